This design comes from an exercise in tuning for small area, a short achievable clock period and few clock cycles on the open sky130 flow, not from production work.
Where RTL was checked, it was by simulation tests only, not by an equivalence proof against the original.
Runs are listed by start time; runs that overlapped did not see each other's results, and the first one shown may already differ from the original design.
The series may have gaps, and a smaller design here may also do less where the tests do not look.
Function not checked in runs 5 to 7: the RTL went through the layout flow alone.

<file path="flow/config.mk">
export PLATFORM = sky130hd
export DESIGN_NAME = riw16_core
export DESIGN_NICKNAME = riw16_core
export VERILOG_FILES = /design/flow/design.v
export SDC_FILE = /design/flow/constraint.sdc
export NUM_CORES = 4
export LEC_CHECK = 0
export CAP_MARGIN = 20
export CORE_MARGIN = 2
export CORE_UTILIZATION = 40
export SLEW_MARGIN = 20
</file>
<file path="flow/constraint.sdc">
create_clock -name core_clock -period 8.0 [get_ports {clk}]
set_input_delay 1.6000 -clock core_clock [delete_from_list [all_inputs] [get_ports {clk}]]
set_output_delay 1.6000 -clock core_clock [all_outputs]
set_load 0.01 [all_outputs]
</file>
<file path="flow/design.v">
module riw16_core (
    input  wire        clk,
    input  wire        rst,           
    output reg         mem_req,
    output reg         mem_we,
    output reg  [15:0] mem_addr,
    output reg  [15:0] mem_wdata,
    input  wire        mem_ready,
    input  wire [15:0] mem_rdata,
    input  wire        st_attached,
    input  wire        st_openable,
    input  wire        st_too_big,
    output reg         out_valid,
    output reg  [7:0]  out_byte,
    output reg         halted,
    output reg  [7:0]  status
);
    localparam OP_LOCT   = 4'h0;
    localparam OP_UOCT   = 4'h1;
    localparam OP_LOAD   = 4'h2;
    localparam OP_STORE  = 4'h3;
    localparam OP_ADD    = 4'h4;
    localparam OP_SUB    = 4'h5;
    localparam OP_AND    = 4'h6;
    localparam OP_OR     = 4'h7;
    localparam OP_XOR    = 4'h8;
    localparam OP_NOR    = 4'h9;
    localparam OP_SHIFT  = 4'hA;
    localparam OP_CMPA   = 4'hB;
    localparam OP_CMPS   = 4'hC;
    localparam OP_BRANCH = 4'hD;
    localparam [15:0] PORT_CHAROUT  = 16'hFFFF;
    localparam [15:0] PORT_CHARIN   = 16'hFFFE;
    localparam [15:0] PORT_HALT     = 16'hFFFD;
    localparam [15:0] PORT_STOREIO  = 16'hFFFC;
    localparam [15:0] PORT_STOREMSW = 16'hFFFB;
    localparam [15:0] PORT_STORELSW = 16'hFFFA;
    localparam S_FETCH = 2'd0;
    localparam S_EXEC  = 2'd1;
    localparam S_MEM   = 2'd2;
    localparam S_HALT  = 2'd3;
    reg [1:0]  state;
    reg [15:0] ir;
    reg [15:0] x [0:15];      
    reg [15:0] ea;            
    reg [15:0] sdata;         
    wire [3:0] op   = ir[15:12];
    wire [3:0] fa   = ir[11:8];
    wire [3:0] fb   = ir[7:4];
    wire [3:0] fc   = ir[3:0];
    wire [7:0] imm8 = ir[7:0];
    wire [15:0] ra = x[fa];
    wire [15:0] rb = x[fb];
    wire [15:0] rc = x[fc];
    wire [15:0] sum  = rb + rc;
    wire [15:0] diff = rb - rc;
    wire [15:0] shl  = rb << rc[3:0];
    wire [15:0] shr  = rb >> rc[3:0];
    function [3:0] flags;
        input [15:0] r;
        input [15:0] a;
        input [15:0] b;
        begin
            flags[3] = (r < a) || (r < b);
            flags[2] = (a[15] == b[15]) && (r[15] != a[15]);
            flags[1] = r[15];
            flags[0] = (r == 16'h0000);
        end
    endfunction
    reg        wr_en;
    reg [15:0] wr_val;
    always @(*) begin
        wr_en  = 1'b1;
        wr_val = ra;
        case (op)
            OP_LOCT:   wr_val = {ra[15:8], imm8};
            OP_UOCT:   wr_val = {imm8, ra[7:0]};
            OP_ADD:    wr_val = sum;
            OP_SUB:    wr_val = diff;
            OP_AND:    wr_val = rb & rc;
            OP_OR:     wr_val = rb | rc;
            OP_XOR:    wr_val = rb ^ rc;
            OP_NOR:    wr_val = rb | rc;      
            OP_SHIFT:  wr_val = rc[15] ? shl : shr;
            OP_CMPA:   wr_val = {ra[15:4], flags(sum, rb, rc)};
            OP_CMPS:   wr_val = {ra[15:4], flags(diff, rb, rc)};
            default:   wr_en  = 1'b0;         
        endcase
    end
    wire branch_taken = (op == OP_BRANCH) && ((rb[3:0] & fc) == fc);
    wire        chr_pass = (sdata >= 16'd32 && sdata <= 16'd126) || (sdata == 16'd10);
    wire        chr_del  = (sdata == 16'd127);
    wire        is_store_port = (ea == PORT_STOREIO) || (ea == PORT_STOREMSW) ||
                                (ea == PORT_STORELSW);
    wire        mem_is_store = (op == OP_STORE);
    integer i;
    always @(posedge clk) begin
        if (rst) begin
            state     <= S_FETCH;
            ir        <= 16'h0000;
            ea        <= 16'h0000;
            sdata     <= 16'h0000;
            out_valid <= 1'b0;
            out_byte  <= 8'h00;
            halted    <= 1'b0;
            status    <= 8'h00;
            for (i = 0; i < 16; i = i + 1)
                x[i] <= 16'h0000;
        end else begin
            out_valid <= 1'b0;
            case (state)
                S_FETCH: begin
                    if (mem_ready) begin
                        ir    <= mem_rdata;
                        x[15] <= x[15] + 16'd1;
                        state <= S_EXEC;
                    end
                end
                S_EXEC: begin
                    if (op == OP_LOAD || op == OP_STORE) begin
                        ea    <= sum;
                        sdata <= ra;
                        state <= S_MEM;
                    end else begin
                        if (wr_en)
                            x[fa] <= wr_val;
                        if (branch_taken)
                            x[15] <= ra;
                        state <= S_FETCH;
                    end
                end
                S_MEM: begin
                    if (mem_ready) begin
                        state <= S_FETCH;
                        if (!mem_is_store)
                            x[fa] <= mem_rdata;
                        if (ea == PORT_HALT) begin
                            halted <= 1'b1;
                            status <= 8'd255;
                            state  <= S_HALT;
                        end else if (is_store_port) begin
                            if (!st_attached) begin
                                out_valid <= 1'b1;
                                out_byte  <= 8'h07;
                            end else if (!st_openable) begin
                                halted <= 1'b1;
                                status <= 8'd4;
                                state  <= S_HALT;
                            end else if (st_too_big) begin
                                halted <= 1'b1;
                                status <= 8'd5;
                                state  <= S_HALT;
                            end
                        end else if (mem_is_store && ea == PORT_CHAROUT) begin
                            if (chr_pass) begin
                                out_valid <= 1'b1;
                                out_byte  <= sdata[7:0];
                            end else if (chr_del) begin
                                out_valid <= 1'b1;
                                out_byte  <= 8'h08;
                            end
                        end
                    end
                end
                default: ;    
            endcase
        end
    end
    always @(*) begin
        mem_req   = 1'b0;
        mem_we    = 1'b0;
        mem_addr  = x[15];
        mem_wdata = sdata;
        case (state)
            S_FETCH: mem_req = 1'b1;
            S_MEM: begin
                mem_req  = 1'b1;
                mem_we   = mem_is_store;
                mem_addr = ea;
            end
            default: ;
        endcase
    end
endmodule
</file>
<file path="flow/run.sh">
#!/bin/bash
# synth_recipe.tcl (not shown) runs the flow's synth.tcl, then flattens the netlist and writes it again
# the make line also repeats each setting of config.mk as NAME=value (left out here)
make -C /OpenROAD-flow-scripts/flow DESIGN_CONFIG=/design/flow/config.mk WORK_HOME=/design/flow/orfs CLKGATE_MAP_FILE= SYNTH_SCRIPT=/design/flow/synth_recipe.tcl finish
</file>
==> metrics.csv, run 1 <==
stage,metric,value,unit
setup_path,Worst EP arrival,7.98,ns
floorplan,Die Y,250.0,um
clocking,clock-pin slew on the worst setup and hold paths,0.06,ns
synthesis,Synth cell types,88,
synthesis,Syn Inst Count,2187,
placement,Inst Count DP,2980,
timing,skew final,0.05639,ns
layout,share of cells above drive strength 1,20.26,%
floorplan,Die Wd,250.0,um
flow_run,Max Cap Violations,0,
synthesis,Yosys warning total,1,
global_route,Total GRT Usage,33.30,%
global_route,total congestion overflow,0,
synthesis,cell taking the most area after synthesis,edfxtp_1,
route,Via Count,20970,
setup_path,r2r endpoint,x[15][3],
timing,Worst Tran Pin Value,1.250,ns
layout,most frequent cells in the layout,"309 x nor2_1, 256 x edfxtp_1, 220 x mux4_2",
timing,Final Hold Fails,0,
route,Post-Route WL,104400,um
placement,routability congestion estimate,1.014,
clocking,Post-CTS Setup Bufs,0,
synthesis,sequential area share after synthesis,37.86,%
route,vias per cell,6.870,
route,DRC viols,0,
floorplan,Ports,74,
clocking,CTS Buf Count,40,
synthesis,ranking of synthesized cells by area,"edfxtp_1 32%, mux4_2 20%, dfxtp_1 6.1%, ha_1 5.7%, nor2_1 4.8%",
placement,Detailed Place HPWL,74710,um
synthesis,Yosys top cell area share,31.75,%
clocking,"Clk Latency, worst-skew pair",0.62,ns
route,drt wl/cell,34.21,um
timing,post-route minimum period,7.658,ns
clocking,H-tree depth,2,
setup_path,Startpoint Class,register,
floorplan,CORE AREA,0.06013,mm^2
setup_path,max incr delay on CP,0.89,ns
floorplan,overall die area,0.06252,mm^2
placement,input/output buffers,73,
hold_path,worst min path class,register to register,
setup_path,"setup slack, reg-to-reg",0.34,ns
synthesis,Post-synth ARST share,0,%
clocking,# resized after CTS,0,
layout,non-filler instance count after layout,3052,
synthesis,Post-synth EDFFs,256,
timing,TNS Setup,0,ns
setup_path,cells along the critical path,and2_1 > a22oi_1 > nand2_1 > inv_1 > ha_1 > a2111oi_0 > a21boi_0 > nor3_1 > or2_2 > ha_1 > nand4_1 > o41ai_1 > a21oi_1 > nor4bb_1 > a31oi_1 > nor3_2 > buf_4 > a21oi_1,
layout,"commonest non-fill, non-tap cell in the layout",nor2_1,
clocking,CTS tree,built,
hold_path,WHS Endpoint,out_byte[7],
global_route,initial antenna violation count,1,
timing,Worst slew margin,15.46,%
route,1st-pass router iterations,9,
clocking,CTS max path bufs,3,
status,status,"complete, no violations",
timing,RSZ-0062 raised after global routing,no,
route,iteration-0 DRC count of the detailed router,2758,
synthesis,mean post-synth cell area,11.07,um^2
timing,top achievable clock speed,0.1306,GHz
setup_path,R2R depth,18,
setup_path,Critical Path RT,8.32,ns
setup_path,"Slowest-stage cell, CP",dfxtp_1,
timing,fin. max-slew vios,0,
global_route,largest net degree at the start of global routing,50,
layout,area growth from synthesis to layout,13.46,%
timing,period utilization,95.73,%
placement,Placement Setup Slack,0.7384,ns
floorplan,initial core utilization,40.27,%
synthesis,post-synthesis register bit count,330,
floorplan,Site Rows,90,
timing,final setup fails,0,
hold_path,Hold Crit Depth,1,
global_route,number of global-route vias before repair,20450,
global_route,first-pass GRT wire length,149600,um
synthesis,mapped cell area,0.02422,mm^2
synthesis,Main synth FF type,edfxtp_1,
synthesis,Mapped Nets,2321,
clocking,clk sinks,330,
timing,final worst slack,0.3416,ns
clocking,"Hold-fix buffers, CTS",0,
route,"antenna viol nets, final",0,
clocking,CTS root buf,clkbuf_16,
setup_path,CP max FO,16,
layout,n_diodes,0,
layout,number of nets in the layout,2374,
setup_path,kind of critical path,register to register,
hold_path,Hold Crit Start,out_byte[7],
setup_path,critical path endpoint category,register,
## per-layer routing
layer,routed length (um),vias to the layer above,GRT usage (%)
met1,38420,10490,42.98
met4,6871,0,18.87
met3,11650,321,7.301
li1,-,8610,-
met2,47470,1551,51.97
met5,0,-,0
## cells in the mapped netlist (all sizes together), types with 26 or more instances
master	count
nand3	26
ha	110
nor2	310
o21ai	51
clkbuf	97
nor3	75
a22o	26
nand2b	38
a22oi	40
edfxtp	256
inv	58
buf	76
mux2i	67
a211oi	41
dfxtp	74
nand2	155
a21oi	117
mux4	220
## critical path, delay by kind of cell, from the launching register on
family,cells,cell delay [ns]
adders and majority gates,2,0.86
DFF,1,0.89
buffers and inverters,2,0.44
AOI/OAI and AO/OA,7,2.45
and+or+nand+nor,7,2.70
## worst max path at each step
| stage | end | slack (ns) |
|---|---|---|
| global route | x[15][3] | 0.19 |
| global placement | x[15][3] | 0.66 |
| finish | x[15][3] | 0.34 |
| floorplan | x[10][3] | 1.49 |
| detailed placement | x[15][3] | 0.74 |
| CTS | x[15][3] | 0.61 |
## sequential cells by signal (all words and copies together), names as in the netlist, named ones only
register / count
out_valid: 1
ir: 16
out_byte: 8
x: 256
sdata: 16
status: 3
ea: 16
state: 2
## layout make-up
| cell class | instances | area, um^2 |
|---|---|---|
| fillers | 5540 | 32660 |
| multi-input cells | 1624 | 14090 |
| flip-flops and latches | 330 | 9185 |
| repair buffers | 184 | 1584 |
| clock buffers | 49 | 1090 |
| well taps | 782 | 978.4 |
| clock inverters | 23 | 320.3 |
| inverters | 60 | 225.2 |
## stage by stage
stage / cell area, um^2 / utilization [%] / hold WS (ns)
6_report: 27480 / 45.69 / 0.4752
5_1_grt: 27480 / 45.69 / 0.4966
4_1_cts: 27480 / 45.69 / 0.4805
3_5_place_dp: 26070 / 43.35 / 0.4722
3_3_place_gp: 26060 / 43.34 / 0.4610
2_1_floorplan: 24220 / - / 0.4457
## kinds of logic after synthesis
| group | Yosys count | share of synthesized area, % |
|---|---|---|
| adder cells (fa/ha/maj) | 112 | 5.849 |
| multiplexers | 306 | 24.11 |
| XOR/XNOR | 32 | 1.157 |
| AND/OR/NAND/NOR | 725 | 13.77 |
| AO/OA/AOI/OAI | 449 | 12.98 |
| flip-flops | 330 | 37.86 |
| buffers and inverters | 233 | 4.263 |
Testbench counts, summed over its fixed seeds: cycles 288,258.
Power of run 1 is not shown: the default activity estimate is doubtful for this run.
==> inputs of run 2 (changes only) <==
==> flow/design.v (replaced) <==
module riw16_core (
    input  wire        clk,
    input  wire        rst,           
    output reg         mem_req,
    output reg         mem_we,
    output reg  [15:0] mem_addr,
    output reg  [15:0] mem_wdata,
    input  wire        mem_ready,
    input  wire [15:0] mem_rdata,
    input  wire        st_attached,
    input  wire        st_openable,
    input  wire        st_too_big,
    output reg         out_valid,
    output reg  [7:0]  out_byte,
    output reg         halted,
    output reg  [7:0]  status
);
    localparam OP_LOCT   = 4'h0;
    localparam OP_UOCT   = 4'h1;
    localparam OP_LOAD   = 4'h2;
    localparam OP_STORE  = 4'h3;
    localparam OP_ADD    = 4'h4;
    localparam OP_SUB    = 4'h5;
    localparam OP_AND    = 4'h6;
    localparam OP_OR     = 4'h7;
    localparam OP_XOR    = 4'h8;
    localparam OP_NOR    = 4'h9;
    localparam OP_SHIFT  = 4'hA;
    localparam OP_CMPA   = 4'hB;
    localparam OP_CMPS   = 4'hC;
    localparam OP_BRANCH = 4'hD;
    reg [15:0] pc;         
    reg [15:0] ir;         
    reg        iv;
    reg        m;          
    reg [15:0] ea;         
    reg [3:0]  wa;         
    reg        is_st;      
    reg        hz;         
    reg [3:0]  rbs;        
    reg [3:0]  rcs;        
    reg        st255;      
    reg        st5;        
    wire [3:0] op   = ir[15:12];
    wire [3:0] fa   = ir[11:8];
    wire [3:0] fc   = ir[3:0];
    wire [7:0] imm8 = ir[7:0];
    reg  [14:0] we_hi, we_md, we_lo;
    reg  [15:0] wd;
    wire [15:0] xv [0:15];
    assign xv[15] = pc;
    genvar g;
    generate
        for (g = 0; g < 15; g = g + 1) begin : R
            reg [15:0] q;
            always @(posedge clk) begin
                if (we_hi[g]) q[15:8] <= wd[15:8];
                if (we_md[g]) q[7:4]  <= wd[7:4];
                if (we_lo[g]) q[3:0]  <= wd[3:0];
            end
            assign xv[g] = q;
        end
    endgenerate
    wire [15:0] rb = xv[rbs];
    wire [15:0] rc = xv[rcs];
    wire        sub  = (op == OP_SUB) || (op == OP_CMPS);
    wire [16:0] s    = {1'b0, rb} + {1'b0, rc ^ {16{sub}}} + {16'd0, sub};
    wire [15:0] r    = s[15:0];
    wire [15:0] shin = rc[15] ? rb : {rb[0], rb[1], rb[2], rb[3], rb[4], rb[5], rb[6], rb[7],
                                      rb[8], rb[9], rb[10], rb[11], rb[12], rb[13], rb[14], rb[15]};
    wire [15:0] shl  = shin << rc[3:0];
    wire [15:0] shv  = rc[15] ? shl : {shl[0], shl[1], shl[2], shl[3], shl[4], shl[5], shl[6], shl[7],
                                       shl[8], shl[9], shl[10], shl[11], shl[12], shl[13], shl[14], shl[15]};
    wire cy_add = s[16];
    wire cy_sub = s[16] ? (rc != 16'd0) : (rc[15] && (rb < {rc[14:0], 1'b0}));
    wire [3:0] fl = { sub ? cy_sub : cy_add,
                      (rb[15] == rc[15]) && (r[15] != rb[15]),
                      r[15],
                      r == 16'd0 };
    reg [15:0] alu;
    always @(*) begin
        case (op)
            OP_ADD, OP_SUB:  alu = r;
            OP_AND:          alu = rb & rc;
            OP_XOR:          alu = rb ^ rc;
            OP_SHIFT:        alu = shv;
            OP_OR, OP_NOR:   alu = rb | rc;
            default:         alu = {r[15:4], fl};    
        endcase
    end
    wire [15:0] ex_val = { (op == OP_UOCT) ? imm8 : alu[15:8],
                           (op == OP_LOCT) ? imm8 : alu[7:0] };
    wire wr_hi = (op == OP_UOCT) || (op >= OP_ADD && op <= OP_SHIFT);
    wire wr_md = (op == OP_LOCT) || (op >= OP_ADD && op <= OP_SHIFT);
    wire wr_lo = (op == OP_LOCT) || (op >= OP_ADD && op <= OP_CMPS);
    wire is_ldst  = (op == OP_LOAD) || (op == OP_STORE);
    wire taken    = (op == OP_BRANCH) && ((rb[3:0] & fc) == fc);
    wire exec     = iv && !m;
    wire wr15_any = (fa == 4'd15) && (wr_lo || wr_hi);
    wire p_out  = (ea == 16'hFFFF);
    wire p_halt = (ea == 16'hFFFD);
    wire p_stor = (ea >= 16'hFFFA) && (ea <= 16'hFFFC);
    wire chr_pass = (rb >= 16'd32 && rb <= 16'd126) || (rb == 16'd10);
    wire chr_del  = (rb == 16'd127);
    reg [15:0] pc_n, ir_n, ea_n;
    reg        iv_n, m_n, is_st_n, hz_n;
    reg [3:0]  wa_n;
    reg        halt_n, st255_n, st5_n, ov_n;
    reg [7:0]  ob_n;
    always @(*) begin
        mem_req   = !halted;
        mem_we    = m && is_st;
        mem_wdata = rb;
        mem_addr  = m ? ea : (exec && taken) ? rc : pc;
        pc_n = pc; ir_n = ir; iv_n = iv; m_n = m; ea_n = ea; wa_n = wa;
        is_st_n = is_st; hz_n = hz;
        halt_n = halted; st255_n = st255; st5_n = st5;
        ov_n = 1'b0; ob_n = out_byte;
        we_hi = 15'd0; we_md = 15'd0; we_lo = 15'd0;
        wd = m ? mem_rdata : ex_val;
        if (halted) begin
        end else if (m) begin
            if (mem_ready) begin
                m_n = 1'b0;
                if (!is_st) begin
                    if (wa == 4'd15) begin
                        pc_n = mem_rdata;
                        iv_n = 1'b0;
                    end else begin
                        we_hi[wa] = 1'b1; we_md[wa] = 1'b1; we_lo[wa] = 1'b1;
                    end
                end else if (hz && iv) begin
                    ir_n = rb;
                end
                if (p_halt) begin
                    halt_n = 1'b1; st255_n = 1'b1;
                end else if (p_stor) begin
                    if (!st_attached) begin
                        ov_n = 1'b1; ob_n = 8'h07;
                    end else if (!st_openable) begin
                        halt_n = 1'b1;
                    end else if (st_too_big) begin
                        halt_n = 1'b1; st5_n = 1'b1;
                    end
                end else if (is_st && p_out) begin
                    if (chr_pass) begin
                        ov_n = 1'b1; ob_n = rb[7:0];
                    end else if (chr_del) begin
                        ov_n = 1'b1; ob_n = 8'h08;
                    end
                end
            end
        end else if (!iv) begin
            if (mem_ready) begin
                ir_n = mem_rdata; iv_n = 1'b1; pc_n = pc + 16'd1;
            end
        end else begin
            if (fa != 4'd15) begin
                we_hi[fa] = wr_hi; we_md[fa] = wr_md; we_lo[fa] = wr_lo;
            end
            if (is_ldst) begin
                m_n = 1'b1; ea_n = r; wa_n = fa; is_st_n = (op == OP_STORE);
                hz_n = (r == pc);
                if (mem_ready && !(op == OP_STORE && fa == 4'd15)) begin
                    ir_n = mem_rdata; iv_n = 1'b1; pc_n = pc + 16'd1;
                end else begin
                    iv_n = 1'b0;
                end
            end else if (wr15_any) begin
                pc_n = { wr_hi ? ex_val[15:8] : pc[15:8],
                         wr_md ? ex_val[7:4]  : pc[7:4],
                         wr_lo ? ex_val[3:0]  : pc[3:0] };
                iv_n = 1'b0;
            end else if (mem_ready) begin
                ir_n = mem_rdata; iv_n = 1'b1; pc_n = mem_addr + 16'd1;
            end else begin
                iv_n = 1'b0; pc_n = mem_addr;
            end
        end
        if (rst) begin
            we_hi = {15{1'b1}}; we_md = {15{1'b1}}; we_lo = {15{1'b1}};
            wd = 16'd0;
        end
    end
    always @(*) begin
        status = st255 ? 8'd255 : halted ? (st5 ? 8'd5 : 8'd4) : 8'd0;
    end
    wire [3:0] nop = ir_n[15:12];
    always @(posedge clk) begin
        if (rst) begin
            pc <= 16'd0; iv <= 1'b0; m <= 1'b0;
            halted <= 1'b0; st255 <= 1'b0; st5 <= 1'b0;
            out_valid <= 1'b0; out_byte <= 8'h00;
        end else begin
            pc <= pc_n; iv <= iv_n; m <= m_n;
            halted <= halt_n; st255 <= st255_n; st5 <= st5_n;
            out_valid <= ov_n; out_byte <= ob_n;
        end
        ir <= ir_n; ea <= ea_n; wa <= wa_n; is_st <= is_st_n; hz <= hz_n;
        rbs <= m_n ? wa_n : ir_n[7:4];
        rcs <= (nop == OP_BRANCH) ? ir_n[11:8] : ir_n[3:0];
    end
endmodule
==> run 2 against run 1 <==
Worst setup slack improved by 0.57 ns; die area fell by 7.4%; sequential share of layout area rose by 1.4 points; global-route usage rose by 9.3 points; synthesized area fell by 7.5%; count of clock-buffer cells in the layout fell by 5.
==> metrics.csv, run 2 <==
stage,metric,value,unit,change
layout,fill count,5294,,-4.4%
setup_path,CP Launch Point,rbs[3],,
route,"antenna viol nets, final",0,,unchanged
synthesis,sequential area share after synthesis,39.79,%,+1.9 points
floorplan,initial core utilization,40.56,%,+0.29 points
setup_path,"Slowest-stage cell, CP",o22a_1,,
timing,Worst Tran Pin Value,1.271,ns,+0.02035 ns
layout,area growth from synthesis to layout,14.46,%,
timing,post-route minimum period,7.091,ns,-0.5673 ns
floorplan,Die Wd,240.6,um,-3.8%
setup_path,Worst EP arrival,5.49,ns,-2.49 ns
synthesis,Post-synth EDFFs,258,,+0.78%
flow_run,Max Cap Violations,0,,unchanged
layout,Top reg by flops,R.q,,
clocking,CTS Buf Count,37,,-7.5%
floorplan,overall die area,0.05789,mm^2,-7.4%
clocking,CTS max path bufs,3,,unchanged
setup_path,cells along the critical path,buf_4 > and2_1 > a211oi_1 > nor3_1 > o22a_1 > inv_1 > a221oi_4 > nand2_4 > a31oi_1 > o21ai_0 > clkdlybuf4s50_1,,
setup_path,Worst R2R Start,rcs[2],,
route,1st-pass router iterations,6,,-3
synthesis,cell taking the most area after synthesis,edfxtp_1,,
route,Via Count,23300,,+11%
route,iteration-0 DRC count of the detailed router,3987,,+45%
floorplan,Ports,74,,unchanged
layout,most frequent cells in the layout,"258 x edfxtp_1, 195 x a21oi_1, 179 x nor2_1",,
route,DRC viols,0,,unchanged
route,vias per cell,7.121,,+3.7%
setup_path,max incr delay on CP,0.74,ns,-0.15 ns
synthesis,Yosys warning total,1,,unchanged
layout,share of cells above drive strength 1,13.76,%,-6.5 points
timing,fin. max-slew vios,0,,unchanged
synthesis,synth cell count leaders,"258 x edfxtp_1, 195 x a21oi_1, 181 x nor2_1",,
timing,Worst slew margin,15.12,%,-0.33 points
timing,Final Hold Fails,0,,unchanged
floorplan,CORE AREA,0.05520,mm^2,-8.2%
setup_path,kind of cell adding the most delay to the critical path,compound AO/OA/AOI/OAI gates,,
clocking,H-tree depth,2,,unchanged
timing,TNS Setup,0,ns,unchanged
floorplan,Die Y,240.6,um,-3.8%
setup_path,"setup slack, reg-to-reg",1.20,ns,+0.86 ns
clocking,"Clk Latency, worst-skew pair",0.59,ns,-0.03 ns
placement,input/output buffers,73,,unchanged
layout,Largest register FFs,240,,-6.3%
clocking,CTS root buf,clkbuf_16,,
route,Post-Route WL,124900,um,+20%
global_route,total congestion overflow,0,,unchanged
synthesis,Mapped Nets,2510,,+8.1%
synthesis,Syn Inst Count,2418,,+11%
synthesis,mean post-synth cell area,9.260,um^2,-16%
hold_path,Hold Crit Start,out_byte[6],,
synthesis,Synth cell types,114,,+30%
clocking,clk sinks,316,,-4.2%
placement,routability congestion estimate,1.102,,+8.7%
clocking,Post-CTS Setup Bufs,0,,unchanged
global_route,largest net degree at the start of global routing,88,,+76%
clocking,clock-pin slew on the worst setup and hold paths,0.06,ns,about the same
global_route,Total GRT Usage,42.56,%,+9.3 points
timing,top achievable clock speed,0.1410,GHz,+8.0%
setup_path,critical path endpoint category,output port,,
timing,RSZ-0062 raised after global routing,no,,
setup_path,kind of critical path,register to output port,,
global_route,number of global-route vias before repair,21540,,+5.3%
setup_path,CP max FO,26,,+10
timing,skew final,0.03074,ns,-0.02565 ns
hold_path,worst min path class,register to register,,
clocking,# resized after CTS,0,,unchanged
synthesis,ranking of synthesized cells by area,"edfxtp_1 35%, dfxtp_1 5.2%, a21oi_1 4.4%, ha_1 3.9%, o21ai_0 3.2%",,
synthesis,post-synthesis register bit count,316,,-4.2%
synthesis,Post-synth ARST share,0,%,unchanged
global_route,first-pass GRT wire length,170900,um,+14%
layout,"commonest non-fill, non-tap cell in the layout",edfxtp_1,,
floorplan,Site Rows,86,,-4.4%
layout,number of nets in the layout,2585,,+8.9%
synthesis,Yosys top cell area share,34.60,%,+2.9 points
status,status,"complete, no violations",,
timing,period utilization,88.64,%,-7.1 points
timing,final worst slack,0.9089,ns,+0.5673 ns
setup_path,Startpoint Class,register,,
placement,Placement Setup Slack,1.681,ns,+0.9430 ns
synthesis,Main synth FF type,edfxtp_1,,
route,drt wl/cell,38.19,um,+12%
timing,final setup fails,0,,unchanged
global_route,initial antenna violation count,5,,+4
synthesis,mapped cell area,0.02239,mm^2,-7.5%
setup_path,Bufs and invs on worst path,3,,+1
clocking,CTS tree,built,,
clocking,"Hold-fix buffers, CTS",0,,unchanged
synthesis,"count leader, synth",edfxtp_1,,
setup_path,Critical Path RT,6.40,ns,-1.92 ns
placement,Detailed Place HPWL,94360,um,+26%
[run 2: path summary, 6_finish.rpt]
kind                               endpoint  cells past startpoint
worst max-delay path            mem_addr[7]                     11
worst min-delay path            out_byte[6]                      2
worst max register to register   R[4].q[10]                     19
worst min register to register  out_byte[6]                      2
[run 2: cell type report]
| type | instances | area (um^2) | share of cell area [%] |
|---|---|---|---|
| inverter | 92 | 347.8 | 1.357 |
| clock inverter | 23 | 239.0 | 0.9325 |
| sequential | 316 | 8925 | 34.82 |
| antenna | 3 | 7.507 | 0.02929 |
| tap | 748 | 935.9 | 3.652 |
| timing repair buffer | 219 | 1829 | 7.138 |
| multi-input combinational | 1827 | 12360 | 48.24 |
| clock buffer | 44 | 982.2 | 3.832 |
[run 2: through the flow]
| step | hold WS, ns | std cells | util, % | cell area (um^2) |
|---|---|---|---|---|
| after CTS | 0.4572 | 3269 | 46.39 | 25610 |
| after global placement | 0.4440 | 3201 | 44.12 | 24360 |
| after detailed placement | 0.4492 | 3202 | 44.18 | 24390 |
| after floorplan | 0.4375 | 2418 | - | 22390 |
| final | 0.4559 | 3272 | 46.43 | 25630 |
| after global routing | 0.4792 | 3269 | 46.41 | 25620 |
[run 2: logic make-up after synthesis]
logic type | count (synthesis) | share of synthesized area, %
compound gates | 814 | 25.36
xor+xnor | 71 | 2.777
fa+ha+maj | 70 | 3.945
buf+inv | 275 | 5.560
flops | 316 | 39.79
mux | 106 | 5.308
simple gates | 766 | 17.27
[run 2: worst min-delay path: stages (launching register included)]
cell	delay [ns]
dfxtp_1	0.30
nand2_1	0.05
a21oi_1	0.05
[run 2: metal layers]
| metal | routed length, um | share of wire, % | track usage (%) | vias up |
|---|---|---|---|---|
| met5 | 134 | 0.11 | 1.684 | - |
| met4 | 10410 | 8.3 | 28.99 | 2 |
| met3 | 16850 | 13 | 13.90 | 518 |
| met2 | 50260 | 40 | 59.87 | 2030 |
| met1 | 47300 | 38 | 55.15 | 11280 |
| li1 | - | - | - | 9471 |
Testbench counts for the RTL of run 2, summed over its fixed seeds: cycles 162,730.
Power of run 2 is not shown: the default activity estimate is doubtful for this run.
==> inputs of run 3 (changes only) <==
--- a/flow/config.mk
+++ b/flow/config.mk
@@ -6,6 +6,8 @@
 export NUM_CORES = 4
 export LEC_CHECK = 0
+export ABC_CLOCK_PERIOD_IN_PS = 4500
 export CAP_MARGIN = 20
 export CORE_MARGIN = 2
 export CORE_UTILIZATION = 40
+export SETUP_SLACK_MARGIN = 3.0
 export SLEW_MARGIN = 20
==> run 3 against run 2 <==
Still clean; worst setup slack better by 1.6 ns; sequential share of layout area is 4.5 points lower; sequential cell count is the same; design area rose by 15%; clock skew decreased by 0.0081 ns; non-clock buffer count up 212; critical path type is now register to register.
==> metrics.csv, run 3 <==
stage,metric,value,unit,change
global_route,initial antenna violation count,3,,-2
layout,Reg area,0.008944,mm^2,+0.21%
clocking,CTS root buf,clkbuf_16,,
placement,routability congestion estimate,1.099,,-0.25%
setup_path,cells along the critical path,buf_6 > buf_6 > clkinvlp_4 > a311o_1 > a22oi_2 > buf_6 > a21oi_4 > buf_12 > mux2i_4 > fa_2 > nor2b_1 > o21a_1 > o21ai_2 > nand2_2 > a221o_1 > a2111o_1 > and3_4 > or4_4 > nor4_4 > a41oi_4 > a211oi_4 > buf_4 > buf_8,,
layout,most frequent cells in the layout,"258 x edfxtp_1, 232 x buf_4, 183 x a21oi_1",,
synthesis,"count leader, synth",edfxtp_1,,
floorplan,Die Y,240.6,um,unchanged
layout,number of nets in the layout,2801,,+8.4%
setup_path,Critical Path RT,8.43,ns,+2.03 ns
timing,RSZ-0062 raised after global routing,yes,,
layout,area of the multi-input gates,0.01363,mm^2,+10%
route,Via Count,24640,,+5.7%
setup_path,CP max FO,8,,-69%
setup_path,R2R depth,23,,+4
synthesis,mapped cell area,0.02239,mm^2,unchanged
clocking,CTS max path bufs,3,,unchanged
setup_path,critical path endpoint category,register,,
route,1st-pass router iterations,9,,+3
floorplan,Ports,74,,unchanged
floorplan,Die Wd,240.6,um,unchanged
synthesis,Syn Inst Count,2418,,unchanged
setup_path,Worst EP arrival,5.91,ns,+0.42 ns
flow_run,Max Cap Violations,0,,unchanged
hold_path,Hold Crit Depth,2,,unchanged
route,Post-Route WL,129100,um,+3.3%
synthesis,post-synthesis register bit count,316,,unchanged
timing,final hold slack,0.4621,ns,+0.006184 ns
synthesis,ranking of synthesized cells by area,"edfxtp_1 35%, dfxtp_1 5.2%, a21oi_1 4.4%, ha_1 3.9%, o21ai_0 3.2%",,
setup_path,"Slowest-stage cell, CP",or4_4,,
timing,Worst slew margin,17.50,%,+2.4 points
layout,Largest register FFs,240,,unchanged
clocking,clock-pin slew on the worst setup and hold paths,0.06,ns,about the same
layout,fill count,4993,,-5.7%
global_route,largest net degree at the start of global routing,81,,-8.0%
placement,Detailed Place HPWL,90560,um,-4.0%
synthesis,Mapped Nets,2510,,unchanged
timing,post-route minimum period,5.476,ns,-1.615 ns
route,"antenna viol nets, final",0,,unchanged
synthesis,Post-synth ARST share,0,%,unchanged
timing,skew final,0.02259,ns,-0.008150 ns
setup_path,max incr delay on CP,0.53,ns,-0.21 ns
status,status,"complete, no violations",,
clocking,CTS tree,built,,
clocking,H-tree depth,2,,unchanged
setup_path,most frequent CP cell,buf_6,,
synthesis,Post-synth EDFFs,258,,unchanged
layout,"commonest non-fill, non-tap cell in the layout",edfxtp_1,,
synthesis,sequential area share after synthesis,39.79,%,unchanged
hold_path,worst min path class,register to register,,
floorplan,CORE AREA,0.05520,mm^2,unchanged
layout,area growth from synthesis to layout,31.75,%,
timing,top achievable clock speed,0.1826,GHz,+30%
global_route,number of global-route vias before repair,22520,,+4.5%
synthesis,synth cell count leaders,"258 x edfxtp_1, 195 x a21oi_1, 181 x nor2_1",,
route,DRC viols,0,,unchanged
route,iteration-0 DRC count of the detailed router,3910,,-1.9%
synthesis,Yosys warning total,1,,unchanged
placement,input/output buffers,73,,unchanged
timing,Worst Tran Pin Value,1.225,ns,-0.04593 ns
global_route,first-pass GRT wire length,175900,um,+2.9%
setup_path,kind of critical path,register to register,,
global_route,total congestion overflow,0,,unchanged
clocking,clk sinks,316,,unchanged
setup_path,Startpoint Class,register,,
global_route,Total GRT Usage,43.50,%,+0.94 points
layout,final core occ,53.44,%,+7.0 points
timing,TNS Setup,0,ns,unchanged
timing,fin. max-slew vios,0,,unchanged
layout,share of cells above drive strength 1,27.83,%,+14 points
route,vias per cell,7.068,,-0.74%
synthesis,Main synth FF type,edfxtp_1,,
layout,Top reg by flops,R.q,,
floorplan,Site Rows,86,,unchanged
synthesis,mean post-synth cell area,9.260,um^2,unchanged
synthesis,Yosys top cell area share,34.60,%,unchanged
timing,final setup fails,0,,unchanged
clocking,CTS Buf Count,38,,+2.7%
timing,period utilization,68.45,%,-20 points
synthesis,cell taking the most area after synthesis,edfxtp_1,,
synthesis,Synth cell types,114,,unchanged
timing,Final Hold Fails,0,,unchanged
route,drt wl/cell,37.04,um,-3.0%
clocking,"Hold-fix buffers, CTS",0,,unchanged
floorplan,initial core utilization,40.56,%,unchanged
clocking,"Clk Latency, worst-skew pair",0.58,ns,about the same
layout,n_diodes,0,,-3
floorplan,overall die area,0.05789,mm^2,unchanged
[run 3: changes by cell type in the layout (fill, tap and decap cells not counted), moves of 15 or more]
cell,delta
o21ai_0,-15
clkdlybuf4s50_1,-23
buf_4,+87
buf_6,+82
buf_12,+25
nor3_1,-15
o21ai_2,+15
[run 3: layer usage]
| layer | wire [um] | global-route usage (%) |
|---|---|---|
| met2 | 50760 | 59.91 |
| met5 | 44 | 0 |
| met1 | 50650 | 60.21 |
| met4 | 8578 | 22.32 |
| met3 | 19090 | 14.61 |
[run 3: final timing paths]
path / startpoint / end / slack (ns)
worst max register to register: rbs[1] / R[2].q[0] / 2.52
worst min register to register: out_byte[4] / out_byte[4] / 0.46
worst max-delay path: rbs[1] / R[2].q[0] / 2.52
worst min-delay path: out_byte[4] / out_byte[4] / 0.46
[run 3: final cells by class]
| class | instances | area share (%) |
|---|---|---|
| timing repair inverter | 1 | 0.01696 |
| timing repair buffer | 431 | 14.61 |
| multi-input combinational | 1829 | 46.22 |
| clock buffer | 46 | 3.537 |
| tap | 748 | 3.172 |
| clock inverter | 23 | 0.8440 |
| sequential | 316 | 30.32 |
| inverter | 92 | 1.285 |
[run 3: cell families (layout without fill, tap and decap cells)]
family / Yosys count / after routing / synth area share, %
AOI/OAI and AO/OA: 814 / 815 / 25.36
and+or+nand+nor: 766 / 767 / 17.27
xor gates and xnor gates: 71 / 71 / 2.777
buffers and inverters: 275 / 593 / 5.560
adders and majority gates: 70 / 70 / 3.945
muxes: 106 / 106 / 5.308
DFF: 316 / 316 / 39.79
[run 3: metrics by stage]
step                      cells  area (um^2)  worst slack (ns)
after global placement     3177        24250             1.222
after global routing       3486        29500             2.470
after CTS                  3444        28660             2.667
after detailed placement   3177        24250             1.028
final                      3486        29500             2.524
after floorplan            2418        22560             2.781
[run 3: repair_timing]
item | in CTS | in global routing
pin swaps | 77 | 41
cloned | 14 | 0
gates resized for setup | 390 | 116
setup buffers | 184 | 41
endpoints found under the setup margin | 298 | 270
[run 3: worst max-delay path, delay by kind of cell (launching register included)]
| family | cells | cell delay [ns] |
|---|---|---|
| fa+ha+maj | 1 | 0.25 |
| mux | 1 | 0.16 |
| simple gates | 5 | 1.10 |
| flops | 1 | 0.42 |
| buf+inv | 7 | 1.10 |
| compound gates | 9 | 2.25 |
Power of run 3 is not shown: the default activity estimate is doubtful for this run.
==> inputs of run 4 (changes only) <==
--- a/flow/design.v
+++ b/flow/design.v
@@ -37,7 +37,6 @@
     reg [3:0]  wa;         
     reg        is_st;      
-    reg        hz;         
-    reg [3:0]  rbs;        
-    reg [3:0]  rcs;        
+    reg [15:0] rbs;        
+    reg [15:0] rcs;        
     reg        st255;      
     reg        st5;        
@@ -62,8 +61,17 @@
         end
     endgenerate
-    wire [15:0] rb = xv[rbs];
-    wire [15:0] rc = xv[rcs];
+    reg  [15:0] rb, rc;
+    integer k;
+    always @(*) begin
+        rb = 16'd0;
+        rc = 16'd0;
+        for (k = 0; k < 16; k = k + 1) begin
+            rb = rb | (xv[k] & {16{rbs[k]}});
+            rc = rc | (xv[k] & {16{rcs[k]}});
+        end
+    end
     wire        sub  = (op == OP_SUB) || (op == OP_CMPS);
-    wire [16:0] s    = {1'b0, rb} + {1'b0, rc ^ {16{sub}}} + {16'd0, sub};
+    wire [17:0] s2   = {1'b0, rb, 1'b1} + {1'b0, rc ^ {16{sub}}, sub};
+    wire [16:0] s    = s2[17:1];
     wire [15:0] r    = s[15:0];
     wire [15:0] shin = rc[15] ? rb : {rb[0], rb[1], rb[2], rb[3], rb[4], rb[5], rb[6], rb[7],
@@ -72,4 +80,7 @@
     wire [15:0] shv  = rc[15] ? shl : {shl[0], shl[1], shl[2], shl[3], shl[4], shl[5], shl[6], shl[7],
                                        shl[8], shl[9], shl[10], shl[11], shl[12], shl[13], shl[14], shl[15]};
+    wire [15:0] bx = rb ^ rc;
+    wire [15:0] bo = rb | rc;
+    wire z = sub ? (bx == 16'd0) : (bx == {bo[14:0], 1'b0});
     wire cy_add = s[16];
     wire cy_sub = s[16] ? (rc != 16'd0) : (rc[15] && (rb < {rc[14:0], 1'b0}));
@@ -77,5 +88,5 @@
                       (rb[15] == rc[15]) && (r[15] != rb[15]),
                       r[15],
-                      r == 16'd0 };
+                      z };
     reg [15:0] alu;
     always @(*) begin
@@ -100,9 +111,12 @@
     wire p_out  = (ea == 16'hFFFF);
     wire p_halt = (ea == 16'hFFFD);
-    wire p_stor = (ea >= 16'hFFFA) && (ea <= 16'hFFFC);
-    wire chr_pass = (rb >= 16'd32 && rb <= 16'd126) || (rb == 16'd10);
-    wire chr_del  = (rb == 16'd127);
+    wire p_stor = (ea[15:3] == 13'h1FFF) && (ea[2:0] == 3'd2 || ea[2:0] == 3'd3 || ea[2:0] == 3'd4);
+    wire lo7    = (rb[15:7] == 9'd0);
+    wire chr_del  = lo7 && (rb[6:0] == 7'h7F);
+    wire chr_pass = lo7 && (((rb[6] || rb[5]) && !chr_del) || (rb[6:0] == 7'd10));
     reg [15:0] pc_n, ir_n, ea_n;
-    reg        iv_n, m_n, is_st_n, hz_n;
+    reg        iv_n, m_n, is_st_n;
+    reg [15:0] fbase;
+    wire [15:0] pc_inc = (m ? pc : fbase) + 16'd1;
     reg [3:0]  wa_n;
     reg        halt_n, st255_n, st5_n, ov_n;
@@ -112,7 +126,8 @@
         mem_we    = m && is_st;
         mem_wdata = rb;
-        mem_addr  = m ? ea : (exec && taken) ? rc : pc;
+        fbase     = (exec && taken) ? rc : pc;
+        mem_addr  = m ? ea : fbase;
         pc_n = pc; ir_n = ir; iv_n = iv; m_n = m; ea_n = ea; wa_n = wa;
-        is_st_n = is_st; hz_n = hz;
+        is_st_n = is_st;
         halt_n = halted; st255_n = st255; st5_n = st5;
         ov_n = 1'b0; ob_n = out_byte;
@@ -123,4 +138,6 @@
             if (mem_ready) begin
                 m_n = 1'b0;
+                if (iv)
+                    pc_n = pc_inc;       
                 if (!is_st) begin
                     if (wa == 4'd15) begin
@@ -130,5 +147,5 @@
                         we_hi[wa] = 1'b1; we_md[wa] = 1'b1; we_lo[wa] = 1'b1;
                     end
-                end else if (hz && iv) begin
+                end else if (iv && ea == pc) begin
                     ir_n = rb;
                 end
@@ -153,5 +170,5 @@
         end else if (!iv) begin
             if (mem_ready) begin
-                ir_n = mem_rdata; iv_n = 1'b1; pc_n = pc + 16'd1;
+                ir_n = mem_rdata; iv_n = 1'b1; pc_n = pc_inc;
             end
         end else begin
@@ -161,7 +178,6 @@
             if (is_ldst) begin
                 m_n = 1'b1; ea_n = r; wa_n = fa; is_st_n = (op == OP_STORE);
-                hz_n = (r == pc);
-                if (mem_ready && !(op == OP_STORE && fa == 4'd15)) begin
-                    ir_n = mem_rdata; iv_n = 1'b1; pc_n = pc + 16'd1;
+                if (mem_ready) begin
+                    ir_n = mem_rdata; iv_n = 1'b1;
                 end else begin
                     iv_n = 1'b0;
@@ -173,7 +189,7 @@
                 iv_n = 1'b0;
             end else if (mem_ready) begin
-                ir_n = mem_rdata; iv_n = 1'b1; pc_n = mem_addr + 16'd1;
+                ir_n = mem_rdata; iv_n = 1'b1; pc_n = pc_inc;
             end else begin
-                iv_n = 1'b0; pc_n = mem_addr;
+                iv_n = 1'b0; pc_n = fbase;
             end
         end
@@ -197,7 +213,7 @@
             out_valid <= ov_n; out_byte <= ob_n;
         end
-        ir <= ir_n; ea <= ea_n; wa <= wa_n; is_st <= is_st_n; hz <= hz_n;
-        rbs <= m_n ? wa_n : ir_n[7:4];
-        rcs <= (nop == OP_BRANCH) ? ir_n[11:8] : ir_n[3:0];
+        ir <= ir_n; ea <= ea_n; wa <= wa_n; is_st <= is_st_n;
+        rbs <= 16'd1 << (m_n ? wa_n : ir_n[7:4]);
+        rcs <= 16'd1 << ((nop == OP_BRANCH) ? ir_n[11:8] : ir_n[3:0]);
     end
 endmodule
--- a/flow/config.mk
+++ b/flow/config.mk
@@ -6,5 +6,4 @@
 export NUM_CORES = 4
 export LEC_CHECK = 0
-export ABC_CLOCK_PERIOD_IN_PS = 4500
 export CAP_MARGIN = 20
 export CORE_MARGIN = 2
==> run 4 against run 3 <==
Critical path depth decreased by 13; design area decreased by 15%; routed wire length decreased by 19%; synthesized area decreased by 4.1%; sequential cell count increased by 23; worst hold slack improved by 0.014 ns; synthesized cell count decreased by 6.7%; count of clock-buffer cells in the layout decreased by 1; core utilization decreased by 6.0 points; global-route usage decreased by 7.3 points; critical endpoint is now mem_addr[6].
==> metrics.csv, run 4 <==
stage,metric,value,unit,change
synthesis,multiplexer area fraction after synthesis,2.702,%,-2.6 points
route,1st-pass router iterations,7,,-2
synthesis,XOR/XNOR share of the synthesized area,3.384,%,+0.61 points
synthesis,mean post-synth cell area,9.527,um^2,+2.9%
setup_path,CP max FO,7,,-1
clocking,clk sinks,339,,+7.3%
synthesis,largest family of logic cells by synthesized area,compound AO/OA/AOI/OAI gates,,
setup_path,R2R depth,15,,-35%
clocking,H-tree depth,2,,unchanged
clocking,"Clk Latency, worst-skew pair",0.59,ns,about the same
layout,number of nets in the layout,2391,,-15%
route,metal1 wirelength,37880,um,-25%
synthesis,post-synthesis simple-gate area fraction,13.94,%,-3.3 points
synthesis,synth cell count leaders,"257 x edfxtp_1, 194 x nor2_1, 157 x nand2_1",,
clocking,CTS tree,built,,
flow_run,Max Cap Violations,0,,unchanged
route,drt wl/cell,34.58,um,-6.7%
clocking,"Hold-fix buffers, CTS",0,,unchanged
layout,"commonest non-fill, non-tap cell in the layout",edfxtp_1,,
floorplan,initial core utilization,40.64,%,+0.076 points
synthesis,Mapped Nets,2347,,-6.5%
floorplan,Site Rows,84,,-2.3%
global_route,initial antenna violation count,6,,+3
synthesis,Yosys top cell area share,35.92,%,+1.3 points
layout,Top reg by flops,R.q,,
synthesis,sequential area share after synthesis,43.56,%,+3.8 points
placement,input/output buffers,73,,unchanged
route,vias per cell,6.998,,-0.99%
placement,routability congestion estimate,1.044,,-5.0%
timing,final setup fails,0,,unchanged
setup_path,"setup slack, reg-to-reg",3.03,ns,+0.51 ns
synthesis,cell taking the most area after synthesis,edfxtp_1,,
setup_path,Worst R2R Start,pc[9],,
route,"antenna viol nets, final",0,,unchanged
route,iteration-0 DRC count of the detailed router,3110,,-20%
floorplan,Die Y,235.8,um,-2.0%
setup_path,Worst EP arrival,3.54,ns,-2.37 ns
route,DRC viols,0,,unchanged
clocking,CTS Buf Count,37,,-2.6%
synthesis,Post-synth ARST share,0,%,unchanged
setup_path,kind of critical path,register to output port,,
layout,area growth from synthesis to layout,16.86,%,
floorplan,CORE AREA,0.05287,mm^2,-4.2%
synthesis,Syn Inst Count,2255,,-6.7%
hold_path,WHS Endpoint,st5,,
layout,fill count,4936,,-1.1%
global_route,total congestion overflow,0,,unchanged
layout,share of cells above drive strength 1,14.44,%,-13 points
synthesis,Post-synth EDFFs,257,,-0.39%
synthesis,Adder-Cell Fraction of Synth Area,4.077,%,+0.13 points
synthesis,Main synth FF type,edfxtp_1,,
layout,Largest register FFs,240,,unchanged
route,Via Count,21110,,-14%
floorplan,Ports,74,,unchanged
hold_path,worst min path class,register to register,,
floorplan,Die Wd,235.8,um,-2.0%
synthesis,"count leader, synth",edfxtp_1,,
global_route,number of global-route vias before repair,19780,,-12%
route,metal2 WL,44400,um,-13%
timing,top achievable clock speed,0.1945,GHz,+6.5%
global_route,first-pass GRT wire length,144700,um,-18%
route,met3 WL post-DR,11560,um,-39%
synthesis,ranking of synthesized cells by area,"edfxtp_1 36%, dfxtp_1 7.6%, ha_1 4.1%, a221oi_1 4.0%, a22o_1 3.9%",,
placement,Detailed Place HPWL,74950,um,-17%
synthesis,Yosys warning total,1,,unchanged
timing,RSZ-0062 raised after global routing,yes,,
setup_path,Critical Path RT,6.40,ns,-2.03 ns
clocking,CTS max path bufs,3,,unchanged
timing,skew final,0.04174,ns,+0.01915 ns
status,status,"complete, no violations",,
layout,most frequent cells in the layout,"257 x edfxtp_1, 184 x nor2_1, 156 x nand2_1",,
route,Post-Route WL,104300,um,-19%
setup_path,Startpoint Class,register,,
timing,Worst slew margin,18.13,%,+0.64 points
clocking,clock-pin slew on the worst setup and hold paths,0.06,ns,about the same
clocking,CTS root buf,clkbuf_16,,
setup_path,critical path endpoint category,output port,,
timing,TNS Setup,0,ns,unchanged
hold_path,Hold Crit Start,st5,,
synthesis,post-synthesis register bit count,339,,+7.3%
timing,Final Hold Fails,0,,unchanged
setup_path,r2r endpoint,R[0].q[12],,
global_route,largest net degree at the start of global routing,92,,+14%
synthesis,post-synthesis compound-gate area fraction,26.82,%,+1.5 points
floorplan,overall die area,0.05558,mm^2,-4.0%
synthesis,Synth cell types,79,,-31%
hold_path,Hold Crit Depth,2,,unchanged
timing,period utilization,64.28,%,-4.2 points
timing,Worst Tran Pin Value,1.225,ns,+0.0008719 ns
timing,post-route minimum period,5.142,ns,-0.3336 ns
synthesis,mapped cell area,0.02148,mm^2,-4.1%
route,Max Used Layer,met5,,
global_route,Total GRT Usage,36.20,%,-7.3 points
timing,fin. max-slew vios,0,,unchanged
[run 4: what timing repair did]
action	4_1_cts	5_1_grt
gates cloned	1	3
pin swaps	9	15
gates resized for setup	87	75
setup buffers	27	18
endpoints found under the setup margin	273	186
[run 4: metrics by stage]
step	util, %	setup WS (ns)	cells	hold slack [ns]	area [um^2]
6_report	47.49	2.858	3016	0.4763	25110
5_1_grt	47.49	2.818	3015	0.4960	25100
4_1_cts	46.53	2.941	2994	0.4796	24600
3_5_place_dp	43.18	1.526	2899	0.4683	22830
3_3_place_gp	43.15	1.738	2898	0.4525	22810
2_1_floorplan	-	3.185	2255	0.4409	21480
[run 4: layer usage]
layer / GRT usage (%) / up-vias
met2: 54.98 / 1704
met1: 44.34 / 10100
met5: 0 / -
met4: 28.86 / 4
met3: 8.208 / 517
li1: - / 8779
[run 4: worst max-delay path by stage]
stage | start | endpoint | slack [ns] | cells past startpoint
floorplan | rcs[1] | R[0].q[3] | 3.19 | 17
global placement | rcs[0] | R[2].q[14] | 1.74 | 16
detailed placement | rcs[3] | R[11].q[14] | 1.53 | 16
CTS | rcs[1] | mem_addr[13] | 2.94 | 9
global route | rbs[5] | mem_addr[6] | 2.82 | 11
finish | R[8].q[0] | mem_addr[6] | 2.86 | 10
[run 4: kinds of logic after synthesis]
family                   Yosys count
AO/OA/AOI/OAI                    811
buffers and inverters            271
AND/OR/NAND/NOR                  626
flip-flops                       339
multiplexers                      55
adder cells (fa/ha/maj)           70
XOR/XNOR                          83
[run 4: area by class of cell]
type	instances	area (um^2)	share of cell area, %
antenna	1	2.502	0.009967
clock buffer	45	977.2	3.892
clock inverter	22	305.3	1.216
inverter	68	282.8	1.126
multi-input combinational	1647	11380	45.33
sequential	339	9400	37.44
tap	688	860.8	3.429
timing repair buffer	206	1897	7.555
[run 4: worst max-delay path, cell delays in order, from the launching register on]
cell and delay, ns:
edfxtp_1 0.48, a22o_1 0.27, a221oi_1 0.30, and4_4 0.32, a222oi_1 0.11, buf_4 0.21, buf_4 0.16, nand3_1 0.12
o21ai_2 0.12, o21ai_0 0.28, clkdlybuf4s50_1 0.60
Testbench counts for the RTL of run 4, summed over its fixed seeds: cycles 162,452.
Power of run 4 is not shown: the default activity estimate is doubtful for this run.
==> inputs of run 5 (changes only) <==
--- a/flow/design.v
+++ b/flow/design.v
@@ -33,20 +33,76 @@
     reg [15:0] ir;         
     reg        iv;
+    reg [15:0] opb;        
+    reg [15:0] opc;        
     reg        m;          
     reg [15:0] ea;         
     reg [3:0]  wa;         
     reg        is_st;      
-    reg [15:0] rbs;        
-    reg [15:0] rcs;        
+    reg [15:0] sdata;      
     reg        st255;      
     reg        st5;        
+    reg        ubr;        
     wire [3:0] op   = ir[15:12];
     wire [3:0] fa   = ir[11:8];
     wire [3:0] fc   = ir[3:0];
     wire [7:0] imm8 = ir[7:0];
+    wire       exec = iv && !m;
+    reg         d_sub;                 
+    wire        sub  = d_sub;
+    wire [17:0] s2   = {1'b0, opb, 1'b1} + {1'b0, opc ^ {16{sub}}, sub};
+    wire [16:0] s    = s2[17:1];
+    wire [15:0] r    = s[15:0];
+    wire [15:0] shin = opc[15] ? opb : {opb[0], opb[1], opb[2], opb[3], opb[4], opb[5], opb[6], opb[7],
+                                        opb[8], opb[9], opb[10], opb[11], opb[12], opb[13], opb[14], opb[15]};
+    wire [15:0] shl  = shin << opc[3:0];
+    wire [15:0] shv  = opc[15] ? shl : {shl[0], shl[1], shl[2], shl[3], shl[4], shl[5], shl[6], shl[7],
+                                        shl[8], shl[9], shl[10], shl[11], shl[12], shl[13], shl[14], shl[15]};
+    wire [15:0] bx = opb ^ opc;
+    wire [15:0] bo = opb | opc;
+    wire z = sub ? (bx == 16'd0) : (bx == {bo[14:0], 1'b0});
+    wire cy_add = s[16];
+    wire cy_sub = s[16] ? (opc != 16'd0) : (opc[15] && (opb < {opc[14:0], 1'b0}));
+    wire [3:0] fl = { sub ? cy_sub : cy_add,
+                      (opb[15] == opc[15]) && (r[15] != opb[15]),
+                      r[15],
+                      z };
+    reg [15:0] alu;
+    always @(*) begin
+        case (op)
+            OP_ADD, OP_SUB:  alu = r;
+            OP_AND:          alu = opb & opc;
+            OP_XOR:          alu = bx;
+            OP_SHIFT:        alu = shv;
+            OP_OR, OP_NOR:   alu = bo;
+            default:         alu = {r[15:4], fl};    
+        endcase
+    end
+    wire [15:0] ex_val = { (op == OP_UOCT) ? imm8 : alu[15:8],
+                           (op == OP_LOCT) ? imm8 : alu[7:0] };
+    wire wr_hi = (op == OP_UOCT) || (op >= OP_ADD && op <= OP_SHIFT);
+    wire wr_md = (op == OP_LOCT) || (op >= OP_ADD && op <= OP_SHIFT);
+    wire wr_lo = (op == OP_LOCT) || (op >= OP_ADD && op <= OP_CMPS);
+    wire is_ldst  = (op == OP_LOAD) || (op == OP_STORE);
+    wire taken    = (op == OP_BRANCH) && ((opb[3:0] & fc) == fc);
+    wire wr15_any = (fa == 4'd15) && (wr_lo || wr_hi);
+    wire ex_wr    = exec && !halted && (fa != 4'd15);
+    wire p_out  = (ea == 16'hFFFF);
+    wire p_halt = (ea == 16'hFFFD);
+    wire p_stor = (ea[15:3] == 13'h1FFF) && (ea[2:0] == 3'd2 || ea[2:0] == 3'd3 || ea[2:0] == 3'd4);
+    wire lo7    = (sdata[15:7] == 9'd0);
+    wire chr_del  = lo7 && (sdata[6:0] == 7'h7F);
+    wire chr_pass = lo7 && (((sdata[6] || sdata[5]) && !chr_del) || (sdata[6:0] == 7'd10));
+    reg [15:0] fbase;
+    always @(*) begin
+        fbase     = (exec && ubr) ? opc : pc;
+        mem_req   = !halted;
+        mem_we    = m && is_st;
+        mem_wdata = sdata;
+        mem_addr  = m ? ea : fbase;
+    end
+    wire [15:0] pc_inc = (m ? pc : fbase) + 16'd1;
     reg  [14:0] we_hi, we_md, we_lo;
     reg  [15:0] wd;
     wire [15:0] xv [0:15];
-    assign xv[15] = pc;
     genvar g;
     generate
@@ -61,71 +117,44 @@
         end
     endgenerate
+    wire        f_br  = (mem_rdata[15:12] == OP_BRANCH);
+    wire        i_br  = (ir[15:12] == OP_BRANCH);
+    wire        st_rd = exec && (op == OP_STORE);
+    wire [3:0]  fb_f  = mem_rdata[7:4];
+    wire [3:0]  fc_f  = f_br ? mem_rdata[11:8] : mem_rdata[3:0];
+    wire [3:0]  fb_i  = st_rd ? ir[11:8] : ir[7:4];
+    wire [3:0]  fc_i  = i_br ? ir[11:8] : ir[3:0];
+    wire        use_i = m || st_rd;
+    wire [15:0] selb  = use_i ? (16'd1 << fb_i) : (16'd1 << fb_f);
+    wire [15:0] selc  = m     ? (16'd1 << fc_i) : (16'd1 << fc_f);
+    wire [3:0]  nb    = use_i ? fb_i : fb_f;
+    wire [3:0]  nc    = m     ? fc_i : fc_f;
+    wire [15:0] r15b  = st_rd ? pc : pc_inc;
     reg  [15:0] rb, rc;
     integer k;
     always @(*) begin
-        rb = 16'd0;
-        rc = 16'd0;
-        for (k = 0; k < 16; k = k + 1) begin
-            rb = rb | (xv[k] & {16{rbs[k]}});
-            rc = rc | (xv[k] & {16{rcs[k]}});
-        end
-    end
-    wire        sub  = (op == OP_SUB) || (op == OP_CMPS);
-    wire [17:0] s2   = {1'b0, rb, 1'b1} + {1'b0, rc ^ {16{sub}}, sub};
-    wire [16:0] s    = s2[17:1];
-    wire [15:0] r    = s[15:0];
-    wire [15:0] shin = rc[15] ? rb : {rb[0], rb[1], rb[2], rb[3], rb[4], rb[5], rb[6], rb[7],
-                                      rb[8], rb[9], rb[10], rb[11], rb[12], rb[13], rb[14], rb[15]};
-    wire [15:0] shl  = shin << rc[3:0];
-    wire [15:0] shv  = rc[15] ? shl : {shl[0], shl[1], shl[2], shl[3], shl[4], shl[5], shl[6], shl[7],
-                                       shl[8], shl[9], shl[10], shl[11], shl[12], shl[13], shl[14], shl[15]};
-    wire [15:0] bx = rb ^ rc;
-    wire [15:0] bo = rb | rc;
-    wire z = sub ? (bx == 16'd0) : (bx == {bo[14:0], 1'b0});
-    wire cy_add = s[16];
-    wire cy_sub = s[16] ? (rc != 16'd0) : (rc[15] && (rb < {rc[14:0], 1'b0}));
-    wire [3:0] fl = { sub ? cy_sub : cy_add,
-                      (rb[15] == rc[15]) && (r[15] != rb[15]),
-                      r[15],
-                      z };
-    reg [15:0] alu;
-    always @(*) begin
-        case (op)
-            OP_ADD, OP_SUB:  alu = r;
-            OP_AND:          alu = rb & rc;
-            OP_XOR:          alu = rb ^ rc;
-            OP_SHIFT:        alu = shv;
-            OP_OR, OP_NOR:   alu = rb | rc;
-            default:         alu = {r[15:4], fl};    
-        endcase
-    end
-    wire [15:0] ex_val = { (op == OP_UOCT) ? imm8 : alu[15:8],
-                           (op == OP_LOCT) ? imm8 : alu[7:0] };
-    wire wr_hi = (op == OP_UOCT) || (op >= OP_ADD && op <= OP_SHIFT);
-    wire wr_md = (op == OP_LOCT) || (op >= OP_ADD && op <= OP_SHIFT);
-    wire wr_lo = (op == OP_LOCT) || (op >= OP_ADD && op <= OP_CMPS);
-    wire is_ldst  = (op == OP_LOAD) || (op == OP_STORE);
-    wire taken    = (op == OP_BRANCH) && ((rb[3:0] & fc) == fc);
-    wire exec     = iv && !m;
-    wire wr15_any = (fa == 4'd15) && (wr_lo || wr_hi);
-    wire p_out  = (ea == 16'hFFFF);
-    wire p_halt = (ea == 16'hFFFD);
-    wire p_stor = (ea[15:3] == 13'h1FFF) && (ea[2:0] == 3'd2 || ea[2:0] == 3'd3 || ea[2:0] == 3'd4);
-    wire lo7    = (rb[15:7] == 9'd0);
-    wire chr_del  = lo7 && (rb[6:0] == 7'h7F);
-    wire chr_pass = lo7 && (((rb[6] || rb[5]) && !chr_del) || (rb[6:0] == 7'd10));
+        rb = r15b & {16{selb[15]}};
+        rc = pc_inc & {16{selc[15]}};
+        for (k = 0; k < 15; k = k + 1) begin
+            rb = rb | (xv[k] & {16{selb[k]}});
+            rc = rc | (xv[k] & {16{selc[k]}});
+        end
+    end
+    wire        ld_fw = m && !is_st;
+    wire        fwb   = ld_fw ? (nb == wa) : (ex_wr && nb == fa);
+    wire        fwc   = ld_fw ? (nc == wa) : (ex_wr && nc == fa);
+    wire [2:0]  grp   = ld_fw ? 3'b111 : {wr_hi, wr_md, wr_lo};
+    wire [15:0] fwv   = ld_fw ? mem_rdata : ex_val;
+    wire [15:0] opb_n = { (fwb && grp[2]) ? fwv[15:8] : rb[15:8],
+                          (fwb && grp[1]) ? fwv[7:4]  : rb[7:4],
+                          (fwb && grp[0]) ? fwv[3:0]  : rb[3:0] };
+    wire [15:0] opc_n = { (fwc && grp[2]) ? fwv[15:8] : rc[15:8],
+                          (fwc && grp[1]) ? fwv[7:4]  : rc[7:4],
+                          (fwc && grp[0]) ? fwv[3:0]  : rc[3:0] };
     reg [15:0] pc_n, ir_n, ea_n;
     reg        iv_n, m_n, is_st_n;
-    reg [15:0] fbase;
-    wire [15:0] pc_inc = (m ? pc : fbase) + 16'd1;
     reg [3:0]  wa_n;
     reg        halt_n, st255_n, st5_n, ov_n;
     reg [7:0]  ob_n;
     always @(*) begin
-        mem_req   = !halted;
-        mem_we    = m && is_st;
-        mem_wdata = rb;
-        fbase     = (exec && taken) ? rc : pc;
-        mem_addr  = m ? ea : fbase;
         pc_n = pc; ir_n = ir; iv_n = iv; m_n = m; ea_n = ea; wa_n = wa;
         is_st_n = is_st;
@@ -148,5 +177,6 @@
                     end
                 end else if (iv && ea == pc) begin
-                    ir_n = rb;
+                    pc_n = pc;
+                    iv_n = 1'b0;
                 end
                 if (p_halt) begin
@@ -162,5 +192,5 @@
                 end else if (is_st && p_out) begin
                     if (chr_pass) begin
-                        ov_n = 1'b1; ob_n = rb[7:0];
+                        ov_n = 1'b1; ob_n = sdata[7:0];
                     end else if (chr_del) begin
                         ov_n = 1'b1; ob_n = 8'h08;
@@ -183,4 +213,6 @@
                     iv_n = 1'b0;
                 end
+            end else if (taken && !ubr) begin
+                pc_n = opc; iv_n = 1'b0;
             end else if (wr15_any) begin
                 pc_n = { wr_hi ? ex_val[15:8] : pc[15:8],
@@ -202,5 +234,4 @@
         status = st255 ? 8'd255 : halted ? (st5 ? 8'd5 : 8'd4) : 8'd0;
     end
-    wire [3:0] nop = ir_n[15:12];
     always @(posedge clk) begin
         if (rst) begin
@@ -214,6 +245,10 @@
         end
         ir <= ir_n; ea <= ea_n; wa <= wa_n; is_st <= is_st_n;
-        rbs <= 16'd1 << (m_n ? wa_n : ir_n[7:4]);
-        rcs <= 16'd1 << ((nop == OP_BRANCH) ? ir_n[11:8] : ir_n[3:0]);
+        opb <= opb_n;
+        opc <= opc_n;
+        if (!m)
+            sdata <= rb;
+        ubr <= (ir_n[15:12] == OP_BRANCH) && (ir_n[3:0] == 4'd0);
+        d_sub <= (ir_n[15:12] == OP_SUB) || (ir_n[15:12] == OP_CMPS);
     end
 endmodule
--- a/flow/config.mk
+++ b/flow/config.mk
@@ -9,4 +9,4 @@
 export CORE_MARGIN = 2
 export CORE_UTILIZATION = 40
-export SETUP_SLACK_MARGIN = 3.0
+export SETUP_SLACK_MARGIN = 3.8
 export SLEW_MARGIN = 20
==> run 5 against run 4 <==
Critical endpoint is now opc[1]; register-to-register slack improved by 0.81 ns; final cell count rose by 10%; fmax rose by 23%; synthesized cell count rose by 6.4%; non-clock buffer count rose by 35; critical path depth rose by 2; core utilization rose by 0.65 points.
==> metrics.csv, run 5 <==
stage,metric,value,unit,change
setup_path,kind of critical path,primary input to register,,
synthesis,largest family of logic cells by synthesized area,compound AO/OA/AOI/OAI gates,,
timing,final setup fails,0,,unchanged
status,status,"complete, no violations",,
clocking,"Clk Latency, worst-skew pair",0.59,ns,about the same
layout,number of nets in the layout,2614,,+9.3%
clocking,CTS max path bufs,3,,unchanged
setup_path,"setup slack, reg-to-reg",3.84,ns,+0.81 ns
route,drt wl/cell,37.35,um,+8.0%
floorplan,Ports,74,,unchanged
floorplan,initial core utilization,40.47,%,-0.17 points
setup_path,Worst EP arrival,4.68,ns,+1.14 ns
synthesis,sequential area share after synthesis,42.83,%,-0.73 points
timing,Final Hold Fails,0,,unchanged
synthesis,Main synth FF type,edfxtp_1,,
hold_path,Hold Crit Start,out_byte[7],,
timing,fin. max-slew vios,0,,unchanged
clocking,CTS root buf,clkbuf_16,,
synthesis,Post-synth ARST share,0,%,unchanged
clocking,clk sinks,357,,+5.3%
floorplan,Die Y,245.6,um,+4.2%
route,DRC viols,0,,unchanged
synthesis,Yosys top cell area share,36.66,%,+0.73 points
hold_path,worst min path class,register to register,,
layout,most frequent cells in the layout,"285 x edfxtp_1, 207 x a21oi_1, 184 x nand2_1",,
timing,Worst slew margin,23.36,%,+5.2 points
route,metal2 WL,53510,um,+21%
synthesis,Synth cell types,109,,+38%
clocking,H-tree depth,2,,unchanged
global_route,total congestion overflow,0,,unchanged
setup_path,r2r endpoint,R[7].q[15],,
timing,top achievable clock speed,0.2401,GHz,+23%
layout,"commonest non-fill, non-tap cell in the layout",edfxtp_1,,
timing,skew final,0.01534,ns,-0.02639 ns
floorplan,Die Wd,245.6,um,+4.2%
hold_path,WHS Endpoint,out_byte[7],,
placement,routability congestion estimate,1.081,,+3.5%
synthesis,ranking of synthesized cells by area,"edfxtp_1 37%, dfxtp_1 6.2%, a21oi_1 4.5%, ha_1 3.8%, mux2i_1 3.7%",,
timing,TNS Setup,0,ns,unchanged
synthesis,multiplexer area fraction after synthesis,7.272,%,+4.6 points
layout,Top reg by flops,R.q,,
route,Post-Route WL,124000,um,+19%
route,met3 WL post-DR,14460,um,+25%
synthesis,synth cell count leaders,"285 x edfxtp_1, 212 x a21oi_1, 196 x nor2_1",,
timing,final worst slack,3.836,ns,+0.9777 ns
layout,area growth from synthesis to layout,18.97,%,
route,vias per cell,6.982,,-0.23%
global_route,number of global-route vias before repair,21740,,+9.9%
setup_path,R2R depth,12,,-3
flow_run,Max Cap Violations,0,,unchanged
hold_path,Hold Crit Depth,1,,-1
clocking,CTS tree,built,,
global_route,Total GRT Usage,40.28,%,+4.1 points
clocking,"Hold-fix buffers, CTS",0,,unchanged
timing,RSZ-0062 raised after global routing,yes,,
synthesis,post-synthesis simple-gate area fraction,15.65,%,+1.7 points
setup_path,CP max FO,7,,unchanged
floorplan,Site Rows,88,,+4.8%
synthesis,mean post-synth cell area,9.732,um^2,+2.1%
layout,Largest register FFs,240,,unchanged
route,1st-pass router iterations,8,,+1
setup_path,Critical Path RT,8.52,ns,+2.12 ns
route,Via Count,23190,,+9.9%
layout,share of cells above drive strength 1,16.46,%,+2.0 points
global_route,largest net degree at the start of global routing,68,,-26%
placement,Detailed Place HPWL,91370,um,+22%
synthesis,post-synthesis register bit count,357,,+5.3%
clocking,CTS Buf Count,42,,+14%
route,Max Used Layer,met5,,
global_route,first-pass GRT wire length,170700,um,+18%
setup_path,Worst R2R Start,d_sub,,
synthesis,Yosys warning total,1,,unchanged
floorplan,CORE AREA,0.05770,mm^2,+9.1%
synthesis,"count leader, synth",edfxtp_1,,
timing,period utilization,52.05,%,-12 points
setup_path,critical path endpoint category,register,,
route,"antenna viol nets, final",0,,unchanged
synthesis,Adder-Cell Fraction of Synth Area,3.751,%,-0.33 points
floorplan,overall die area,0.06032,mm^2,+8.5%
route,iteration-0 DRC count of the detailed router,3663,,+18%
setup_path,CP Launch Point,mem_rdata[14],,
synthesis,Syn Inst Count,2399,,+6.4%
placement,Placement Setup Slack,1.944,ns,+0.4181 ns
synthesis,cell taking the most area after synthesis,edfxtp_1,,
route,metal1 wirelength,45460,um,+20%
timing,Worst Tran Pin Value,1.145,ns,-0.08011 ns
global_route,initial antenna violation count,5,,-1
timing,post-route minimum period,4.164,ns,-0.9777 ns
synthesis,XOR/XNOR share of the synthesized area,4.185,%,+0.80 points
synthesis,Post-synth EDFFs,285,,+11%
setup_path,Startpoint Class,primary input,,
placement,input/output buffers,73,,unchanged
synthesis,Mapped Nets,2491,,+6.1%
synthesis,post-synthesis compound-gate area fraction,21.96,%,-4.9 points
clocking,clock-pin slew on the worst setup and hold paths,0.06,ns,about the same
synthesis,mapped cell area,0.02335,mm^2,+8.7%
[run 5: stage by stage]
stage	area [um^2]	std cells	hold WS [ns]	utilization, %
final	27780	3321	0.4723	48.14
after global routing	27770	3317	0.4969	48.13
after CTS	27370	3306	0.4786	47.44
after detailed placement	25200	3166	0.4680	43.67
after global placement	25110	3162	0.4571	43.52
after floorplan	23350	2399	0.4244	-
[run 5: worst max path at each step]
stage	end	slack (ns)	cells past startpoint
floorplan	R[0].q[13]	4.00	13
detailed placement	opc[15]	1.94	12
global route	mem_addr[13]	3.78	5
finish	opc[1]	3.84	12
global placement	opc[9]	1.70	10
CTS	R[6].q[15]	3.62	12
[run 5: logic make-up (layout without fill, tap and decap cells)]
family | Yosys count | count (layout)
compound gates | 752 | 752
simple gates | 729 | 733
flops | 357 | 357
buf+inv | 237 | 385
mux | 144 | 145
xor+xnor | 110 | 110
fa+ha+maj | 70 | 70
other cells | 0 | 4
[run 5: repair_timing]
action / 4_1_cts / 5_1_grt
resized for setup: 69 / 51
endpoints found under the setup margin: 172 / 201
endpoints found under the hold margin: 0 / 0
cloned: 4 / 2
pin swaps: 15 / 10
setup buffers: 62 / 9
[run 5: routing by layer]
layer / global-route usage [%] / up-vias
li1: - / 9508
met1: 49.88 / 11180
met4: 26.54 / 2
met2: 61.43 / 1956
met3: 11.23 / 541
met5: 0 / -
[run 5: area by class of cell]
| type | instances | area, um^2 |
|---|---|---|
| Fill cell | 5380 | 29920 |
| Multi-Input combinational cell | 1810 | 12960 |
| Sequential cell | 357 | 10010 |
| Timing Repair Buffer | 241 | 2201 |
| Clock buffer | 52 | 1130 |
| Tap cell | 765 | 957.2 |
| Inverter | 70 | 274.0 |
| Clock inverter | 22 | 230.2 |
| Antenna cell | 4 | 10.01 |
[run 5: worst max-delay path, stage by stage]
cell and delay [ns]:
dlygate4sd2_1 0.35, nand4b_1 0.13, buf_4 0.19, buf_4 0.16, mux2i_2 0.16, mux2_4 0.39
buf_4 0.18, nor4_4 0.63, buf_6 0.26, a222oi_1 0.12, o21ai_0 0.27, o31a_1 0.22
Power of run 5 is not shown: the default activity estimate is doubtful for this run.
==> inputs of run 6 (changes only) <==
--- a/flow/config.mk
+++ b/flow/config.mk
@@ -9,4 +9,4 @@
 export CORE_MARGIN = 2
 export CORE_UTILIZATION = 40
-export SETUP_SLACK_MARGIN = 3.8
+export SETUP_SLACK_MARGIN = 3.0
 export SLEW_MARGIN = 20
==> run 6 against run 5 <==
First-iteration DRC count hardly changed; worst hold slack hardly changed; die area stayed put; sequential cell count stayed put; still clean on timing, DRC and antenna; routed wire length is 2.0% lower; highest routed layer unchanged; final cell count is 2.1% lower; synthesized area stayed put.
==> metrics.csv, run 6 <==
stage,metric,value,unit,change
status,status,"complete, no violations",,
layout,fill count,5472,,+1.7%
synthesis,largest family of logic cells by synthesized area,compound AO/OA/AOI/OAI gates,,
floorplan,Ports,74,,unchanged
route,1st-pass router iterations,9,,+1
placement,routability congestion estimate,1.081,,unchanged
clocking,H-tree depth,2,,unchanged
global_route,Total GRT Usage,39.47,%,-0.82 points
timing,post-route minimum period,5.076,ns,+0.9116 ns
placement,input/output buffers,73,,unchanged
global_route,first-pass GRT wire length,167500,um,-1.9%
synthesis,Mapped Nets,2491,,unchanged
setup_path,Startpoint Class,register,,
layout,"commonest non-fill, non-tap cell in the layout",edfxtp_1,,
synthesis,"count leader, synth",edfxtp_1,,
clocking,"Hold-fix buffers, CTS",0,,unchanged
timing,Worst Tran Pin Value,1.208,ns,+0.06271 ns
synthesis,ranking of synthesized cells by area,"edfxtp_1 37%, dfxtp_1 6.2%, a21oi_1 4.5%, ha_1 3.8%, mux2i_1 3.7%",,
clocking,CTS Buf Count,42,,unchanged
setup_path,Critical Path RT,8.46,ns,-0.06 ns
route,"antenna viol nets, final",0,,unchanged
timing,final worst slack,2.924,ns,-0.9116 ns
synthesis,Post-synth EDFFs,285,,unchanged
setup_path,Worst R2R Start,m,,
synthesis,post-synthesis simple-gate area fraction,15.65,%,unchanged
synthesis,multiplexer area fraction after synthesis,7.272,%,unchanged
layout,final core occ,46.32,%,-1.8 points
layout,Top reg by flops,R.q,,
setup_path,kind of critical path,register to register,,
timing,skew final,0.02959,ns,+0.01425 ns
setup_path,CP max FO,45,,+38
floorplan,Site Rows,88,,unchanged
hold_path,Hold Crit Depth,1,,unchanged
route,drt wl/cell,37.42,um,+0.19%
global_route,initial antenna violation count,5,,unchanged
route,vias per cell,6.996,,+0.20%
hold_path,worst min path class,register to register,,
layout,share of cells above drive strength 1,12.77,%,-3.7 points
hold_path,Hold Crit Start,out_byte[7],,
floorplan,initial core utilization,40.47,%,unchanged
route,Via Count,22740,,-1.9%
synthesis,post-synthesis compound-gate area fraction,21.96,%,unchanged
timing,final hold slack,0.4725,ns,+0.0002210 ns
timing,TNS Setup,0,ns,unchanged
global_route,total congestion overflow,0,,unchanged
clocking,clk sinks,357,,unchanged
setup_path,Worst EP arrival,5.54,ns,+0.86 ns
timing,Final Hold Fails,0,,unchanged
synthesis,cell taking the most area after synthesis,edfxtp_1,,
layout,number of nets in the layout,2544,,-2.7%
floorplan,Die Wd,245.6,um,unchanged
route,DRC viols,0,,unchanged
synthesis,synth cell count leaders,"285 x edfxtp_1, 212 x a21oi_1, 196 x nor2_1",,
route,Post-Route WL,121600,um,-2.0%
synthesis,Yosys warning total,1,,unchanged
layout,Largest register FFs,240,,unchanged
floorplan,overall die area,0.06032,mm^2,unchanged
timing,final setup fails,0,,unchanged
flow_run,Max Cap Violations,0,,unchanged
placement,Detailed Place HPWL,91370,um,unchanged
timing,fin. max-slew vios,0,,unchanged
layout,most frequent cells in the layout,"285 x edfxtp_1, 211 x a21oi_1, 187 x nand2_1",,
clocking,CTS max path bufs,3,,unchanged
timing,Worst slew margin,19.17,%,-4.2 points
floorplan,CORE AREA,0.05770,mm^2,unchanged
clocking,clock-pin slew on the worst setup and hold paths,0.05,ns,about the same
floorplan,Die Y,245.6,um,unchanged
clocking,CTS root buf,clkbuf_16,,
setup_path,R2R depth,12,,unchanged
global_route,number of global-route vias before repair,21190,,-2.5%
timing,RSZ-0062 raised after global routing,yes,,
synthesis,Post-synth ARST share,0,%,unchanged
synthesis,Syn Inst Count,2399,,unchanged
clocking,CTS tree,built,,
synthesis,Synth cell types,109,,unchanged
route,iteration-0 DRC count of the detailed router,3662,,-0.027%
timing,period utilization,63.45,%,+11 points
synthesis,post-synthesis register bit count,357,,unchanged
synthesis,Adder-Cell Fraction of Synth Area,3.751,%,unchanged
placement,Placement Setup Slack,1.944,ns,unchanged
global_route,largest net degree at the start of global routing,68,,unchanged
layout,area growth from synthesis to layout,14.46,%,
synthesis,Yosys top cell area share,36.66,%,unchanged
synthesis,XOR/XNOR share of the synthesized area,4.185,%,unchanged
synthesis,Main synth FF type,edfxtp_1,,
synthesis,mean post-synth cell area,9.732,um^2,unchanged
synthesis,sequential area share after synthesis,42.83,%,unchanged
setup_path,CP Launch Point,m,,
clocking,"Clk Latency, worst-skew pair",0.60,ns,about the same
synthesis,mapped cell area,0.02335,mm^2,unchanged
setup_path,critical path endpoint category,register,,
timing,top achievable clock speed,0.1970,GHz,-18%
## run 6: cell counts after synthesis
No cell type changed its count.
## run 6: layout make-up
| cell class | count | area, um^2 | area share (%) |
|---|---|---|---|
| clock inverters | 22 | 230.2 | 0.8615 |
| multi-input cells | 1805 | 12610 | 47.20 |
| well taps | 765 | 957.2 | 3.582 |
| repair buffers | 176 | 1516 | 5.675 |
| clock buffers | 52 | 1130 | 4.228 |
| inverters | 70 | 262.8 | 0.9832 |
| flip-flops and latches | 357 | 10010 | 37.45 |
| diodes | 3 | 7.507 | 0.02809 |
## run 6: worst paths after layout
check	end	slack [ns]
min reg2reg	out_byte[7]	0.47
max reg2reg	opb[11]	2.92
min	out_byte[7]	0.47
max	opb[11]	2.92
## run 6: worst max-delay path: stages (launching register included)
cell and delay [ns]:
dfxtp_4 0.50, inv_2 0.54, buf_4 0.75, o21ai_4 0.22, o221a_2 0.32, buf_4 0.29
nor4_2 1.04, buf_4 0.38, a22o_1 0.18, a221oi_1 0.11, o2111ai_1 0.14, nor2_1 0.11
mux2i_1 0.27
## run 6: per-layer routing
metal | wire (um) | vias up | track usage [%]
met5 | 25 | - | 0
met3 | 13550 | 465 | 9.975
li1 | - | 9354 | -
met4 | 8928 | 4 | 22.94
met2 | 53620 | 1814 | 61.56
met1 | 45490 | 11100 | 49.56
## run 6: cell families after synthesis
| kind of cell | count (synthesis) |
|---|---|
| compound gates | 752 |
| simple gates | 729 |
| flops | 357 |
| buf+inv | 237 |
| mux | 144 |
| xor+xnor | 110 |
| fa+ha+maj | 70 |
## run 6: what timing repair did
action	4_1_cts	5_1_grt
resized for setup	9	8
pin swaps	1	1
setup endpoints to repair	18	28
cloned	0	0
setup buffers	4	3
## run 6: stage by stage
stage / area (um^2) / std cells
detailed placement: 25200 / 3166
global placement: 25110 / 3162
floorplan: 23350 / 2399
finish: 26720 / 3250
CTS: 26620 / 3244
global route: 26720 / 3247
Power of run 6 is not shown: the default activity estimate is doubtful for this run.
==> inputs of run 7 (changes only) <==
--- a/flow/config.mk
+++ b/flow/config.mk
@@ -9,4 +9,4 @@
 export CORE_MARGIN = 2
 export CORE_UTILIZATION = 40
-export SETUP_SLACK_MARGIN = 3.0
+export SETUP_SLACK_MARGIN = 4.4
 export SLEW_MARGIN = 20
==> run 7 against run 6 <==
Still clean; fmax is 31% higher; global-route usage is 2.2 points higher; sequential share of layout area is 4.8 points lower; die area stayed put.
==> metrics.csv, run 7 <==
stage,metric,value,unit,change
synthesis,Main synth FF type,edfxtp_1,,
route,vias per cell,7.020,,+0.34%
setup_path,Critical Path RT,6.40,ns,-2.06 ns
timing,Worst slew margin,36.26,%,+17 points
route,metal2 WL,55910,um,+4.3%
layout,Reg area,0.01005,mm^2,+0.40%
timing,skew final,0.04410,ns,+0.01451 ns
timing,period utilization,48.26,%,-15 points
floorplan,Die Y,245.6,um,unchanged
layout,most frequent cells in the layout,"285 x edfxtp_1, 226 x buf_4, 191 x a21oi_1",,
floorplan,Ports,74,,unchanged
setup_path,Worst EP arrival,2.26,ns,-3.28 ns
global_route,Total GRT Usage,41.71,%,+2.2 points
synthesis,Yosys warning total,1,,unchanged
layout,Top reg by flops,R.q,,
timing,TNS Setup,0,ns,unchanged
clocking,H-tree depth,2,,unchanged
route,met3 WL post-DR,15380,um,+14%
synthesis,Syn Inst Count,2399,,unchanged
timing,Worst Tran Pin Value,0.9461,ns,-0.2619 ns
setup_path,kind of cell adding the most delay to the critical path,multiplexers,,
clocking,CTS root buf,clkbuf_16,,
layout,number of nets in the layout,2771,,+8.9%
synthesis,Mapped Nets,2491,,unchanged
setup_path,Startpoint Class,register,,
setup_path,max incr delay on CP,0.37,ns,-0.67 ns
global_route,largest net degree at the start of global routing,55,,-19%
layout,area growth from synthesis to layout,31.94,%,
route,1st-pass router iterations,10,,+1
route,Post-Route WL,130600,um,+7.4%
synthesis,Post-synth EDFFs,285,,unchanged
synthesis,mapped cell area,0.02335,mm^2,unchanged
floorplan,Die Wd,245.6,um,unchanged
timing,Final Hold Fails,0,,unchanged
route,Via Count,24420,,+7.4%
floorplan,CORE AREA,0.05770,mm^2,unchanged
layout,share of cells above drive strength 1,27.29,%,+15 points
hold_path,worst min path class,register to register,,
clocking,clock-pin slew on the worst setup and hold paths,0.06,ns,about the same
global_route,total congestion overflow,0,,unchanged
placement,input/output buffers,73,,unchanged
synthesis,ranking of synthesized cells by area,"edfxtp_1 37%, dfxtp_1 6.2%, a21oi_1 4.5%, ha_1 3.8%, mux2i_1 3.7%",,
clocking,"Hold-fix buffers, CTS",0,,unchanged
layout,Largest register FFs,240,,unchanged
setup_path,"Slowest-stage cell, CP",dfxtp_4,,
synthesis,Yosys top cell area share,36.66,%,unchanged
clocking,clk sinks,357,,unchanged
layout,final instance area,0.03080,mm^2,+15%
timing,final setup fails,0,,unchanged
synthesis,synth cell count leaders,"285 x edfxtp_1, 212 x a21oi_1, 196 x nor2_1",,
status,status,"complete, no violations",,
synthesis,Post-synth ARST share,0,%,unchanged
timing,fin. max-slew vios,0,,unchanged
synthesis,post-synthesis register bit count,357,,unchanged
setup_path,Bufs and invs on worst path,3,,-1
global_route,number of global-route vias before repair,22600,,+6.6%
layout,area of the multi-input gates,0.01398,mm^2,+11%
route,"antenna viol nets, final",0,,unchanged
setup_path,cells along the critical path,buf_16 > and3b_4 > buf_6 > mux2_4 > mux2_4 > buf_6,,
timing,post-route minimum period,3.861,ns,-1.215 ns
global_route,initial antenna violation count,5,,unchanged
clocking,CTS max path bufs,3,,unchanged
route,drt wl/cell,37.56,um,+0.38%
floorplan,initial core utilization,40.47,%,unchanged
placement,Inst Count DP,3169,,+0.095%
clocking,"Clk Latency, worst-skew pair",0.60,ns,about the same
placement,routability congestion estimate,1.079,,-0.23%
setup_path,CP max FO,5,,-89%
synthesis,sequential area share after synthesis,42.83,%,unchanged
layout,"commonest non-fill, non-tap cell in the layout",edfxtp_1,,
layout,fill count,5092,,-6.9%
route,metal1 wirelength,47180,um,+3.7%
setup_path,critical path endpoint category,output port,,
synthesis,"count leader, synth",edfxtp_1,,
route,iteration-0 DRC count of the detailed router,4356,,+19%
placement,Detailed Place HPWL,91260,um,-0.12%
timing,RSZ-0062 raised after global routing,yes,,
layout,final core occ,53.39,%,+7.1 points
setup_path,kind of critical path,register to output port,,
clocking,CTS Buf Count,42,,unchanged
synthesis,Synth cell types,109,,unchanged
layout,non-filler instance count after layout,3478,,+7.0%
route,DRC viols,0,,unchanged
floorplan,Site Rows,88,,unchanged
route,Max Used Layer,met5,,
synthesis,cell taking the most area after synthesis,edfxtp_1,,
synthesis,mean post-synth cell area,9.732,um^2,unchanged
timing,top achievable clock speed,0.2590,GHz,+31%
placement,Area after DPL,0.02528,mm^2,+0.34%
flow_run,Max Cap Violations,0,,unchanged
clocking,CTS tree,built,,
global_route,first-pass GRT wire length,176800,um,+5.6%
floorplan,overall die area,0.06032,mm^2,unchanged
[run 7: path summary, 6_finish.rpt]
kind / to / cells after the start / slack, ns / start
setup / recovery: mem_addr[2] / 6 / 4.14 / m
hold / removal: out_byte[6] / 2 / 0.47 / out_byte[6]
setup reg to reg: R[6].q[14] / 13 / 4.33 / opc[10]
hold reg to reg: out_byte[6] / 2 / 0.47 / out_byte[6]
[run 7: kinds of logic (layout without fill, tap and decap cells)]
group                      Yosys count  in the layout  synth area share, %
AOI/OAI and AO/OA                  752            753                21.96
other                                0              1                    0
and+or+nand+nor                    729            731                15.65
DFF                                357            357                42.83
buffers and inverters              237            544                4.357
adders and majority gates           70             70                3.751
muxes                              144            147                7.272
xor gates and xnor gates           110            110                4.185
[run 7: what timing repair did]
item / CTS / global route
setup buffers: 103 / 107
pin swaps: 42 / 65
setup endpoints to repair: 432 / 445
gates resized for setup: 331 / 199
gates cloned: 15 / 5
[run 7: area by class of cell]
cell class	instances	area share, %
Antenna cell	1	0.008123
Timing Repair Buffer	397	13.39
Multi-Input combinational cell	1811	45.39
Tap cell	765	3.107
Clock inverter	24	0.5768
Clock buffer	53	3.891
Inverter	70	1.019
Sequential cell	357	32.62
[run 7: per-stage QoR]
stage,setup slack (ns),hold slack [ns]
after floorplan,4.229,0.4244
final,4.139,0.4731
after CTS,4.128,0.4711
after global routing,4.122,0.4915
after global placement,2.235,0.4598
after detailed placement,2.289,0.4622
[run 7: worst register-to-register path, delay by kind of cell, from the launching register on]
kind | cells | cell delay, ns
AO/OA/AOI/OAI | 4 | 0.95
AND/OR/NAND/NOR | 4 | 0.87
flip-flops | 1 | 0.59
adder cells (fa/ha/maj) | 1 | 0.41
buffers and inverters | 2 | 0.36
XOR/XNOR | 2 | 0.29
[run 7: layer usage]
| metal | vias to the layer above | GRT usage, % |
|---|---|---|
| met5 | - | 0 |
| met4 | 4 | 29.23 |
| met2 | 2106 | 63.01 |
| li1 | 9841 | - |
| met1 | 11840 | 52.06 |
| met3 | 628 | 10.66 |
Power of run 7 is not shown: the default activity estimate is doubtful for this run.
==> inputs of run 8 (changes only) <==
--- a/flow/design.v
+++ b/flow/design.v
@@ -125,6 +125,8 @@
     wire [3:0]  fc_i  = i_br ? ir[11:8] : ir[3:0];
     wire        use_i = m || st_rd;
+    wire [15:0] dfa   = 16'd1 << mem_rdata[11:8];
+    wire [15:0] dfc   = 16'd1 << mem_rdata[3:0];
     wire [15:0] selb  = use_i ? (16'd1 << fb_i) : (16'd1 << fb_f);
-    wire [15:0] selc  = m     ? (16'd1 << fc_i) : (16'd1 << fc_f);
+    wire [15:0] selc  = m ? (16'd1 << fc_i) : ((dfa & {16{f_br}}) | (dfc & {16{!f_br}}));
     wire [3:0]  nb    = use_i ? fb_i : fb_f;
     wire [3:0]  nc    = m     ? fc_i : fc_f;
@@ -160,5 +162,6 @@
         is_st_n = is_st;
         halt_n = halted; st255_n = st255; st5_n = st5;
-        ov_n = 1'b0; ob_n = out_byte;
+        ov_n = 1'b0;
+        ob_n = p_stor ? 8'h07 : chr_del ? 8'h08 : sdata[7:0];
         we_hi = 15'd0; we_md = 15'd0; we_lo = 15'd0;
         wd = m ? mem_rdata : ex_val;
@@ -184,5 +187,5 @@
                 end else if (p_stor) begin
                     if (!st_attached) begin
-                        ov_n = 1'b1; ob_n = 8'h07;
+                        ov_n = 1'b1;
                     end else if (!st_openable) begin
                         halt_n = 1'b1;
@@ -192,7 +195,7 @@
                 end else if (is_st && p_out) begin
                     if (chr_pass) begin
-                        ov_n = 1'b1; ob_n = sdata[7:0];
+                        ov_n = 1'b1;
                     end else if (chr_del) begin
-                        ov_n = 1'b1; ob_n = 8'h08;
+                        ov_n = 1'b1;
                     end
                 end
@@ -238,10 +241,11 @@
             pc <= 16'd0; iv <= 1'b0; m <= 1'b0;
             halted <= 1'b0; st255 <= 1'b0; st5 <= 1'b0;
-            out_valid <= 1'b0; out_byte <= 8'h00;
+            out_valid <= 1'b0;
         end else begin
             pc <= pc_n; iv <= iv_n; m <= m_n;
             halted <= halt_n; st255 <= st255_n; st5 <= st5_n;
-            out_valid <= ov_n; out_byte <= ob_n;
-        end
+            out_valid <= ov_n;
+        end
+        out_byte <= ob_n;            
         ir <= ir_n; ea <= ea_n; wa <= wa_n; is_st <= is_st_n;
         opb <= opb_n;
--- a/flow/config.mk
+++ b/flow/config.mk
@@ -9,4 +9,4 @@
 export CORE_MARGIN = 2
 export CORE_UTILIZATION = 40
-export SETUP_SLACK_MARGIN = 4.4
+export SETUP_SLACK_MARGIN = 4.2
 export SLEW_MARGIN = 20
==> run 8 against run 7 <==
Count of clock-buffer cells in the layout shrank 3; synthesized cell count decreased by 0.50%; design area fell by 6.7%; critical path depth up 2; worst hold slack got worse by 0.011 ns; worst setup slack worse by 0.091 ns; first-iteration DRC count is 23% lower; core utilization is 3.7 points lower; global-route usage is 1.2 points lower; critical path type is now register to register.
==> metrics.csv, run 8 <==
stage,metric,value,unit,change
status,status,"complete, no violations",,
timing,Final Hold Fails,0,,unchanged
synthesis,Post-synth ARST share,0,%,unchanged
floorplan,Site Rows,88,,unchanged
global_route,largest net degree at the start of global routing,54,,-1.8%
setup_path,"Slowest-stage cell, CP",o31ai_1,,
synthesis,Syn Inst Count,2387,,-0.50%
setup_path,R2R depth,8,,-5
synthesis,"count leader, synth",edfxtp_1,,
timing,skew final,0.03625,ns,-0.007854 ns
global_route,first-pass GRT wire length,173200,um,-2.0%
layout,"commonest non-fill, non-tap cell in the layout",edfxtp_1,,
timing,Worst Tran Pin Value,1.207,ns,+0.2607 ns
clocking,H-tree depth,2,,unchanged
layout,number of nets in the layout,2633,,-5.0%
clocking,clock-pin slew on the worst setup and hold paths,0.06,ns,about the same
timing,TNS Setup,0,ns,unchanged
timing,post-route minimum period,3.952,ns,+0.09121 ns
synthesis,cell taking the most area after synthesis,edfxtp_1,,
setup_path,Bufs and invs on worst path,1,,-2
global_route,Total GRT Usage,40.46,%,-1.2 points
timing,final setup fails,0,,unchanged
route,DRC viols,0,,unchanged
clocking,CTS root buf,clkbuf_16,,
route,"antenna viol nets, final",0,,unchanged
placement,routability congestion estimate,1.042,,-3.4%
layout,fill count,5336,,+4.8%
placement,input/output buffers,73,,unchanged
route,vias per cell,7.025,,about the same
synthesis,mapped cell area,0.02344,mm^2,+0.40%
route,drt wl/cell,37.56,um,about the same
synthesis,Main synth FF type,edfxtp_1,,
timing,fin. max-slew vios,0,,unchanged
route,Via Count,23440,,-4.0%
global_route,number of global-route vias before repair,22320,,-1.2%
synthesis,Yosys warning total,1,,unchanged
layout,share of cells above drive strength 1,21.41,%,-5.9 points
setup_path,kind of cell adding the most delay to the critical path,compound AO/OA/AOI/OAI gates,,
floorplan,Die Y,246.1,um,+0.20%
flow_run,Max Cap Violations,0,,unchanged
setup_path,Startpoint Class,register,,
placement,Detailed Place HPWL,89110,um,-2.4%
layout,Largest register FFs,240,,unchanged
floorplan,CORE AREA,0.05781,mm^2,+0.19%
floorplan,Die Wd,246.1,um,+0.20%
synthesis,mean post-synth cell area,9.820,um^2,+0.90%
timing,RSZ-0062 raised after global routing,yes,,
layout,most frequent cells in the layout,"285 x edfxtp_1, 197 x a21oi_1, 181 x nand2_1",,
timing,final worst slack,4.048,ns,-0.09121 ns
synthesis,Synth cell types,99,,-9.2%
synthesis,Mapped Nets,2479,,-0.48%
clocking,clk sinks,357,,unchanged
synthesis,sequential area share after synthesis,42.66,%,-0.17 points
synthesis,synth cell count leaders,"285 x edfxtp_1, 220 x a21oi_1, 185 x nand2_1",,
synthesis,Post-synth EDFFs,285,,unchanged
floorplan,initial core utilization,40.55,%,+0.083 points
floorplan,overall die area,0.06055,mm^2,+0.39%
clocking,CTS Buf Count,40,,-4.8%
hold_path,worst min path class,register to register,,
clocking,CTS max path bufs,3,,unchanged
clocking,CTS tree,built,,
setup_path,max incr delay on CP,0.99,ns,+0.62 ns
timing,Worst slew margin,18.70,%,-18 points
layout,Top reg by flops,R.q,,
timing,top achievable clock speed,0.2530,GHz,-2.3%
setup_path,Critical Path RT,8.51,ns,+2.11 ns
floorplan,Ports,74,,unchanged
clocking,"Hold-fix buffers, CTS",0,,unchanged
placement,Placement Setup Slack,2.560,ns,+0.2711 ns
route,iteration-0 DRC count of the detailed router,3357,,-23%
route,1st-pass router iterations,10,,unchanged
layout,area growth from synthesis to layout,22.58,%,
setup_path,cells along the critical path,inv_1 > mux4_2 > mux4_2 > o22ai_1 > a211o_1 > a21oi_1 > o31ai_1 > mux2_2,,
synthesis,Yosys top cell area share,36.51,%,-0.14 points
timing,period utilization,49.40,%,+1.1 points
setup_path,CP max FO,8,,+3
synthesis,ranking of synthesized cells by area,"edfxtp_1 37%, dfxtp_1 6.1%, a21oi_1 4.7%, ha_1 3.7%, a22oi_1 3.5%",,
timing,final hold slack,0.4618,ns,-0.01126 ns
setup_path,critical path endpoint category,register,,
setup_path,WP depth,8,,+2
setup_path,most frequent CP cell,mux4_2,,
hold_path,Hold Crit Depth,2,,unchanged
global_route,initial antenna violation count,3,,-2
route,Post-Route WL,125300,um,-4.1%
synthesis,post-synthesis register bit count,357,,unchanged
global_route,total congestion overflow,0,,unchanged
setup_path,kind of critical path,register to register,,
clocking,"Clk Latency, worst-skew pair",0.60,ns,about the same
setup_path,Worst EP arrival,4.46,ns,+2.20 ns
## run 8: cell count changes after synthesis, sizes merged, moves of 11 or more
cell and delta:
clkbuf +27, buf -24, nor2 -24, a221oi +22, nand3 -21, o21ai -21
mux2i -17, nand4 +14, a21oi +11, a22o +11
## run 8: layout make-up
class                      count  area, um^2  share of cell area, %
inverter                      67       280.3                 0.9754
tap                          765       957.2                  3.331
timing repair inverter         1       5.005                0.01742
clock inverter                20       225.2                 0.7838
timing repair buffer         278        2704                  9.410
clock buffer                  50        1070                  3.723
antenna                        3       7.507                0.02613
sequential                   357       10030                  34.90
multi-input combinational   1796       13460                  46.83
## run 8: cells by family after synthesis
kind of cell,after synthesis,share of synthesized area [%]
AOI/OAI and AO/OA,782,23.20
and+or+nand+nor,695,14.81
DFF,357,42.66
buffers and inverters,237,4.308
muxes,138,7.249
xor gates and xnor gates,108,4.035
adders and majority gates,70,3.737
## run 8: worst paths after layout
kind | slack, ns | endpoint | startpoint
setup reg to reg | 4.05 | opb[7] | opb[6]
setup / recovery | 4.05 | opb[7] | opb[6]
hold / removal | 0.46 | st5 | st5
hold reg to reg | 0.46 | st5 | st5
## run 8: per-stage QoR
step                      area, um^2  utilization (%)  instances
after detailed placement       25170            43.54       3146
after floorplan                23470                -       2387
final                          28730            49.71       3337
after CTS                      28180            48.75       3309
after global placement         25140            43.48       3144
after global routing           28730            49.69       3334
## run 8: repair_timing
item	CTS	global route
pin swaps	40	24
gates cloned	10	2
gates resized for setup	291	91
endpoints found under the setup margin	438	351
setup buffers	83	23
## run 8: tightest hold or removal path, delay by kind of cell (launching register included)
family / cells / cell delay [ns]
buffers and inverters: 1 / 0.05
AO/OA/AOI/OAI: 1 / 0.05
flip-flops: 1 / 0.31
## run 8: metal layers
layer | vias to the layer above | GRT usage [%] | wire length (um)
li1 | 9622 | - | -
met1 | 11470 | 50.82 | 46680
met2 | 1821 | 62.38 | 54430
met3 | 524 | 8.954 | 13440
met4 | 2 | 26.99 | 10760
met5 | - | 0 | 13
Testbench counts for the RTL of run 8, summed over its fixed seeds: cycles 165,507.
Power of run 8 is not shown: the default activity estimate is doubtful for this run.
==> inputs of run 9 (changes only) <==
--- a/flow/design.v
+++ b/flow/design.v
@@ -53,9 +53,5 @@
     wire [16:0] s    = s2[17:1];
     wire [15:0] r    = s[15:0];
-    wire [15:0] shin = opc[15] ? opb : {opb[0], opb[1], opb[2], opb[3], opb[4], opb[5], opb[6], opb[7],
-                                        opb[8], opb[9], opb[10], opb[11], opb[12], opb[13], opb[14], opb[15]};
-    wire [15:0] shl  = shin << opc[3:0];
-    wire [15:0] shv  = opc[15] ? shl : {shl[0], shl[1], shl[2], shl[3], shl[4], shl[5], shl[6], shl[7],
-                                        shl[8], shl[9], shl[10], shl[11], shl[12], shl[13], shl[14], shl[15]};
+    wire [15:0] shv  = opc[15] ? (opb << opc[3:0]) : (opb >> opc[3:0]);
     wire [15:0] bx = opb ^ opc;
     wire [15:0] bo = opb | opc;
==> run 9 against run 8 <==
Via count up 8.2%; synthesized cell count is 9.1% higher; worst hold slack improved by 0.014 ns; routed wire length increased by 3.2%; critical path type unchanged; still clean on timing, DRC and antenna; highest routed layer unchanged; critical endpoint is now opb[2]; fmax up 2.3%; die area up 5.3%; global-route usage shrank 1.3 points; clock skew shrank 0.014 ns; non-clock buffer count is 28 lower.
==> metrics.csv, run 9 <==
stage,metric,value,unit,change
route,Via Count,25360,,+8.2%
clocking,CTS max path bufs,3,,unchanged
route,"antenna viol nets, final",0,,unchanged
synthesis,mean post-synth cell area,9.486,um^2,-3.4%
synthesis,Yosys top cell area share,34.63,%,-1.9 points
synthesis,Post-synth EDFFs,285,,unchanged
placement,routability congestion estimate,1.050,,+0.81%
layout,area of the multi-input gates,0.01444,mm^2,+7.3%
timing,TNS Setup,0,ns,unchanged
setup_path,CP max FO,12,,+4
timing,top achievable clock speed,0.2588,GHz,+2.3%
clocking,"Hold-fix buffers, CTS",0,,unchanged
synthesis,sequential area share after synthesis,40.47,%,-2.2 points
global_route,Total GRT Usage,39.21,%,-1.3 points
setup_path,"Slowest-stage cell, CP",dfxtp_1,,
synthesis,synth cell count leaders,"285 x edfxtp_1, 203 x nand2_1, 198 x nor2_1",,
global_route,largest net degree at the start of global routing,88,,+63%
setup_path,Bufs and invs on worst path,0,,-1
clocking,CTS Buf Count,39,,-2.5%
timing,skew final,0.02251,ns,-0.01373 ns
floorplan,Die Y,252.5,um,+2.6%
route,1st-pass router iterations,10,,unchanged
timing,final setup fails,0,,unchanged
synthesis,mapped cell area,0.02471,mm^2,+5.4%
layout,non-filler instance count after layout,3519,,+5.5%
setup_path,Startpoint Class,register,,
floorplan,Ports,74,,unchanged
setup_path,Worst EP arrival,4.36,ns,-0.10 ns
timing,Worst slew margin,20.43,%,+1.7 points
synthesis,ranking of synthesized cells by area,"edfxtp_1 35%, dfxtp_1 5.8%, a21oi_1 3.8%, ha_1 3.6%, mux2i_1 3.2%",,
layout,Reg area,0.01004,mm^2,+0.17%
setup_path,kind of critical path,register to register,,
global_route,number of global-route vias before repair,23540,,+5.5%
route,iteration-0 DRC count of the detailed router,4431,,+32%
layout,Largest register FFs,240,,unchanged
layout,"commonest non-fill, non-tap cell in the layout",edfxtp_1,,
setup_path,most frequent CP cell,mux2i_1,,
setup_path,critical path endpoint category,register,,
flow_run,Max Cap Violations,0,,unchanged
timing,Worst Tran Pin Value,1.185,ns,-0.02173 ns
synthesis,post-synthesis register bit count,357,,unchanged
synthesis,Mapped Nets,2698,,+8.8%
global_route,total congestion overflow,0,,unchanged
setup_path,max incr delay on CP,0.96,ns,-0.03 ns
global_route,initial antenna violation count,2,,-1
layout,share of cells above drive strength 1,18.33,%,-3.1 points
clocking,H-tree depth,2,,unchanged
synthesis,"count leader, synth",edfxtp_1,,
setup_path,kind of cell adding the most delay to the critical path,compound AO/OA/AOI/OAI gates,,
layout,area growth from synthesis to layout,19.18,%,
clocking,clock-pin slew on the worst setup and hold paths,0.06,ns,about the same
hold_path,worst min path class,register to register,,
clocking,CTS tree,built,,
timing,fin. max-slew vios,0,,unchanged
setup_path,Critical Path RT,8.49,ns,-0.02 ns
synthesis,Synth cell types,102,,+3.0%
clocking,CTS root buf,clkbuf_16,,
route,drt wl/cell,36.75,um,-2.1%
route,vias per cell,7.206,,+2.6%
floorplan,overall die area,0.06378,mm^2,+5.3%
clocking,"Clk Latency, worst-skew pair",0.59,ns,about the same
clocking,clk sinks,357,,unchanged
floorplan,Die Wd,252.5,um,+2.6%
layout,Top reg by flops,R.q,,
synthesis,Syn Inst Count,2605,,+9.1%
timing,post-route minimum period,3.864,ns,-0.08817 ns
timing,period utilization,48.30,%,-1.1 points
placement,Detailed Place HPWL,91110,um,+2.2%
placement,Inst Count DP,3351,,+6.5%
route,Post-Route WL,129300,um,+3.2%
global_route,first-pass GRT wire length,178800,um,+3.2%
placement,input/output buffers,73,,unchanged
status,status,"complete, no violations",,
layout,number of nets in the layout,2791,,+6.0%
floorplan,initial core utilization,40.26,%,-0.29 points
floorplan,Site Rows,91,,+3.4%
timing,RSZ-0062 raised after global routing,yes,,
synthesis,Main synth FF type,edfxtp_1,,
route,DRC viols,0,,unchanged
synthesis,cell taking the most area after synthesis,edfxtp_1,,
timing,Final Hold Fails,0,,unchanged
layout,most frequent cells in the layout,"285 x edfxtp_1, 199 x nand2_1, 182 x nor2_1",,
synthesis,Post-synth ARST share,0,%,unchanged
layout,fill count,5705,,+6.9%
floorplan,CORE AREA,0.06137,mm^2,+6.2%
synthesis,Yosys warning total,1,,unchanged
setup_path,cells along the critical path,ha_1 > o21ai_0 > nor2_1 > o311ai_2 > o2111ai_1 > or4_1 > a31oi_2 > mux2i_1 > mux2i_1,,
[run 9: timing repair]
| item | in CTS | in global routing |
|---|---|---|
| setup buffers | 43 | 38 |
| setup endpoints to repair | 450 | 277 |
| pin swaps | 18 | 27 |
| cloned | 11 | 4 |
| gates resized for setup | 227 | 80 |
[run 9: worst register-to-register path, cell delays in order (launching register included)]
cell and delay, ns:
dfxtp_1 0.96, ha_1 0.45, o21ai_0 0.11, nor2_1 0.08, o311ai_2 0.38, o2111ai_1 0.31
or4_1 0.51, a31oi_2 0.40, mux2i_1 0.32, mux2i_1 0.25
[run 9: metrics by stage]
stage                     util, %  worst slack, ns  hold slack (ns)  cell area [um^2]
final                       47.99            4.136           0.4756             29450
after CTS                   46.90            3.989           0.4767             28790
after floorplan                 -            4.244           0.4327             24710
after global routing        47.98            4.163           0.4930             29450
after global placement      42.77            2.500           0.4513             26250
after detailed placement    42.80            2.495           0.4631             26270
[run 9: layout make-up]
class	count	share of cell area, %
inverter	66	0.8795
antenna	1	0.008497
multi-input combinational	1984	49.05
clock buffer	53	3.560
clock inverter	18	0.7775
tap	790	3.356
sequential	357	34.11
timing repair buffer	250	8.264
[run 9: path summary, 6_finish.rpt]
kind | cells after the start | from | slack [ns] | to
setup / recovery | 9 | opb[8] | 4.14 | opb[2]
hold / removal | 1 | st5 | 0.48 | st5
setup reg to reg | 9 | opb[8] | 4.14 | opb[2]
hold reg to reg | 1 | st5 | 0.48 | st5
[run 9: cells by family after synthesis]
family,Yosys count,synth area share (%)
AO/OA/AOI/OAI,829,23.24
XOR/XNOR,106,3.788
adder cells (fa/ha/maj),71,3.595
buffers and inverters,272,4.836
flip-flops,357,40.47
multiplexers,151,7.611
AND/OR/NAND/NOR,819,16.47
[run 9: routing by layer]
metal | GRT usage, % | vias to the layer above | routed length (um)
met4 | 27.49 | 4 | 11380
met5 | 0 | - | 27
li1 | - | 10350 | -
met3 | 11.34 | 585 | 16750
met1 | 49.16 | 12180 | 46670
met2 | 57.99 | 2241 | 54510
Testbench counts for the RTL of run 9, summed over its fixed seeds: cycles 165,507.
Power of run 9 is not shown: the default activity estimate is doubtful for this run.
==> inputs of run 10 (changes only) <==
--- a/flow/config.mk
+++ b/flow/config.mk
@@ -9,4 +9,4 @@
 export CORE_MARGIN = 2
 export CORE_UTILIZATION = 40
-export SETUP_SLACK_MARGIN = 4.2
+export SETUP_SLACK_MARGIN = 4.0
 export SLEW_MARGIN = 20
==> run 10 against run 9 <==
Fmax fell by 7.0%; count of clock-buffer cells in the layout shrank 7; critical path type unchanged; non-clock buffer count fell by 39; synthesized area did not move; routed wire length is 2.3% higher; still clean on timing, DRC and antenna.
==> metrics.csv, run 10 <==
stage,metric,value,unit,change
timing,Final Hold Fails,0,,unchanged
hold_path,worst min path class,register to register,,
route,drt wl/cell,37.92,um,+3.2%
route,iteration-0 DRC count of the detailed router,3915,,-12%
floorplan,Site Rows,91,,unchanged
floorplan,Die Y,252.5,um,unchanged
timing,post-route minimum period,4.155,ns,+0.2916 ns
clocking,H-tree depth,2,,unchanged
placement,input/output buffers,73,,unchanged
layout,share of cells above drive strength 1,16.57,%,-1.8 points
placement,routability congestion estimate,1.031,,-1.8%
global_route,met1 Track Usage GR,51.98,%,+2.8 points
global_route,initial antenna violation count,2,,unchanged
synthesis,post-synthesis register bit count,357,,unchanged
clocking,"Clk Latency, worst-skew pair",0.63,ns,+0.04 ns
clocking,CTS Buf Count,42,,+7.7%
placement,Placement Setup Slack,2.550,ns,+0.05504 ns
timing,period utilization,51.94,%,+3.6 points
clocking,CTS root buf,clkbuf_16,,
synthesis,mean post-synth cell area,9.486,um^2,unchanged
route,DRC viols,0,,unchanged
layout,non-filler instance count after layout,3489,,-0.85%
global_route,number of global-route vias before repair,23390,,-0.66%
global_route,gr busiest metal,met2,,
route,vias per cell,7.179,,-0.38%
layout,number of nets in the layout,2757,,-1.2%
setup_path,max incr delay on CP,0.86,ns,-0.10 ns
global_route,met3 usage,9.289,%,-2.0 points
synthesis,cell taking the most area after synthesis,edfxtp_1,,
synthesis,Post-synth EDFFs,285,,unchanged
timing,skew final,0.04745,ns,+0.02493 ns
clocking,CTS tree,built,,
synthesis,Mapped Nets,2698,,unchanged
placement,Inst Count DP,3349,,-0.060%
timing,RSZ-0062 raised after global routing,yes,,
synthesis,sequential area share after synthesis,40.47,%,unchanged
synthesis,Yosys warning total,1,,unchanged
synthesis,post-synthesis simple-gate area fraction,16.47,%,unchanged
synthesis,Yosys top cell area share,34.63,%,unchanged
global_route,total congestion overflow,0,,unchanged
layout,"commonest non-fill, non-tap cell in the layout",edfxtp_1,,
clocking,CTS max path bufs,3,,unchanged
setup_path,cells along the critical path,inv_1 > ha_1 > a21oi_1 > o221ai_1 > a31o_2 > o32ai_1 > nand3_1 > mux2i_2 > mux2i_1,,
route,"antenna viol nets, final",0,,unchanged
setup_path,kind of critical path,register to register,,
route,1st-pass router iterations,8,,-2
timing,final worst slack,3.845,ns,-0.2916 ns
synthesis,"count leader, synth",edfxtp_1,,
timing,Worst slew margin,17.51,%,-2.9 points
route,Post-Route WL,132300,um,+2.3%
timing,final hold slack,0.4865,ns,+0.01084 ns
placement,Detailed Place HPWL,94820,um,+4.1%
layout,Top reg by flops,R.q,,
global_route,Total GRT Usage,40.56,%,+1.4 points
synthesis,Post-synth ARST share,0,%,unchanged
setup_path,"Slowest-stage cell, CP",dfxtp_1,,
synthesis,multiplexer area fraction after synthesis,7.611,%,unchanged
global_route,largest net degree at the start of global routing,89,,+1.1%
setup_path,Startpoint Class,register,,
clocking,clk sinks,357,,unchanged
floorplan,CORE AREA,0.06137,mm^2,unchanged
timing,final setup fails,0,,unchanged
timing,Worst Tran Pin Value,1.237,ns,+0.05226 ns
synthesis,Synth cell types,102,,unchanged
synthesis,mapped cell area,0.02471,mm^2,unchanged
synthesis,Main synth FF type,edfxtp_1,,
global_route,first-pass GRT wire length,183700,um,+2.8%
synthesis,ranking of synthesized cells by area,"edfxtp_1 35%, dfxtp_1 5.8%, a21oi_1 3.8%, ha_1 3.6%, mux2i_1 3.2%",,
setup_path,Critical Path RT,8.47,ns,-0.02 ns
setup_path,CP max FO,10,,-2
synthesis,Syn Inst Count,2605,,unchanged
floorplan,Ports,74,,unchanged
setup_path,critical path endpoint category,register,,
layout,area growth from synthesis to layout,18.05,%,
floorplan,overall die area,0.06378,mm^2,unchanged
setup_path,Worst EP arrival,4.63,ns,+0.27 ns
synthesis,XOR/XNOR share of the synthesized area,3.788,%,unchanged
layout,most frequent cells in the layout,"285 x edfxtp_1, 200 x nand2_1, 178 x nor2_1",,
synthesis,Adder-Cell Fraction of Synth Area,3.595,%,unchanged
clocking,clock-pin slew on the worst setup and hold paths,0.06,ns,about the same
synthesis,synth cell count leaders,"285 x edfxtp_1, 203 x nand2_1, 198 x nor2_1",,
status,status,"complete, no violations",,
synthesis,largest family of logic cells by synthesized area,compound AO/OA/AOI/OAI gates,,
timing,fin. max-slew vios,0,,unchanged
layout,Largest register FFs,240,,unchanged
flow_run,Max Cap Violations,0,,unchanged
synthesis,post-synthesis compound-gate area fraction,23.24,%,unchanged
floorplan,initial core utilization,40.26,%,unchanged
timing,TNS Setup,0,ns,unchanged
route,Via Count,25050,,-1.2%
global_route,grt met2 use,61.58,%,+3.6 points
timing,top achievable clock speed,0.2407,GHz,-7.0%
floorplan,Die Wd,252.5,um,unchanged
-- run 10: cell counts after synthesis --
No cell type changed its count.
-- run 10: what timing repair did --
item	4_1_cts	5_1_grt
setup endpoints to repair	425	322
gates resized for setup	178	59
setup buffers	38	8
hold buffers	0	0
cloned	15	0
pin swaps	11	2
-- run 10: path summary, 6_finish.rpt --
kind / startpoint / to / slack [ns] / cells past startpoint
worst min register to register: st5 / st5 / 0.49 / 1
worst max-delay path: opb[14] / opb[14] / 3.84 / 9
worst min-delay path: st5 / st5 / 0.49 / 1
worst max register to register: opb[14] / opb[14] / 3.84 / 9
-- run 10: logic make-up after synthesis --
group / count (synthesis)
compound gates: 829
simple gates: 819
flops: 357
buf+inv: 272
mux: 151
xor+xnor: 106
fa+ha+maj: 71
-- run 10: area by class of cell --
type / instances / area [um^2]
Fill cell: 5734 / 32200
Multi-Input combinational cell: 1985 / 14290
Sequential cell: 357 / 10040
Timing Repair Buffer: 211 / 2053
Clock buffer: 46 / 1076
Tap cell: 790 / 988.4
Clock inverter: 32 / 420.4
Inverter: 66 / 289.0
Timing Repair inverter: 1 / 8.758
Antenna cell: 1 / 2.502
-- run 10: through the flow --
step / instance area [um^2] / util [%]
detailed placement: 26230 / 42.73
global route: 29170 / 47.53
global placement: 26220 / 42.72
finish: 29170 / 47.53
floorplan: 24710 / -
CTS: 28920 / 47.12
-- run 10: worst max-delay path: cells and delay by family (launching register included) --
family / cells / cell delay [ns]
buffers and inverters: 1 / 0.11
flip-flops: 1 / 0.86
adder cells (fa/ha/maj): 1 / 0.38
multiplexers: 2 / 0.77
AO/OA/AOI/OAI: 4 / 1.27
AND/OR/NAND/NOR: 1 / 0.61
-- run 10: per-layer routing --
metal	vias to the layer above	wire length (um)	part of all wire, %
met4	0	10350	7.8
met5	-	0	0
met2	2019	57470	43
met3	490	14530	11
li1	10260	-	-
met1	12280	49950	38
Power of run 10 is not shown: the default activity estimate is doubtful for this run.

what the ideal ports hide:
How much do the figures lean on ideal ports? The routed layouts below were timed once more, with nothing changed but the port constraints.
Step 1, drivers: a clkbuf_16 drives clk and a buf_2 each remaining input, both assumed.
Step 2 moves the port delays by t, midway between the first and last clock arrival at a register: inputs arrive t later, outputs are due t later. That takes back most of the time a late clock gives input paths.
a / b / c = ideal / step 1 / step 2; a / b = the first two.
run | t (ns) | slack for setup (ns) | hold slack, ns | slew at the worst register clock pin (ns)
run 1 | 0.647 | 0.342 / 0.342 / 0.342 | 0.475 / 0.475 / 0.475 | 0.06 / 0.06
run 2 | 0.635 | 0.909 / 0.852 / 1.202 | 0.456 / 0.456 / 0.456 | 0.07 / 0.07
run 3 | 0.631 | 2.524 / 2.524 / 2.524 | 0.462 / 0.462 / 0.462 | 0.07 / 0.07
run 4 | 0.629 | 2.858 / 2.798 / 2.711 | 0.476 / 0.476 / 0.476 | 0.08 / 0.08
run 5 | 0.643 | 3.836 / 3.779 / 3.235 | 0.472 / 0.472 / 0.472 | 0.07 / 0.07
run 6 | 0.648 | 2.924 / 2.924 / 2.376 | 0.472 / 0.472 / 0.472 | 0.07 / 0.07
run 7 | 0.645 | 4.139 / 4.072 / 3.644 | 0.473 / 0.473 / 0.473 | 0.07 / 0.07
run 8 | 0.641 | 4.048 / 4.044 / 3.546 | 0.462 / 0.462 / 0.462 | 0.07 / 0.07
run 9 | 0.641 | 4.136 / 4.112 / 3.581 | 0.476 / 0.476 / 0.476 | 0.07 / 0.07
run 10 | 0.665 | 3.845 / 3.845 / 3.326 | 0.486 / 0.486 / 0.486 | 0.07 / 0.07
After both steps every run listed still meets setup and hold. For run 5, which loses most, drivers alone change the setup slack by -0.057 ns; drivers and shift together by -0.601 ns.
